From an optimization exercise on the open Yosys and OpenROAD flow, aimed at small area; shortcuts taken in it are not production practice.
At most, simulation tests tie the RTL to the original design; equivalence was not proved.
Runs are listed by start time; runs that overlapped did not see each other's results, and the first one shown may already differ from the original design.
Some runs may be left out. An edit can pass the tests and still lose a function that they never use.
No functional check of the RTL was part of run 5.
Power is estimated from default activity; no workload was simulated.

**run.sh**
```bash
#!/bin/bash
# synth_recipe.tcl (not shown) runs the flow's synth.tcl, then flattens the netlist and writes it again
# the make line also repeats each setting of config.mk as NAME=value (left out here)
make -C /OpenROAD-flow-scripts/flow DESIGN_CONFIG=/design/flow/config.mk WORK_HOME=/design/flow/orfs CLKGATE_MAP_FILE= SYNTH_SCRIPT=/design/flow/synth_recipe.tcl finish
```
**config.mk**
```make
export PLATFORM = sky130hd
export DESIGN_NAME = aws_core
export DESIGN_NICKNAME = aws_core
export VERILOG_FILES = /design/flow/design.v
export SDC_FILE = /design/flow/constraint.sdc
export NUM_CORES = 4
export LEC_CHECK = 0
export CAP_MARGIN = 20
export CORE_MARGIN = 2
export CORE_UTILIZATION = 40
export SLEW_MARGIN = 20
```
**constraint.sdc**
```tcl
create_clock -name core_clock -period 25.0 [get_ports {clk}]
set_input_delay 5.0000 -clock core_clock [delete_from_list [all_inputs] [get_ports {clk}]]
set_output_delay 5.0000 -clock core_clock [all_outputs]
set_load 0.01 [all_outputs]
```
**design.v**
```verilog
module aws_core (
    input  wire        clk,
    input  wire        rst,           
    input  wire        host_we,
    input  wire [7:0]  host_addr,
    input  wire [31:0] host_wdata,
    output reg  [31:0] host_rdata,
    input  wire [31:0] now,
    input  wire        rx_valid,
    input  wire [7:0]  rx_data,
    output reg         tx_valid,
    output wire [3:0]  tx_len,
    output wire [87:0] tx_frame
);
    localparam [15:0] READ_MS        = 16'd100;
    localparam [31:0] RESEND_MS      = 32'd100;
    localparam [31:0] OUTER_MS       = 32'd1000;
    localparam [31:0] SPEED_SENTINEL = 32'hFFFF_FFFB;
    localparam [31:0] DIR_SENTINEL   = 32'h0000_0012;
    localparam        BUF_SIZE       = 16;
    localparam        RX_DEPTH       = 64;
    localparam [7:0] S_IDLE    = 8'h00;
    localparam [7:0] S_SENT    = 8'h01;
    localparam [7:0] S_AH1     = 8'h02;
    localparam [7:0] S_AH2     = 8'h03;
    localparam [7:0] S_AH3     = 8'h04;
    localparam [7:0] S_APAY    = 8'h05;
    localparam [7:0] S_VERIFY  = 8'h06;
    localparam [7:0] S_SUCCESS = 8'h07;
    localparam [7:0] S_TIMEOUT = 8'h08;
    localparam [7:0] S_READING = 8'h09;
    localparam [7:0] S_ACK0    = 8'h10;
    localparam [7:0] S_ACK5    = 8'h15;
    localparam [7:0] S_PWRCYC  = 8'h18;
    localparam [3:0] OP_CRC  = 4'h1;
    localparam [3:0] OP_CRCA = 4'h2;
    localparam [3:0] OP_CRCV = 4'h3;
    localparam [3:0] OP_FRQ  = 4'h4;
    localparam [3:0] OP_FRA  = 4'h5;
    localparam [3:0] OP_RDN  = 4'h6;
    localparam [3:0] OP_QRYS = 4'h8;
    localparam [3:0] OP_QRYD = 4'h9;
    localparam [3:0] OP_SETA = 4'hA;
    function [15:0] crc_byte;
        input [15:0] c_in;
        input [7:0]  b;
        integer i;
        reg [15:0] c;
        begin
            c = c_in ^ {8'h00, b};
            for (i = 0; i < 8; i = i + 1)
                c = c[0] ? ((c >> 1) ^ 16'hA001) : (c >> 1);
            crc_byte = c;
        end
    endfunction
    reg [31:0] cmd;
    reg [7:0]  state;
    reg        done_f, ok_f, tmo_f, pwr_f, short_f;
    reg        err_busy, err_illegal, err_operand, rxovf;
    reg [31:0] result;
    reg [15:0] crc_raw;
    reg [7:0]  count;
    reg [15:0] resends;
    reg [31:0] t_start, t_last;
    reg        rd_active;
    reg [31:0] rd_start;
    reg [7:0]  rd_n, rd_count;
    reg [15:0] rd_dl;
    reg [7:0]  ch;
    reg [7:0]  txf [0:10];
    reg [3:0]  txlen;
    reg [7:0]  rxf [0:6];
    reg [7:0]  buf_q [0:BUF_SIZE-1];
    reg [7:0]  fifo [0:RX_DEPTH-1];
    reg [5:0]  fifo_rd, fifo_wr;
    reg [6:0]  fifo_level;
    wire [15:0] crc_out = {crc_raw[7:0], crc_raw[15:8]};
    wire busy = (state == S_SENT) || (state == S_AH1) || (state == S_AH2) ||
                (state == S_AH3) || (state == S_APAY) || (state == S_VERIFY) ||
                (state == S_READING) || (state >= S_ACK0 && state <= S_ACK5) ||
                (state == S_PWRCYC);
    wire st_await = (state == S_AH1) || (state == S_AH2) || (state == S_AH3) ||
                    (state == S_APAY) || (state >= S_ACK0 && state <= S_ACK5);
    always @(*) begin
        host_rdata = 32'h0;
        case (host_addr)
            8'h00: host_rdata = cmd;
            8'h01: host_rdata = {20'h0, rxovf, err_operand, err_illegal, err_busy,
                                 2'b00, short_f, pwr_f, tmo_f, ok_f, done_f, busy};
            8'h02: host_rdata = {ch, 11'h0, rd_active, cmd[31:28], state};
            8'h03: host_rdata = result;
            8'h04: host_rdata = {crc_raw, crc_out};
            8'h05: host_rdata = {24'h0, count};
            8'h06: host_rdata = {16'h0, resends};
            8'h07: host_rdata = t_start;
            8'h08: host_rdata = t_last;
            8'h09: host_rdata = rd_start;
            8'h0A: host_rdata = {28'h0, txlen};
            8'h0B: host_rdata = now;
            8'h0C: host_rdata = {25'h0, fifo_level};
            8'h0D: host_rdata = {rd_dl, rd_count, rd_n};
            default: begin
                if (host_addr >= 8'h10 && host_addr <= 8'h1A)
                    host_rdata = {24'h0, txf[host_addr[3:0]]};
                else if (host_addr >= 8'h20 && host_addr <= 8'h26)
                    host_rdata = {24'h0, rxf[host_addr[2:0]]};
                else if (host_addr >= 8'h40 && host_addr < 8'h40 + BUF_SIZE)
                    host_rdata = {24'h0, buf_q[host_addr[3:0]]};
            end
        endcase
    end
    assign tx_len = txlen;
    genvar g;
    generate
        for (g = 0; g < 11; g = g + 1) begin : g_txf
            assign tx_frame[8*g +: 8] = txf[g];
        end
    endgenerate
    wire [3:0]  w_op  = host_wdata[31:28];
    wire [3:0]  w_rsv = host_wdata[27:24];
    wire [7:0]  w_a   = host_wdata[23:16];
    wire [15:0] w_imm = host_wdata[15:0];
    wire cmd_wr   = host_we && (host_addr == 8'h00);
    wire buf_wr   = host_we && (host_addr >= 8'h40) && (host_addr < 8'h40 + BUF_SIZE);
    reg w_illegal, w_operand;
    always @(*) begin
        w_illegal = 1'b0;
        case (w_op)
            OP_CRC, OP_CRCA, OP_CRCV: w_illegal = (w_imm != 16'h0);
            OP_FRQ, OP_RDN, OP_QRYS, OP_QRYD: w_illegal = 1'b0;
            OP_FRA, OP_SETA: w_illegal = (w_imm[15:8] != 8'h0);
            default: w_illegal = 1'b1;
        endcase
        if (w_rsv != 4'h0) w_illegal = 1'b1;
        w_operand = 1'b0;
        case (w_op)
            OP_CRC, OP_RDN:           w_operand = (w_a > BUF_SIZE);
            OP_CRCA, OP_CRCV:         w_operand = (w_a > BUF_SIZE - 2);
            OP_FRQ, OP_QRYS, OP_QRYD: w_operand = (w_a == 8'h00);
            OP_FRA, OP_SETA:          w_operand = (w_imm[7:0] == 8'h00);
            default:                  w_operand = 1'b0;
        endcase
    end
    wire accept = cmd_wr && !busy && !w_illegal && !w_operand;
    reg [15:0] buf_crc;
    integer k;
    always @(*) begin
        buf_crc = 16'hFFFF;
        for (k = 0; k < BUF_SIZE; k = k + 1)
            if (k < w_a)
                buf_crc = crc_byte(buf_crc, buf_q[k]);
    end
    wire [3:0]  w_n     = w_a[3:0];
    wire [15:0] buf_trl = {buf_q[w_n], buf_q[w_n + 4'd1]};
    wire [7:0] q_b0 = w_a;
    wire [7:0] q_b1 = 8'h03;
    wire [7:0] q_b2 = w_imm[15:8];
    wire [7:0] q_b3 = w_imm[7:0];
    wire [7:0] q_b4 = 8'h00;
    wire [7:0] q_b5 = 8'h01;
    wire [15:0] q_crc = crc_byte(crc_byte(crc_byte(crc_byte(crc_byte(crc_byte(
                            16'hFFFF, q_b0), q_b1), q_b2), q_b3), q_b4), q_b5);
    wire [7:0] a_old = w_a;
    wire [7:0] a_new = w_imm[7:0];
    wire [15:0] a_crc = crc_byte(crc_byte(crc_byte(crc_byte(crc_byte(crc_byte(
                            crc_byte(crc_byte(crc_byte(16'hFFFF, a_old), 8'h10), 8'h10),
                            8'h00), 8'h00), 8'h01), 8'h02), 8'h00), a_new);
    wire [31:0] el_start = now - t_start;
    wire [31:0] el_last  = now - t_last;
    wire [31:0] el_rd    = now - rd_start;
    wire        rd_expired = el_rd > {16'h0, rd_dl};
    wire fifo_empty = (fifo_level == 7'd0);
    wire [7:0] fifo_head = fifo[fifo_rd];
    wire do_sent   = (state == S_SENT);
    wire do_verify = (state == S_VERIFY);
    wire do_top    = st_await && !rd_active;
    wire do_poll   = (st_await || state == S_READING) && rd_active &&
                     (!fifo_empty || rd_expired);
    wire       take      = do_poll && (rd_count < rd_n) && !fifo_empty;
    wire [7:0] cnt_new   = take ? rd_count + 8'd1 : rd_count;
    wire [7:0] ch_new    = take ? fifo_head : ch;
    wire       rd_finish = do_poll && ((cnt_new == rd_n) || rd_expired);
    wire [15:0] v_crc = crc_byte(crc_byte(crc_byte(crc_byte(crc_byte(
                            16'hFFFF, rxf[0]), rxf[1]), rxf[2]), rxf[3]), rxf[4]);
    wire        v_ok  = ({v_crc[7:0], v_crc[15:8]} == {rxf[5], rxf[6]});
    wire [2:0] ack_k = state[2:0];
    reg  [7:0] ack_exp;
    always @(*) begin
        case (ack_k)
            3'd0: ack_exp = cmd[23:16];
            3'd1: ack_exp = 8'h10;
            3'd2: ack_exp = 8'h10;
            3'd3: ack_exp = 8'h00;
            3'd4: ack_exp = 8'h00;
            default: ack_exp = 8'h01;
        endcase
    end
    wire pop = take;
    wire [6:0] level_after_pop = fifo_level - {6'h0, pop};
    wire push = rx_valid && (level_after_pop < RX_DEPTH);
    integer i;
    always @(posedge clk) begin
        if (rst) begin
            cmd         <= 32'h0;
            state       <= S_IDLE;
            done_f      <= 1'b0;
            ok_f        <= 1'b0;
            tmo_f       <= 1'b0;
            pwr_f       <= 1'b0;
            short_f     <= 1'b0;
            err_busy    <= 1'b0;
            err_illegal <= 1'b0;
            err_operand <= 1'b0;
            rxovf       <= 1'b0;
            result      <= 32'h0;
            crc_raw     <= 16'h0;
            count       <= 8'h0;
            resends     <= 16'h0;
            t_start     <= 32'h0;
            t_last      <= 32'h0;
            rd_active   <= 1'b0;
            rd_start    <= 32'h0;
            rd_n        <= 8'h0;
            rd_count    <= 8'h0;
            rd_dl       <= 16'h0;
            ch          <= 8'h0;
            txlen       <= 4'h0;
            tx_valid    <= 1'b0;
            for (i = 0; i < 11; i = i + 1) txf[i] <= 8'h0;
            for (i = 0; i < 7; i = i + 1) rxf[i] <= 8'h0;
            for (i = 0; i < BUF_SIZE; i = i + 1) buf_q[i] <= 8'h0;
            fifo_rd     <= 6'h0;
            fifo_wr     <= 6'h0;
            fifo_level  <= 7'h0;
        end else begin
            tx_valid <= 1'b0;
            if (cmd_wr) begin
                if (busy)           err_busy    <= 1'b1;
                else if (w_illegal) err_illegal <= 1'b1;
                else if (w_operand) err_operand <= 1'b1;
            end
            if (buf_wr) begin
                if (busy) err_busy <= 1'b1;
                else      buf_q[host_addr[3:0]] <= host_wdata[7:0];
            end
            if (accept) begin
                cmd     <= host_wdata;
                done_f  <= 1'b0;
                ok_f    <= 1'b0;
                tmo_f   <= 1'b0;
                short_f <= 1'b0;
                case (w_op)
                    OP_CRC: begin
                        crc_raw <= buf_crc;
                        ok_f <= 1'b1; done_f <= 1'b1; state <= S_IDLE;
                    end
                    OP_CRCA: begin
                        crc_raw <= buf_crc;
                        buf_q[w_n]        <= buf_crc[7:0];
                        buf_q[w_n + 4'd1] <= buf_crc[15:8];
                        ok_f <= 1'b1; done_f <= 1'b1; state <= S_IDLE;
                    end
                    OP_CRCV: begin
                        crc_raw <= buf_crc;
                        ok_f <= ({buf_crc[7:0], buf_crc[15:8]} == buf_trl);
                        done_f <= 1'b1; state <= S_IDLE;
                    end
                    OP_FRQ, OP_QRYS, OP_QRYD: begin
                        txf[0] <= q_b0; txf[1] <= q_b1; txf[2] <= q_b2;
                        txf[3] <= q_b3; txf[4] <= q_b4; txf[5] <= q_b5;
                        txf[6] <= q_crc[7:0]; txf[7] <= q_crc[15:8];
                        txf[8] <= 8'h00; txf[9] <= 8'h00; txf[10] <= 8'h00;
                        txlen <= 4'd8;
                        crc_raw <= q_crc;
                        if (w_op == OP_FRQ) begin
                            ok_f <= 1'b1; done_f <= 1'b1; state <= S_IDLE;
                        end else begin
                            for (i = 0; i < 7; i = i + 1) rxf[i] <= 8'h0;
                            resends <= 16'h0;
                            state <= S_SENT;
                        end
                    end
                    OP_FRA, OP_SETA: begin
                        txf[0] <= a_old; txf[1] <= 8'h10; txf[2] <= 8'h10;
                        txf[3] <= 8'h00; txf[4] <= 8'h00; txf[5] <= 8'h01;
                        txf[6] <= 8'h02; txf[7] <= 8'h00; txf[8] <= a_new;
                        txf[9] <= a_crc[7:0]; txf[10] <= a_crc[15:8];
                        txlen <= 4'd11;
                        crc_raw <= a_crc;
                        if (w_op == OP_FRA) begin
                            ok_f <= 1'b1; done_f <= 1'b1; state <= S_IDLE;
                        end else begin
                            for (i = 0; i < 7; i = i + 1) rxf[i] <= 8'h0;
                            resends <= 16'h0;
                            state <= S_SENT;
                        end
                    end
                    OP_RDN: begin
                        if (w_a == 8'h00) begin
                            count <= 8'h0;
                            ok_f <= 1'b1; done_f <= 1'b1; state <= S_IDLE;
                        end else begin
                            rd_active <= 1'b1;
                            rd_start  <= now;
                            rd_n      <= w_a;
                            rd_count  <= 8'h0;
                            rd_dl     <= w_imm;
                            state     <= S_READING;
                        end
                    end
                    default: ;
                endcase
            end
            if (do_sent) begin
                tx_valid <= 1'b1;
                t_start  <= now;
                t_last   <= now;
                state    <= (cmd[31:28] == OP_SETA) ? S_ACK0 : S_AH1;
            end
            if (do_verify) begin
                crc_raw <= v_crc;
                if (v_ok) begin
                    result <= (cmd[31:28] == OP_QRYS) ? {16'h0, rxf[3], rxf[4]}
                                                      : {24'h0, rxf[4]};
                    ok_f   <= 1'b1;
                    tmo_f  <= 1'b0;
                    done_f <= 1'b1;
                    state  <= S_SUCCESS;
                end else begin
                    state  <= S_AH1;
                end
            end
            if (do_top) begin
                if (el_start > OUTER_MS) begin
                    case (cmd[31:28])
                        OP_QRYS: result <= SPEED_SENTINEL;
                        OP_QRYD: result <= DIR_SENTINEL;
                        default: result <= 32'h0;
                    endcase
                    ok_f   <= 1'b0;
                    tmo_f  <= 1'b1;
                    done_f <= 1'b1;
                    state  <= S_TIMEOUT;
                end else begin
                    if (el_last > RESEND_MS) begin
                        tx_valid <= 1'b1;
                        t_last   <= now;
                        resends  <= resends + 16'd1;
                    end
                    rd_active <= 1'b1;
                    rd_start  <= now;
                    rd_n      <= (state == S_APAY) ? 8'd4 : 8'd1;
                    rd_count  <= 8'h0;
                    rd_dl     <= READ_MS;
                end
            end
            if (do_poll) begin
                if (take) begin
                    case (state)
                        S_READING: buf_q[rd_count[3:0]] <= fifo_head;
                        S_APAY:    rxf[3 + rd_count[1:0]] <= fifo_head;
                        default:   ch <= fifo_head;
                    endcase
                end
                rd_count <= cnt_new;
                if (rd_finish) begin
                    rd_active <= 1'b0;
                    case (state)
                        S_READING: begin
                            count   <= cnt_new;
                            short_f <= (cnt_new < rd_n);
                            ok_f    <= (cnt_new == rd_n);
                            done_f  <= 1'b1;
                            state   <= S_IDLE;
                        end
                        S_AH1: begin
                            if (cnt_new == 8'd1 && ch_new == cmd[23:16]) begin
                                rxf[0] <= ch_new; state <= S_AH2;
                            end else
                                state <= S_AH1;
                        end
                        S_AH2: begin
                            if (cnt_new == 8'd1 && ch_new == 8'h03) begin
                                rxf[1] <= ch_new; state <= S_AH3;
                            end else
                                state <= S_AH1;
                        end
                        S_AH3: begin
                            if (cnt_new == 8'd1 && ch_new == 8'h02) begin
                                rxf[2] <= ch_new; state <= S_APAY;
                            end else
                                state <= S_AH1;
                        end
                        S_APAY: begin
                            state <= (cnt_new == 8'd4) ? S_VERIFY : S_AH1;
                        end
                        default: begin  
                            if (cnt_new == 8'd1 && ch_new == ack_exp) begin
                                rxf[ack_k] <= ch_new;
                                if (state == S_ACK5) begin
                                    pwr_f  <= 1'b1;
                                    done_f <= 1'b0;
                                    ok_f   <= 1'b1;
                                    result <= 32'h1;
                                    state  <= S_PWRCYC;
                                end else
                                    state <= state + 8'd1;
                            end else
                                state <= S_ACK0;
                        end
                    endcase
                end
            end
            if (pop) fifo_rd <= fifo_rd + 6'd1;
            if (rx_valid) begin
                if (push) begin
                    fifo[fifo_wr] <= rx_data;
                    fifo_wr <= fifo_wr + 6'd1;
                end else
                    rxovf <= 1'b1;
            end
            fifo_level <= level_after_pop + {6'h0, push};
        end
    end
endmodule
```
==> results of run 1 <==
==> through the flow <==
step | hold slack (ns) | area (sq um) | cells
after detailed placement | 0.449 | 69500 | 8359
after CTS | 0.459 | 73200 | 8557
final | 0.458 | 73200 | 8562
after floorplan | 0.430 | 65800 | 6330
after global placement | 0.442 | 69500 | 8358
after global routing | 0.474 | 73200 | 8558
==> placed cells by master (no fill, tap or decap), types with 63 or more instances in the layout <==
master           count
mux4_2             295
o21ai_0            203
clkbuf_16          106
a21oi_1            407
a22oi_1             75
o22ai_1            148
nand2_1            586
a21boi_0            63
xor2_1             195
xnor2_1            369
dfxtp_1            349
buf_4              113
nor2_1             630
ha_1               154
mux2i_1            117
nand3_1            141
clkdlybuf4s50_1    172
nor3_1             110
edfxtp_1           704
inv_1              256
==> worst max-delay path by stage <==
stage / from / endpoint / slack [ns] / cells past startpoint
after CTS: host_wdata[19] / buf_q[1][7]$_DFFE_PP_ / 5.11 / 43
after floorplan: host_wdata[16] / buf_q[14][7]$_DFFE_PP_ / 6.66 / 52
after global routing: host_wdata[19] / buf_q[15][7]$_DFFE_PP_ / 4.00 / 43
after global placement: host_wdata[19] / buf_q[1][7]$_DFFE_PP_ / 4.79 / 43
final: host_wdata[19] / buf_q[1][7]$_DFFE_PP_ / 4.94 / 43
after detailed placement: host_wdata[19] / buf_q[1][7]$_DFFE_PP_ / 4.43 / 43
==> metal layers <==
metal	share of wire [%]	up-vias	GRT usage (%)
li1	-	23400	-
met2	44	2913	41.8
met1	41	26100	37.6
met5	0.011	-	0
met4	5.3	4	12.4
met3	9.8	543	5.33
==> flip-flops by register name (all words and copies together) (netlist names), 7 cells and up, named ones only <==
signal / count
count: 8
state: 8
rd_n: 8
t_last: 32
fifo_level: 7
rd_count: 8
cmd: 32
result: 32
rd_dl: 16
buf_q: 128
resends: 16
ch: 8
rxf: 64
t_start: 32
crc_raw: 16
txf: 66
rd_start: 32
fifo: 512
==> kinds of logic (layout without fill, tap and decap cells) <==
| family | after synthesis | after routing |
|---|---|---|
| AND/OR/NAND/NOR | 1876 | 1876 |
| other | 1 | 25 |
| AO/OA/AOI/OAI | 1460 | 1460 |
| adder cells (fa/ha/maj) | 158 | 158 |
| buffers and inverters | 695 | 748 |
| XOR/XNOR | 624 | 624 |
| multiplexers | 440 | 440 |
| flip-flops | 1056 | 1056 |
==> cell type report <==
class	count	share of cell area, %
inverter	258	1.32
clock inverter	67	1.15
clock buffer	131	3.87
multi-input combinational	4579	47.8
tap	2175	3.72
sequential	1056	38.5
antenna	4	0.0137
timing repair buffer	292	3.61
==> worst min-delay path: stages, from the launching register on <==
cell and delay, ns:
dfxtp_1 0.31, nand2_1 0.05, a21oi_1 0.05
==> summary.md, run 1 <==
| Metric | Value |
|---|---|
| Status | no timing/DRC/antenna violations |
| Internal reg-to-reg setup slack | 10.58 ns |
| Hold Path End | result[30]$_SDFF_PP0_ |
| Syn Std Cell Area | 65700 sq um |
| Max Fclk | 49.8 MHz |
| Worst Reg-to-Reg Cells | 39 |
| Top FF cell, synth | edfxtp_1 |
| Post-route ant nets | 0 |
| Avg WL per Cell | 27.7 um |
| I/O pin count | 209 |
| Initial Utilization | 40.3% |
| Simple-gate area share of the yosys netlist | 13.1% |
| Num CTS Buffers | 106 |
| Yosys cell types | 118 |
| Hold-fix buffers, CTS | 0 |
| Most common cell in the synthesized netlist | edfxtp_1 |
| Crit-path most repeated cell | xnor3_1 |
| Core area | 163000 sq um |
| Post-synth EDFFs | 704 |
| Endpoint type of the worst setup path | register |
| WP buf/inv | 3 |
| Mapped Cells | 6310 |
| Crit path kind | input pin to register |
| Pre-CTS WS | 4.43 ns |
| Number of global-route vias before repair | 49500 |
| Crit-path max FO | 23 |
| Clock Sinks | 1056 |
| Layout fillers | 15200 |
| Mux cell area share after synthesis | 12.4% |
| Asr flop ratio synth | 0% |
| Die area | 168000 sq um |
| GRT Util Overall | 27.4% |
| RSZ-0062 raised after global routing | false |
| Nets | 6535 |
| GP Congestion | 0.963 |
| Seq/Total Area, Yosys | 42.9% |
| Global-route wire length before repair | 344000 um |
| DRT iter0 DRCs | 7146 |
| CTS tree | built |
| Layout Area Growth over Synthesis | 11.4% |
| Setup Viol. Count Final | 0 |
| Worst reg2reg endpoint | buf_q[1][7]$_DFFE_PP_ |
| GR Overflow Total | 0 |
| Compound-gate portion of the synthesized area | 14.9% |
| Top post-synthesis cells by area | edfxtp_1 (32%), dfxtp_1 (11%), mux4_2 (10%), xnor2_1 (4.9%), nor2_1 (3.6%) |
| Skew-Pair Late Insertion Delay | 0.79 ns |
| CTS resizes | 0 |
| # rows | 148 |
| R2R Path Start | buf_q[1][4]$_DFFE_PP_ |
| Synth area leader | edfxtp_1 |
| Slowest-stage cell, CP | and4_1 |
| Most frequent cells after synthesis | edfxtp_1 (704), nor2_1 (639), nand2_1 (589) |
| Final core utilization | 44.9% |
| Final period utilization | 80.2% |
| Min-Delay Startpoint | result[30]$_SDFF_PP0_ |
| Clock transition at path regs | 0.06 ns |
| Critical path's top delay family | XOR/XNOR gates |
| Worst Hold Path Cells | 2 |
| Port Buffers | 187 |
| Hold Vio Cnt, Final | 0 |
| Fraction of layout cells with a size suffix above 1 | 11.6% |
| Headroom to the max-slew limit | 17.9% |
| Fin. max-slew vios | 0 |
| Tmin final | 20.06 ns |
| Die height | 409 um |
| Residual DRC | 0 |
| Max cap viols | 0 |
| Initial antenna violation count | 10 |
| Min-delay worst type | register to register |
| Multi-input logic area | 35000 sq um |
| Worst path required time | 25.43 ns |
| Total wire length | 237000 um |
| Hpwl dp | 172000 um |
| Avg Inst Size Synth | 10.4 sq um |
| Final worst slack | 4.94 ns |
| Post-synthesis xor/xnor area fraction | 9.52% |
| H-tree levels | 3 |
| Adder-cell share of the synthesized area | 3.04% |
| Vias | 53000 |
| Clk_skew | 0.0825 ns |
| Clk root buf | clkbuf_16 |
| Clk buf depth | 3 |
| Drt pass-1 iters | 7 |
| Main combinational cell family by area after synthesis | compound AO/OA/AOI/OAI gates |
| Worst path max stage delay | 0.86 ns |
| Die W | 409 um |
| Routed vias/inst | 6.19 |
| Startpoint Class | input pin |
| Setup bufs post-CTS | 0 |
| Setup TNS Final | 0 ns |
| Largest net degree at the start of global routing | 164 |
| Slew at the pin with the worst max-slew slack | 1.23 ns |
| CP arrival | 20.49 ns |
| Synth top area share | 32.2% |
| Area occupied by registers | 28200 sq um |
| YS warnings | 2 |
| FF+latch count, synth | 1056 |
Power of run 1 is not shown: default switching activity piles up to over one toggle a cycle in this logic, so the estimate is an artifact.
==> inputs of run 2 (changes only) <==
==> design.v (replaced) <==
module aws_core (
    input  wire        clk,
    input  wire        rst,           
    input  wire        host_we,
    input  wire [7:0]  host_addr,
    input  wire [31:0] host_wdata,
    output reg  [31:0] host_rdata,
    input  wire [31:0] now,
    input  wire        rx_valid,
    input  wire [7:0]  rx_data,
    output reg         tx_valid,
    output wire [3:0]  tx_len,
    output wire [87:0] tx_frame
);
    localparam [4:0] S_IDLE    = 5'h00;
    localparam [4:0] S_SENT    = 5'h01;
    localparam [4:0] S_AH1     = 5'h02;
    localparam [4:0] S_AH2     = 5'h03;
    localparam [4:0] S_AH3     = 5'h04;
    localparam [4:0] S_APAY    = 5'h05;
    localparam [4:0] S_VERIFY  = 5'h06;
    localparam [4:0] S_SUCCESS = 5'h07;
    localparam [4:0] S_TIMEOUT = 5'h08;
    localparam [4:0] S_READING = 5'h09;
    localparam [4:0] S_ACK0    = 5'h10;
    localparam [4:0] S_ACK5    = 5'h15;
    localparam [4:0] S_PWRCYC  = 5'h18;
    localparam [3:0] OP_CRC  = 4'h1;
    localparam [3:0] OP_CRCA = 4'h2;
    localparam [3:0] OP_CRCV = 4'h3;
    localparam [3:0] OP_FRQ  = 4'h4;
    localparam [3:0] OP_FRA  = 4'h5;
    localparam [3:0] OP_RDN  = 4'h6;
    localparam [3:0] OP_QRYS = 4'h8;
    localparam [3:0] OP_QRYD = 4'h9;
    localparam [3:0] OP_SETA = 4'hA;
    function [15:0] crc_byte;
        input [15:0] c;
        input [7:0]  d;
        reg   [7:0]  x;
        reg          p7;
        begin
            x  = c[7:0] ^ d;
            p7 = ^x[6:0];
            crc_byte[0]    = p7 ^ x[7] ^ c[8];
            crc_byte[5:1]  = c[13:9];
            crc_byte[6]    = x[0] ^ c[14];
            crc_byte[7]    = x[0] ^ x[1] ^ c[15];
            crc_byte[13:8] = x[6:1] ^ x[7:2];
            crc_byte[14]   = p7;
            crc_byte[15]   = p7 ^ x[7];
        end
    endfunction
    reg [3:0]  c_op;             
    reg [7:0]  c_a;              
    reg [15:0] c_imm;            
    reg        c_v;              
    reg [4:0]  state;
    reg        done_f, ok_f, tmo_f, pwr_f, short_f;
    reg        err_busy, err_illegal, err_operand, rxovf;
    reg        r_hi;             
    reg [15:0] r_lo;
    reg        r_v;
    reg [15:0] crc_raw;
    reg        crc_v;
    reg [4:0]  count;
    reg [15:0] resends;
    reg [31:0] t_start, t_last;
    reg        t_v;
    reg        rd_active;
    reg [31:0] rd_start;
    reg [4:0]  rd_n, rd_count;
    reg [15:0] rd_dl;
    reg        rd_v;
    reg [7:0]  ch;
    reg        ch_v;
    reg        f_q, f_ad;
    reg [7:0]  f_a;
    reg [15:0] f_imm;
    reg [15:0] f_crc;
    reg [7:0]  rxf0;
    reg        rxf1_03, rxf1_10, rxf2_02, rxf2_10;
    reg [7:0]  rxf3, rxf4, rxf5, rxf6;
    reg [7:0]  buf_q [0:15];
    reg [7:0]  fifo [0:63];
    reg [5:0]  fifo_rd, fifo_wr;
    reg [6:0]  fifo_level;
    wire busy = !((state == S_IDLE) || (state == S_SUCCESS) || (state == S_TIMEOUT));
    wire st_ack = state[4] && !state[3];
    wire st_await = st_ack || (state == S_AH1) || (state == S_AH2) ||
                    (state == S_AH3) || (state == S_APAY);
    wire [7:0] txf [0:10];
    assign txf[0]  = f_a;
    assign txf[1]  = {3'b000, f_ad, 2'b00, f_q, f_q};
    assign txf[2]  = f_q ? f_imm[15:8] : {3'b000, f_ad, 4'h0};
    assign txf[3]  = f_q ? f_imm[7:0] : 8'h00;
    assign txf[4]  = 8'h00;
    assign txf[5]  = {7'h0, f_q | f_ad};
    assign txf[6]  = f_q ? f_crc[7:0] : {6'h0, f_ad, 1'b0};
    assign txf[7]  = f_q ? f_crc[15:8] : 8'h00;
    assign txf[8]  = f_ad ? f_imm[7:0] : 8'h00;
    assign txf[9]  = f_ad ? f_crc[7:0] : 8'h00;
    assign txf[10] = f_ad ? f_crc[15:8] : 8'h00;
    wire [3:0] txlen = {f_q | f_ad, 1'b0, f_ad, f_ad};
    wire [7:0] rxf1 = {3'b000, rxf1_10, 2'b00, rxf1_03, rxf1_03};
    wire [7:0] rxf2 = {3'b000, rxf2_10, 2'b00, rxf2_02, 1'b0};
    always @(*) begin
        host_rdata = 32'h0;
        case (host_addr)
            8'h00: if (c_v) host_rdata = {c_op, 4'h0, c_a, c_imm};
            8'h01: host_rdata = {20'h0, rxovf, err_operand, err_illegal, err_busy,
                                 2'b00, short_f, pwr_f, tmo_f, ok_f, done_f, busy};
            8'h02: host_rdata = {(ch_v ? ch : 8'h00), 11'h0, rd_active,
                                 (c_v ? c_op : 4'h0), 3'b000, state};
            8'h03: if (r_v) host_rdata = {{16{r_hi}}, r_lo};
            8'h04: if (crc_v) host_rdata = {crc_raw, crc_raw[7:0], crc_raw[15:8]};
            8'h05: host_rdata = {27'h0, count};
            8'h06: host_rdata = {16'h0, resends};
            8'h07: if (t_v) host_rdata = t_start;
            8'h08: if (t_v) host_rdata = t_last;
            8'h09: if (rd_v) host_rdata = rd_start;
            8'h0A: host_rdata = {28'h0, txlen};
            8'h0B: host_rdata = now;
            8'h0C: host_rdata = {25'h0, fifo_level};
            8'h0D: if (rd_v) host_rdata = {rd_dl, 3'b000, rd_count, 3'b000, rd_n};
            8'h10, 8'h11, 8'h12, 8'h13, 8'h14, 8'h15, 8'h16, 8'h17,
            8'h18, 8'h19, 8'h1A:
                host_rdata = {24'h0, txf[host_addr[3:0]]};
            8'h20: host_rdata = {24'h0, rxf0};
            8'h21: host_rdata = {24'h0, rxf1};
            8'h22: host_rdata = {24'h0, rxf2};
            8'h23: host_rdata = {24'h0, rxf3};
            8'h24: host_rdata = {24'h0, rxf4};
            8'h25: host_rdata = {24'h0, rxf5};
            8'h26: host_rdata = {24'h0, rxf6};
            8'h40, 8'h41, 8'h42, 8'h43, 8'h44, 8'h45, 8'h46, 8'h47,
            8'h48, 8'h49, 8'h4A, 8'h4B, 8'h4C, 8'h4D, 8'h4E, 8'h4F:
                host_rdata = {24'h0, buf_q[host_addr[3:0]]};
            default: host_rdata = 32'h0;
        endcase
    end
    assign tx_len = txlen;
    genvar g;
    generate
        for (g = 0; g < 11; g = g + 1) begin : g_txf
            assign tx_frame[8*g +: 8] = txf[g];
        end
    endgenerate
    wire [3:0]  w_op  = host_wdata[31:28];
    wire [3:0]  w_rsv = host_wdata[27:24];
    wire [7:0]  w_a   = host_wdata[23:16];
    wire [15:0] w_imm = host_wdata[15:0];
    wire cmd_wr = host_we && (host_addr == 8'h00);
    wire buf_wr = host_we && (host_addr[7:4] == 4'h4);
    wire op_crcx = (w_op == OP_CRC) || (w_op == OP_CRCA) || (w_op == OP_CRCV);
    wire op_q    = (w_op == OP_FRQ) || (w_op == OP_QRYS) || (w_op == OP_QRYD);
    wire op_ad   = (w_op == OP_FRA) || (w_op == OP_SETA);
    reg w_illegal, w_operand;
    always @(*) begin
        case (w_op)
            OP_CRC, OP_CRCA, OP_CRCV: w_illegal = (w_imm != 16'h0);
            OP_FRQ, OP_RDN, OP_QRYS, OP_QRYD: w_illegal = 1'b0;
            OP_FRA, OP_SETA: w_illegal = (w_imm[15:8] != 8'h0);
            default: w_illegal = 1'b1;
        endcase
        if (w_rsv != 4'h0) w_illegal = 1'b1;
        case (w_op)
            OP_CRC, OP_RDN:           w_operand = (w_a > 8'd16);
            OP_CRCA, OP_CRCV:         w_operand = (w_a > 8'd14);
            OP_FRQ, OP_QRYS, OP_QRYD: w_operand = (w_a == 8'h00);
            OP_FRA, OP_SETA:          w_operand = (w_imm[7:0] == 8'h00);
            default:                  w_operand = 1'b0;
        endcase
    end
    wire accept = cmd_wr && !busy && !w_illegal && !w_operand;
    wire do_verify = (state == S_VERIFY);
    wire e_v = do_verify;
    wire e_q = !do_verify && op_q;
    wire e_a = !do_verify && op_ad;
    wire e_b = !do_verify && !op_q && !op_ad;
    reg [7:0] e [0:15];
    reg [4:0] e_n;
    integer k;
    always @(*) begin
        for (k = 0; k < 16; k = k + 1) e[k] = buf_q[k];
        if (e_v) begin
            e[0] = rxf0; e[1] = 8'h03; e[2] = 8'h02; e[3] = rxf3; e[4] = rxf4;
            e[5] = rxf5; e[6] = rxf6;
        end else if (e_q) begin
            e[0] = w_a; e[1] = 8'h03; e[2] = w_imm[15:8]; e[3] = w_imm[7:0];
            e[4] = 8'h00; e[5] = 8'h01;
        end else if (e_a) begin
            e[0] = w_a; e[1] = 8'h10; e[2] = 8'h10; e[3] = 8'h00; e[4] = 8'h00;
            e[5] = 8'h01; e[6] = 8'h02; e[7] = 8'h00; e[8] = w_imm[7:0];
        end
        e_n = e_v ? 5'd5 : e_q ? 5'd6 : e_a ? 5'd9 : w_a[4:0];
    end
    reg [15:0] p [0:16];
    reg [16:0] pz;
    always @(*) begin
        p[0] = 16'hFFFF;
        for (k = 0; k < 16; k = k + 1)
            p[k+1] = crc_byte(p[k], e[k]);
        for (k = 0; k <= 16; k = k + 1)
            pz[k] = (p[k] == 16'h0);
    end
    wire [15:0] e_crc  = p[e_n];
    wire        crcv_ok = pz[w_a[4:0] + 5'd2];
    wire [31:0] el_start = now - t_start;
    wire [31:0] el_last  = now - t_last;
    wire [31:0] el_rd    = now - rd_start;
    wire        rd_expired = (el_rd[31:16] != 16'h0) || (el_rd[15:0] > rd_dl);
    wire fifo_empty = (fifo_level == 7'd0);
    wire [7:0] fifo_head = fifo[fifo_rd];
    wire do_sent = (state == S_SENT);
    wire do_top  = st_await && !rd_active;
    wire do_poll = rd_active && (!fifo_empty || rd_expired);
    wire       take      = do_poll && (rd_count != rd_n) && !fifo_empty;
    wire [4:0] cnt_new   = rd_count + {4'h0, take};
    wire       rd_finish = do_poll && ((cnt_new == rd_n) || rd_expired);
    reg [7:0] ack_exp;
    always @(*) begin
        case (state[2:0])
            3'd0: ack_exp = c_a;
            3'd1: ack_exp = 8'h10;
            3'd2: ack_exp = 8'h10;
            3'd3: ack_exp = 8'h00;
            3'd4: ack_exp = 8'h00;
            default: ack_exp = 8'h01;
        endcase
    end
    reg [7:0] hdr_exp;
    always @(*) begin
        case (state[1:0])
            2'd2: hdr_exp = c_a;
            2'd3: hdr_exp = 8'h03;
            default: hdr_exp = 8'h02;
        endcase
    end
    wire byte_ok = take && (fifo_head == (st_ack ? ack_exp : hdr_exp));
    wire pop = take;
    wire [6:0] level_after_pop = fifo_level - {6'h0, pop};
    wire push = rx_valid && !level_after_pop[6];
    integer i;
    always @(posedge clk) begin
        if (rst) begin
            c_v         <= 1'b0;
            state       <= S_IDLE;
            done_f      <= 1'b0;
            ok_f        <= 1'b0;
            tmo_f       <= 1'b0;
            pwr_f       <= 1'b0;
            short_f     <= 1'b0;
            err_busy    <= 1'b0;
            err_illegal <= 1'b0;
            err_operand <= 1'b0;
            rxovf       <= 1'b0;
            r_v         <= 1'b0;
            crc_v       <= 1'b0;
            count       <= 5'h0;
            resends     <= 16'h0;
            t_v         <= 1'b0;
            rd_active   <= 1'b0;
            rd_v        <= 1'b0;
            ch_v        <= 1'b0;
            f_q         <= 1'b0;
            f_ad        <= 1'b0;
            f_a         <= 8'h0;
            tx_valid    <= 1'b0;
            rxf0        <= 8'h0;
            rxf1_03     <= 1'b0;
            rxf1_10     <= 1'b0;
            rxf2_02     <= 1'b0;
            rxf2_10     <= 1'b0;
            rxf3        <= 8'h0;
            rxf4        <= 8'h0;
            rxf5        <= 8'h0;
            rxf6        <= 8'h0;
            for (i = 0; i < 16; i = i + 1) buf_q[i] <= 8'h0;
            fifo_rd     <= 6'h0;
            fifo_wr     <= 6'h0;
            fifo_level  <= 7'h0;
        end else begin
            tx_valid <= 1'b0;
            if (cmd_wr) begin
                if (busy)           err_busy    <= 1'b1;
                else if (w_illegal) err_illegal <= 1'b1;
                else if (w_operand) err_operand <= 1'b1;
            end
            if (buf_wr) begin
                if (busy) err_busy <= 1'b1;
                else      buf_q[host_addr[3:0]] <= host_wdata[7:0];
            end
            if (accept) begin
                c_v     <= 1'b1;
                c_op    <= w_op;
                c_a     <= w_a;
                c_imm   <= w_imm;
                done_f  <= 1'b0;
                ok_f    <= 1'b0;
                tmo_f   <= 1'b0;
                short_f <= 1'b0;
                if (op_crcx || op_q || op_ad) begin
                    crc_v   <= 1'b1;
                    crc_raw <= e_crc;
                end
                if (op_q || op_ad) begin
                    f_q   <= op_q;
                    f_ad  <= op_ad;
                    f_a   <= w_a;
                    f_imm <= w_imm;
                    f_crc <= e_crc;
                end
                case (w_op)
                    OP_CRC, OP_FRQ, OP_FRA: begin
                        ok_f <= 1'b1; done_f <= 1'b1; state <= S_IDLE;
                    end
                    OP_CRCA: begin
                        buf_q[w_a[3:0]]        <= e_crc[7:0];
                        buf_q[w_a[3:0] + 4'd1] <= e_crc[15:8];
                        ok_f <= 1'b1; done_f <= 1'b1; state <= S_IDLE;
                    end
                    OP_CRCV: begin
                        ok_f <= crcv_ok;
                        done_f <= 1'b1; state <= S_IDLE;
                    end
                    OP_QRYS, OP_QRYD, OP_SETA: begin
                        rxf0 <= 8'h0;
                        rxf1_03 <= 1'b0; rxf1_10 <= 1'b0;
                        rxf2_02 <= 1'b0; rxf2_10 <= 1'b0;
                        rxf3 <= 8'h0; rxf4 <= 8'h0; rxf5 <= 8'h0; rxf6 <= 8'h0;
                        resends <= 16'h0;
                        state <= S_SENT;
                    end
                    OP_RDN: begin
                        if (w_a == 8'h00) begin
                            count <= 5'h0;
                            ok_f <= 1'b1; done_f <= 1'b1; state <= S_IDLE;
                        end else begin
                            rd_v      <= 1'b1;
                            rd_active <= 1'b1;
                            rd_start  <= now;
                            rd_n      <= w_a[4:0];
                            rd_count  <= 5'h0;
                            rd_dl     <= w_imm;
                            state     <= S_READING;
                        end
                    end
                    default: ;
                endcase
            end
            if (do_sent) begin
                tx_valid <= 1'b1;
                t_v      <= 1'b1;
                t_start  <= now;
                t_last   <= now;
                state    <= (c_op == OP_SETA) ? S_ACK0 : S_AH1;
            end
            if (do_verify) begin
                crc_raw <= e_crc;
                if (pz[7]) begin
                    r_v  <= 1'b1;
                    r_hi <= 1'b0;
                    r_lo <= {(c_op == OP_QRYS) ? rxf3 : 8'h00, rxf4};
                    ok_f   <= 1'b1;
                    tmo_f  <= 1'b0;
                    done_f <= 1'b1;
                    state  <= S_SUCCESS;
                end else begin
                    state  <= S_AH1;
                end
            end
            if (do_top) begin
                if ((el_start[31:10] != 22'h0) || (el_start[9:0] > 10'd1000)) begin
                    r_v  <= 1'b1;
                    r_hi <= (c_op == OP_QRYS);
                    r_lo <= (c_op == OP_QRYS) ? 16'hFFFB :
                            (c_op == OP_QRYD) ? 16'h0012 : 16'h0000;
                    ok_f   <= 1'b0;
                    tmo_f  <= 1'b1;
                    done_f <= 1'b1;
                    state  <= S_TIMEOUT;
                end else begin
                    if ((el_last[31:7] != 25'h0) || (el_last[6:0] > 7'd100)) begin
                        tx_valid <= 1'b1;
                        t_last   <= now;
                        resends  <= resends + 16'd1;
                    end
                    rd_v      <= 1'b1;
                    rd_active <= 1'b1;
                    rd_start  <= now;
                    rd_n      <= (state == S_APAY) ? 5'd4 : 5'd1;
                    rd_count  <= 5'h0;
                    rd_dl     <= 16'd100;
                end
            end
            if (do_poll) begin
                if (take) begin
                    if (state == S_READING)
                        buf_q[rd_count[3:0]] <= fifo_head;
                    else if (state == S_APAY) begin
                        case (rd_count[1:0])
                            2'd0: rxf3 <= fifo_head;
                            2'd1: rxf4 <= fifo_head;
                            2'd2: rxf5 <= fifo_head;
                            default: rxf6 <= fifo_head;
                        endcase
                    end else begin
                        ch_v <= 1'b1;
                        ch   <= fifo_head;
                    end
                end
                rd_count <= cnt_new;
                if (rd_finish) begin
                    rd_active <= 1'b0;
                    if (state == S_READING) begin
                        count   <= cnt_new;
                        short_f <= (cnt_new != rd_n);
                        ok_f    <= (cnt_new == rd_n);
                        done_f  <= 1'b1;
                        state   <= S_IDLE;
                    end else if (state == S_APAY) begin
                        state <= (cnt_new == 5'd4) ? S_VERIFY : S_AH1;
                    end else if (st_ack) begin
                        if (byte_ok) begin
                            case (state[2:0])
                                3'd0: rxf0 <= fifo_head;
                                3'd1: rxf1_10 <= 1'b1;
                                3'd2: rxf2_10 <= 1'b1;
                                3'd5: rxf5 <= 8'h01;
                                default: ;
                            endcase
                            if (state == S_ACK5) begin
                                pwr_f  <= 1'b1;
                                done_f <= 1'b0;
                                ok_f   <= 1'b1;
                                r_v    <= 1'b1;
                                r_hi   <= 1'b0;
                                r_lo   <= 16'h1;
                                state  <= S_PWRCYC;
                            end else
                                state <= state + 5'd1;
                        end else
                            state <= S_ACK0;
                    end else begin  
                        if (byte_ok) begin
                            case (state[1:0])
                                2'd2: rxf0 <= fifo_head;
                                2'd3: rxf1_03 <= 1'b1;
                                default: rxf2_02 <= 1'b1;
                            endcase
                            state <= state + 5'd1;
                        end else
                            state <= S_AH1;
                    end
                end
            end
            if (pop) fifo_rd <= fifo_rd + 6'd1;
            if (rx_valid) begin
                if (push) begin
                    fifo[fifo_wr] <= rx_data;
                    fifo_wr <= fifo_wr + 6'd1;
                end else
                    rxovf <= 1'b1;
            end
            fifo_level <= level_after_pop + {6'h0, push};
        end
    end
endmodule
==> summary.md, run 2 <==
| Metric | Value |
|---|---|
| Status | failed layout checks |
| SO Viols | negative setup slack |
| Top post-synthesis cells by area | edfxtp_1 (44%), mux4_2 (7.9%), dfxtp_1 (4.1%), xnor2_1 (3.7%), ha_1 (2.9%) |
| Worst setup path start | host_wdata[16] |
| Main combinational cell family by area after synthesis | compound AO/OA/AOI/OAI gates |
| Vias | 47400 (-11%) |
| Global-route wire length before repair | 335000 um (-2.5%) |
| Num CTS Buffers | 102 (-3.8%) |
| R2R Path Start | state[1]$_SDFF_PP0_ |
| Asr flop ratio synth | 0% (unchanged) |
| Max Fclk | 39.5 MHz (-21%) |
| Setup Viol. Count Final | 34 (+34) |
| Slowest-stage cell, CP | clkdlybuf4s50_1 |
| Worst path max stage delay | 0.45 ns (-0.41 ns) |
| GR Util met3 | 6.46% (+1.1 points) |
| Clock transition at path regs | 0.06 ns (about the same) |
| Avg Inst Size Synth | 11.6 sq um (+12%) |
| I/O pin count | 209 (unchanged) |
| FF+latch count, synth | 985 (-6.7%) |
| Met2 Usage GRT | 46.5% (+4.7 points) |
| Port Buffers | 187 (unchanged) |
| Clk_skew | 0.0686 ns (-0.0138 ns) |
| Layout Cells excl Fill | 7516 (-12%) |
| Total wire length | 240000 um (+1.4%) |
| Fin. max-slew vios | 0 (unchanged) |
| Leading cell type in the layout, fill and taps excluded | edfxtp_1 |
| Min-delay worst type | register to register |
| Adder-cell share of the synthesized area | 3.00% (-0.043 points) |
| Endpoint type of the worst setup path | register |
| Clk buf depth | 3 (unchanged) |
| Avg WL per Cell | 32.0 um (+16%) |
| Met1 global-route usage | 41.8% (+4.1 points) |
| GR Overflow Total | 0 (unchanged) |
| GRT Max-Usage Layer | met2 |
| Clk root buf | clkbuf_16 |
| # rows | 141 (-4.7%) |
| Simple-gate area share of the yosys netlist | 11.6% (-1.5 points) |
| Number of global-route vias before repair | 44700 (-9.7%) |
| Residual DRC | 0 (unchanged) |
| CP arrival | 25.76 ns (+5.27 ns) |
| Headroom to the max-slew limit | 15.3% (-2.6 points) |
| Nets | 5718 (-13%) |
| Syn Std Cell Area | 59600 sq um (-9.4%) |
| Hold-fix buffers, CTS | 0 (unchanged) |
| Tmin final | 25.31 ns (+5.25 ns) |
| Most frequent cells after synthesis | edfxtp_1 (863), nand2_1 (387), nor2_1 (362) |
| YS warnings | 3 (+1) |
| Mapped Cells | 5123 (-19%) |
| Startpoint Class | input pin |
| Slew at the pin with the worst max-slew slack | 1.27 ns (+0.0433 ns) |
| Biggest register | fifo |
| CTS tree | built |
| Post-synth EDFFs | 863 (+23%) |
| Synth top area share | 43.5% (+11 points) |
| Crit-path most repeated cell | xnor2_2 |
| Fraction of layout cells with a size suffix above 1 | 19.2% (+7.6 points) |
| Layout Area Growth over Synthesis | 17.7% |
| Initial Utilization | 40.3% (-0.041 points) |
| Die area | 152000 sq um (-9.3%) |
| DRT iter0 DRCs | 6759 (-5.4%) |
| Largest register FFs | 512 (unchanged) |
| DP Cell Count | 7252 (-13%) |
| Die height | 390 um (-4.8%) |
| Worst path required time | 25.45 ns (+0.02 ns) |
| Min-Delay Startpoint | ch_v$_SDFFE_PP0P_ |
| Final worst slack | -0.312 ns (-5.25 ns) |
| Skew-Pair Late Insertion Delay | 0.76 ns (-0.03 ns) |
| Hold Vio Cnt, Final | 0 (unchanged) |
| Top FF cell, synth | edfxtp_1 |
| Post-synthesis xor/xnor area fraction | 10.4% (+0.84 points) |
| Die W | 390 um (-4.8%) |
| Most common cell in the synthesized netlist | edfxtp_1 |
| Mux cell area share after synthesis | 9.63% (-2.8 points) |
| Core area | 148000 sq um (-9.3%) |
| Yosys cell types | 118 (unchanged) |
| Largest net degree at the start of global routing | 130 (-21%) |
| Final period utilization | 101% (+21 points) |
| Hpwl dp | 179000 um (+4.3%) |
| Most frequent cells in the layout | edfxtp_1 (863), nand2_1 (387), buf_4 (366) |
| Compound-gate portion of the synthesized area | 14.1% (-0.82 points) |
| H-tree levels | 3 (unchanged) |
| Max cap viols | 0 (unchanged) |
| Synth area leader | edfxtp_1 |
| Initial antenna violation count | 14 (+4) |
| GP Congestion | 1.02 (+6.0%) |
| Crit path kind | input pin to register |
| Clock Sinks | 985 (-6.7%) |
| Post-route ant nets | 0 (unchanged) |
| Seq/Total Area, Yosys | 47.6% (+4.7 points) |
| Drt pass-1 iters | 6 (-1) |
| GRT Util Overall | 30.7% (+3.3 points) |
| Top flop regs | fifo (512), buf_q (128) |
| Crit-path max FO | 7 (-70%) |
| Routed vias/inst | 6.31 (+1.9%) |
| RSZ-0062 raised after global routing | true |
-- run 2: cell types whose count changed after synthesis, moves of 100 or more --
| cell | previous run | this run |
|---|---|---|
| clkbuf_1 | 320 | 220 |
| a21oi_1 | 411 | 234 |
| nor2_1 | 639 | 362 |
| nand2_1 | 589 | 387 |
| edfxtp_1 | 704 | 863 |
| dfxtp_1 | 352 | 122 |
| xnor2_1 | 369 | 251 |
-- run 2: cell families after synthesis --
family | after synthesis
buffers and inverters | 537
AND/OR/NAND/NOR | 1425
flip-flops | 985
multiplexers | 307
adder cells (fa/ha/maj) | 141
AO/OA/AOI/OAI | 1191
XOR/XNOR | 536
other | 1
-- run 2: timing repair --
action	in CTS	in global routing
setup buffers	34	31
cloned	0	2
hold endpoints to repair	0	0
pin swaps	47	79
gates resized for setup	20	91
setup endpoints to repair	35	85
-- run 2: worst max-delay path: cells and delay by family --
| family | cells | cell delay, ns |
|---|---|---|
| xor gates and xnor gates | 62 | 12.92 |
| buffers and inverters | 5 | 1.07 |
| AOI/OAI and AO/OA | 7 | 1.42 |
| and+or+nand+nor | 4 | 0.82 |
| adders and majority gates | 15 | 4.49 |
-- run 2: path summary, 6_finish.rpt --
| kind | depth (start not counted) | slack (ns) | end |
|---|---|---|---|
| max | 93 | -0.31 | buf_q[15][7]$_DFFE_PP_ |
| min | 1 | 0.44 | ch_v$_SDFFE_PP0P_ |
| max reg2reg | 92 | 3.03 | buf_q[15][7]$_DFFE_PP_ |
| min reg2reg | 1 | 0.44 | ch_v$_SDFFE_PP0P_ |
-- run 2: layer usage --
| layer | up-vias | share of wire, % |
|---|---|---|
| met2 | 2776 | 44 |
| met4 | 8 | 5.8 |
| met3 | 590 | 10 |
| met1 | 23700 | 40 |
| met5 | - | 0.022 |
| li1 | 20300 | - |
-- run 2: area by class of cell --
| class | count | area [sq um] |
|---|---|---|
| antenna | 6 | 15.0 |
| clock buffer | 120 | 2690 |
| clock inverter | 71 | 883 |
| fill | 13300 | 77700 |
| inverter | 216 | 820 |
| multi-input combinational | 3621 | 30000 |
| sequential | 985 | 28400 |
| tap | 1930 | 2410 |
| timing repair buffer | 567 | 4900 |
-- run 2: stage by stage --
step | hold WS (ns) | TNS, ns | util [%] | worst slack (ns) | instance area [sq um]
after floorplan | 0.418 | -65.52 | - | -1.56 | 60000
after global placement | 0.426 | -37.36 | 44.2 | -1.06 | 65400
after detailed placement | 0.431 | -50.77 | 44.2 | -1.32 | 65400
after CTS | 0.445 | 0 | 46.9 | 0.00898 | 69400
after global routing | 0.458 | -29.97 | 47.4 | -0.987 | 70100
final | 0.444 | -7.04 | 47.4 | -0.312 | 70100
Power of run 2 is left out for the same reason.
==> inputs of run 3 (changes only) <==
--- a/design.v
+++ b/design.v
@@ -39,15 +39,65 @@
         input [7:0]  d;
         reg   [7:0]  x;
-        reg          p7;
+        reg          q, q7;
         begin
             x  = c[7:0] ^ d;
-            p7 = ^x[6:0];
-            crc_byte[0]    = p7 ^ x[7] ^ c[8];
+            q  = (x[1] ^ x[2]) ^ (x[3] ^ x[4]) ^ (x[5] ^ x[6]);
+            q7 = q ^ x[7];
+            crc_byte[0]    = ((q7 ^ c[8])) ^ x[0];
             crc_byte[5:1]  = c[13:9];
-            crc_byte[6]    = x[0] ^ c[14];
-            crc_byte[7]    = x[0] ^ x[1] ^ c[15];
+            crc_byte[6]    = c[14] ^ x[0];
+            crc_byte[7]    = (x[1] ^ c[15]) ^ x[0];
             crc_byte[13:8] = x[6:1] ^ x[7:2];
-            crc_byte[14]   = p7;
-            crc_byte[15]   = p7 ^ x[7];
+            crc_byte[14]   = q ^ x[0];
+            crc_byte[15]   = q7 ^ x[0];
+        end
+    endfunction
+    function [31:0] sub32;           
+        input [31:0] a;
+        input [31:0] b;
+        integer j;
+        reg bw;
+        begin
+            bw = 1'b0;
+            for (j = 0; j < 32; j = j + 1) begin
+                sub32[j] = a[j] ^ b[j] ^ bw;
+                bw = (~a[j] & b[j]) | (~(a[j] ^ b[j]) & bw);
+            end
+        end
+    endfunction
+    function gt16;                   
+        input [15:0] a;
+        input [15:0] b;
+        integer j;
+        reg g;
+        begin
+            g = 1'b0;
+            for (j = 0; j < 16; j = j + 1)
+                g = (a[j] & ~b[j]) | (~(a[j] ^ b[j]) & g);
+            gt16 = g;
+        end
+    endfunction
+    function [15:0] inc16;
+        input [15:0] a;
+        integer j;
+        reg cy;
+        begin
+            cy = 1'b1;
+            for (j = 0; j < 16; j = j + 1) begin
+                inc16[j] = a[j] ^ cy;
+                cy = cy & a[j];
+            end
+        end
+    endfunction
+    function [5:0] inc6;
+        input [5:0] a;
+        integer j;
+        reg cy;
+        begin
+            cy = 1'b1;
+            for (j = 0; j < 6; j = j + 1) begin
+                inc6[j] = a[j] ^ cy;
+                cy = cy & a[j];
+            end
         end
     endfunction
@@ -166,6 +216,7 @@
         if (w_rsv != 4'h0) w_illegal = 1'b1;
         case (w_op)
-            OP_CRC, OP_RDN:           w_operand = (w_a > 8'd16);
-            OP_CRCA, OP_CRCV:         w_operand = (w_a > 8'd14);
+            OP_CRC, OP_RDN:           w_operand = (w_a[7:5] != 3'h0) ||
+                                                  (w_a[4] && (w_a[3:0] != 4'h0));
+            OP_CRCA, OP_CRCV:         w_operand = (w_a[7:4] != 4'h0) || (w_a[3:0] == 4'hF);
             OP_FRQ, OP_QRYS, OP_QRYD: w_operand = (w_a == 8'h00);
             OP_FRA, OP_SETA:          w_operand = (w_imm[7:0] == 8'h00);
@@ -179,4 +230,5 @@
     wire e_a = !do_verify && op_ad;
     wire e_b = !do_verify && !op_q && !op_ad;
+    wire e_f = e_v || e_q || e_a;
     reg [7:0] e [0:15];
     reg [4:0] e_n;
@@ -185,14 +237,14 @@
         for (k = 0; k < 16; k = k + 1) e[k] = buf_q[k];
         if (e_v) begin
-            e[0] = rxf0; e[1] = 8'h03; e[2] = 8'h02; e[3] = rxf3; e[4] = rxf4;
-            e[5] = rxf5; e[6] = rxf6;
+            e[7] = rxf0; e[8] = 8'h03; e[9] = 8'h02; e[10] = rxf3; e[11] = rxf4;
+            e[12] = rxf5; e[13] = rxf6;
         end else if (e_q) begin
-            e[0] = w_a; e[1] = 8'h03; e[2] = w_imm[15:8]; e[3] = w_imm[7:0];
-            e[4] = 8'h00; e[5] = 8'h01;
+            e[7] = w_a; e[8] = 8'h03; e[9] = w_imm[15:8]; e[10] = w_imm[7:0];
+            e[11] = 8'h00; e[12] = 8'h01;
         end else if (e_a) begin
-            e[0] = w_a; e[1] = 8'h10; e[2] = 8'h10; e[3] = 8'h00; e[4] = 8'h00;
-            e[5] = 8'h01; e[6] = 8'h02; e[7] = 8'h00; e[8] = w_imm[7:0];
+            e[7] = w_a; e[8] = 8'h10; e[9] = 8'h10; e[10] = 8'h00; e[11] = 8'h00;
+            e[12] = 8'h01; e[13] = 8'h02; e[14] = 8'h00; e[15] = w_imm[7:0];
         end
-        e_n = e_v ? 5'd5 : e_q ? 5'd6 : e_a ? 5'd9 : w_a[4:0];
+        e_n = e_v ? 5'd12 : e_q ? 5'd13 : e_a ? 5'd16 : w_a[4:0];
     end
     reg [15:0] p [0:16];
@@ -201,14 +253,20 @@
         p[0] = 16'hFFFF;
         for (k = 0; k < 16; k = k + 1)
-            p[k+1] = crc_byte(p[k], e[k]);
+            p[k+1] = crc_byte((k == 7) ? (p[k] | {16{e_f}}) : p[k], e[k]);
         for (k = 0; k <= 16; k = k + 1)
             pz[k] = (p[k] == 16'h0);
     end
     wire [15:0] e_crc  = p[e_n];
-    wire        crcv_ok = pz[w_a[4:0] + 5'd2];
-    wire [31:0] el_start = now - t_start;
-    wire [31:0] el_last  = now - t_last;
-    wire [31:0] el_rd    = now - rd_start;
-    wire        rd_expired = (el_rd[31:16] != 16'h0) || (el_rd[15:0] > rd_dl);
+    wire [15:0] pz2 = pz[16:2];
+    wire        crcv_ok = pz2[w_a[3:0]];
+    wire [31:0] el_a     = sub32(now, rd_active ? rd_start : t_start);
+    wire [31:0] el_last  = sub32(now, t_last);
+    wire        rd_expired = (el_a[31:16] != 16'h0) || gt16(el_a[15:0], rd_dl);
+    wire        outer_exp  = (el_a[31:10] != 22'h0) ||
+                             (el_a[9:4] == 6'h3F) ||
+                             (el_a[9:3] == 7'h7D && el_a[2:0] != 3'h0);    
+    wire        resend_due = (el_last[31:7] != 25'h0) ||
+                             (el_last[6:5] == 2'b11 && (el_last[4] || el_last[3] ||
+                              (el_last[2] && (el_last[1] || el_last[0]))));    
     wire fifo_empty = (fifo_level == 7'd0);
     wire [7:0] fifo_head = fifo[fifo_rd];
@@ -217,5 +275,6 @@
     wire do_poll = rd_active && (!fifo_empty || rd_expired);
     wire       take      = do_poll && (rd_count != rd_n) && !fifo_empty;
-    wire [4:0] cnt_new   = rd_count + {4'h0, take};
+    wire [5:0] cnt_inc   = inc6({1'b0, rd_count});
+    wire [4:0] cnt_new   = take ? cnt_inc[4:0] : rd_count;
     wire       rd_finish = do_poll && ((cnt_new == rd_n) || rd_expired);
     reg [7:0] ack_exp;
@@ -240,6 +299,15 @@
     wire byte_ok = take && (fifo_head == (st_ack ? ack_exp : hdr_exp));
     wire pop = take;
-    wire [6:0] level_after_pop = fifo_level - {6'h0, pop};
-    wire push = rx_valid && !level_after_pop[6];
+    wire push = rx_valid && !(fifo_level[6] && !pop);
+    reg [6:0] level_next;
+    reg       lc;
+    integer   m;
+    always @(*) begin
+        lc = 1'b1;
+        for (m = 0; m < 7; m = m + 1) begin
+            level_next[m] = fifo_level[m] ^ ((push ^ pop) & lc);
+            lc = lc & (push ? fifo_level[m] : ~fifo_level[m]);
+        end
+    end
     integer i;
     always @(posedge clk) begin
@@ -317,6 +385,8 @@
                     end
                     OP_CRCA: begin
-                        buf_q[w_a[3:0]]        <= e_crc[7:0];
-                        buf_q[w_a[3:0] + 4'd1] <= e_crc[15:8];
+                        for (i = 0; i < 16; i = i + 1) begin
+                            if (w_a[3:0] == i)     buf_q[i] <= e_crc[7:0];
+                            if (w_a[3:0] == i - 1) buf_q[i] <= e_crc[15:8];
+                        end
                         ok_f <= 1'b1; done_f <= 1'b1; state <= S_IDLE;
                     end
@@ -359,5 +429,5 @@
             if (do_verify) begin
                 crc_raw <= e_crc;
-                if (pz[7]) begin
+                if (pz[14]) begin
                     r_v  <= 1'b1;
                     r_hi <= 1'b0;
@@ -372,5 +442,5 @@
             end
             if (do_top) begin
-                if ((el_start[31:10] != 22'h0) || (el_start[9:0] > 10'd1000)) begin
+                if (outer_exp) begin
                     r_v  <= 1'b1;
                     r_hi <= (c_op == OP_QRYS);
@@ -382,8 +452,8 @@
                     state  <= S_TIMEOUT;
                 end else begin
-                    if ((el_last[31:7] != 25'h0) || (el_last[6:0] > 7'd100)) begin
+                    if (resend_due) begin
                         tx_valid <= 1'b1;
                         t_last   <= now;
-                        resends  <= resends + 16'd1;
+                        resends  <= inc16(resends);
                     end
                     rd_v      <= 1'b1;
@@ -431,5 +501,5 @@
                                 default: ;
                             endcase
-                            if (state == S_ACK5) begin
+                            if (state[2:0] == 3'd5) begin
                                 pwr_f  <= 1'b1;
                                 done_f <= 1'b0;
@@ -440,5 +510,5 @@
                                 state  <= S_PWRCYC;
                             end else
-                                state <= state + 5'd1;
+                                state <= {2'b10, state[2:0] + 3'd1};
                         end else
                             state <= S_ACK0;
@@ -450,5 +520,5 @@
                                 default: rxf2_02 <= 1'b1;
                             endcase
-                            state <= state + 5'd1;
+                            state <= {2'b00, state[2:0] + 3'd1};
                         end else
                             state <= S_AH1;
@@ -456,13 +526,13 @@
                 end
             end
-            if (pop) fifo_rd <= fifo_rd + 6'd1;
+            if (pop) fifo_rd <= inc6(fifo_rd);
             if (rx_valid) begin
                 if (push) begin
                     fifo[fifo_wr] <= rx_data;
-                    fifo_wr <= fifo_wr + 6'd1;
+                    fifo_wr <= inc6(fifo_wr);
                 end else
                     rxovf <= 1'b1;
             end
-            fifo_level <= level_after_pop + {6'h0, push};
+            fifo_level <= level_next;
         end
     end
==> summary.md, run 3 <==
| Metric | Value |
|---|---|
| Avg Inst Size Synth | 12.3 sq um (+5.5%) |
| Core area | 142000 sq um (-4.1%) |
| Clk buf depth | 3 (unchanged) |
| Skew-Pair Late Insertion Delay | 0.78 ns (+0.02 ns) |
| Worst path required time | 25.46 ns (about the same) |
| Nets | 4972 (-13%) |
| Die W | 382 um (-1.9%) |
| Startpoint Class | input pin |
| R2R Path Start | rd_active$_SDFF_PP0_ |
| FF+latch count, synth | 985 (unchanged) |
| Hold Vio Cnt, Final | 0 (unchanged) |
| Layout Area Growth over Synthesis | 13.5% |
| Status | no timing/DRC/antenna violations |
| Setup bufs post-CTS | 0 (-100%) |
| Worst setup path start | now[0] |
| Top FF cell, synth | edfxtp_1 |
| Initial antenna violation count | 20 (+6) |
| Area occupied by registers | 28400 sq um (about the same) |
| # rows | 138 (-2.1%) |
| Yosys cell types | 104 (-12%) |
| Post-route ant nets | 0 (unchanged) |
| Biggest register | fifo |
| Initial Utilization | 40.4% (+0.11 points) |
| Residual DRC | 0 (unchanged) |
| Worst path max stage delay | 0.73 ns (+0.28 ns) |
| Crit-path max FO | 34 (+27) |
| Avg WL per Cell | 33.4 um (+4.4%) |
| GR Overflow Total | 0 (unchanged) |
| GRT Util Overall | 30.4% (-0.29 points) |
| GP Congestion | 1.05 (+2.5%) |
| Vias | 43700 (-7.9%) |
| Hold-fix buffers, CTS | 0 (unchanged) |
| Clk root buf | clkbuf_16 |
| Max cap viols | 0 (unchanged) |
| H-tree levels | 3 (unchanged) |
| Crit path to | t_last[8]$_DFFE_PN_ |
| YS warnings | 3 (unchanged) |
| Slowest-stage cell, CP | nand2_2 |
| Mapped Cells | 4668 (-8.9%) |
| Setup TNS Final | 0 ns (+7.04 ns) |
| Final period utilization | 78.4% (-23 points) |
| Seq/Total Area, Yosys | 49.5% (+1.9 points) |
| Number of global-route vias before repair | 41200 (-7.7%) |
| Top flop regs | fifo (512), buf_q (128) |
| Leading cell type in the layout, fill and taps excluded | edfxtp_1 |
| DRT iter0 DRCs | 7080 (+4.7%) |
| Hpwl dp | 162000 um (-9.3%) |
| Max Fclk | 51.0 MHz (+29%) |
| Synth top area share | 45.3% (+1.7 points) |
| Most common cell in the synthesized netlist | edfxtp_1 |
| Worst Reg-to-Reg Cells | 42 (-54%) |
| Largest register FFs | 512 (unchanged) |
| Internal reg-to-reg setup slack | 9.84 ns (+6.81 ns) |
| Die area | 146000 sq um (-3.8%) |
| Min-delay worst type | register to register |
| Fin. max-slew vios | 0 (unchanged) |
| I/O pin count | 209 (unchanged) |
| Endpoint type of the worst setup path | register |
| Asr flop ratio synth | 0% (unchanged) |
| Crit path kind | input pin to register |
| Setup Viol. Count Final | 0 (-100%) |
| Top post-synthesis cells by area | edfxtp_1 (45%), mux4_2 (8.2%), dfxtp_1 (4.3%), xnor2_1 (3.9%), mux2i_1 (2.8%) |
| Slew at the pin with the worst max-slew slack | 1.27 ns (+0.00245 ns) |
| Die height | 382 um (-1.9%) |
| Crit-path most repeated cell | fa_1 |
| Port Buffers | 187 (unchanged) |
| Clock Sinks | 985 (unchanged) |
| CTS tree | built |
| Most frequent cells after synthesis | edfxtp_1 (863), nand2_1 (379), nor2_1 (324) |
| Layout fillers | 12800 (-4.1%) |
| Synth area leader | edfxtp_1 |
| Num CTS Buffers | 104 (+2.0%) |
| Total wire length | 226000 um (-5.9%) |
| Multi-input logic area | 27400 sq um (-8.6%) |
| Largest net degree at the start of global routing | 68 (-48%) |
| Drt pass-1 iters | 6 (unchanged) |
| Fraction of layout cells with a size suffix above 1 | 14.1% (-5.1 points) |
| RSZ-0062 raised after global routing | false |
| Clock transition at path regs | 0.06 ns (about the same) |
| Post-synth EDFFs | 863 (unchanged) |
| Syn Std Cell Area | 57300 sq um (-3.9%) |
| Worst reg2reg endpoint | t_last[8]$_DFFE_PN_ |
| Headroom to the max-slew limit | 12.9% (-2.4 points) |
| Most frequent cells in the layout | edfxtp_1 (863), nand2_1 (377), nor2_1 (314) |
| CP arrival | 20.07 ns (-5.69 ns) |
| Routed vias/inst | 6.45 (+2.2%) |
| Tmin final | 19.61 ns (-5.70 ns) |
| CTS resizes | 0 (-100%) |
| Global-route wire length before repair | 319000 um (-4.9%) |
| Clk_skew | 0.115 ns (+0.0465 ns) |
-- run 3: cell types whose count changed after synthesis, sizes merged, moves of 26 or more --
cell    previous run  this run
inv              216        93
mux2i             56       165
ha               138        49
a22oi             74       159
fa                 3        60
o21ai            218       168
o22ai            114        64
nand3            178       133
nor2             363       325
xor2             178       143
a211o             34         3
a21boi            30         2
a21oi            239       213
clkbuf           221       247
-- run 3: final cells by class --
| type | instances | share of cell area, % |
|---|---|---|
| clock inverter | 48 | 0.953 |
| multi-input combinational | 3262 | 42.2 |
| tap | 1890 | 3.64 |
| timing repair buffer | 330 | 4.45 |
| clock buffer | 150 | 4.53 |
| inverter | 96 | 0.562 |
| antenna | 14 | 0.0539 |
| sequential | 985 | 43.6 |
-- run 3: worst min-delay path by stage --
stage / cells past startpoint / endpoint / from
floorplan: 1 / ch_v$_SDFFE_PP0P_ / ch_v$_SDFFE_PP0P_
global placement: 1 / ch_v$_SDFFE_PP0P_ / ch_v$_SDFFE_PP0P_
detailed placement: 1 / ch_v$_SDFFE_PP0P_ / ch_v$_SDFFE_PP0P_
CTS: 1 / ch_v$_SDFFE_PP0P_ / ch_v$_SDFFE_PP0P_
global route: 1 / ch_v$_SDFFE_PP0P_ / ch_v$_SDFFE_PP0P_
finish: 1 / ch_v$_SDFFE_PP0P_ / ch_v$_SDFFE_PP0P_
-- run 3: cell families (layout without fill, tap and decap cells) --
logic type | Yosys count | count (layout) | synth area share [%]
simple gates | 1267 | 1267 | 10.5
fa+ha+maj | 109 | 109 | 3.17
other cells | 1 | 35 | 0.00655
flops | 985 | 985 | 49.5
mux | 428 | 428 | 12.2
xor+xnor | 497 | 497 | 10.1
buf+inv | 441 | 624 | 3.21
compound gates | 940 | 940 | 11.2
-- run 3: critical path: cells and delay by family --
| family | cells | cell delay (ns) |
|---|---|---|
| AND/OR/NAND/NOR | 5 | 1.91 |
| adder cells (fa/ha/maj) | 31 | 11.66 |
| multiplexers | 1 | 0.53 |
| buffers and inverters | 6 | 0.89 |
-- run 3: metrics by stage --
stage	std cells	hold WS [ns]	instance area, sq um	utilization (%)	setup slack [ns]
CTS	6758	0.453	64900	45.8	5.48
global route	6761	0.485	65000	45.8	4.90
floorplan	4688	0.418	57300	-	7.00
global placement	6559	0.428	61300	43.3	4.87
detailed placement	6560	0.439	61400	43.3	4.68
finish	6775	0.457	65000	45.9	5.39
-- run 3: per-layer routing --
layer | track usage [%] | vias to the layer above | wire length (um)
met2 | 43.9 | 2934 | 96100
met3 | 7.40 | 543 | 26000
met1 | 42.9 | 22100 | 92100
li1 | - | 18100 | -
met4 | 14.5 | 24 | 11800
met5 | 0 | - | 193
Power of run 3 is not shown: the default activity estimate is doubtful for this run.
==> inputs of run 4 (changes only) <==
--- a/design.v
+++ b/design.v
@@ -133,5 +133,5 @@
     reg [7:0]  rxf3, rxf4, rxf5, rxf6;
     reg [7:0]  buf_q [0:15];
-    reg [7:0]  fifo [0:63];
+    reg [511:0] fifo_q;          
     reg [5:0]  fifo_rd, fifo_wr;
     reg [6:0]  fifo_level;
@@ -270,5 +270,24 @@
                               (el_last[2] && (el_last[1] || el_last[0]))));    
     wire fifo_empty = (fifo_level == 7'd0);
-    wire [7:0] fifo_head = fifo[fifo_rd];
+    reg  [7:0] fifo_head;
+    reg  [7:0] fm32 [0:31];
+    reg  [7:0] fm16 [0:15];
+    reg  [7:0] fm8  [0:7];
+    reg  [7:0] fm4  [0:3];
+    reg  [7:0] fm2  [0:1];
+    integer fi;
+    always @(*) begin
+        for (fi = 0; fi < 32; fi = fi + 1)
+            fm32[fi] = fifo_rd[0] ? fifo_q[16*fi+8 +: 8] : fifo_q[16*fi +: 8];
+        for (fi = 0; fi < 16; fi = fi + 1)
+            fm16[fi] = fifo_rd[1] ? fm32[2*fi+1] : fm32[2*fi];
+        for (fi = 0; fi < 8; fi = fi + 1)
+            fm8[fi] = fifo_rd[2] ? fm16[2*fi+1] : fm16[2*fi];
+        for (fi = 0; fi < 4; fi = fi + 1)
+            fm4[fi] = fifo_rd[3] ? fm8[2*fi+1] : fm8[2*fi];
+        for (fi = 0; fi < 2; fi = fi + 1)
+            fm2[fi] = fifo_rd[4] ? fm4[2*fi+1] : fm4[2*fi];
+        fifo_head = fifo_rd[5] ? fm2[1] : fm2[0];
+    end
     wire do_sent = (state == S_SENT);
     wire do_top  = st_await && !rd_active;
@@ -310,4 +329,9 @@
         end
     end
+    integer fw;
+    always @(posedge clk)
+        for (fw = 0; fw < 64; fw = fw + 1)
+            if (!rst && push && fifo_wr == fw)
+                fifo_q[8*fw +: 8] <= rx_data;
     integer i;
     always @(posedge clk) begin
@@ -351,12 +375,11 @@
         end else begin
             tx_valid <= 1'b0;
-            if (cmd_wr) begin
-                if (busy)           err_busy    <= 1'b1;
-                else if (w_illegal) err_illegal <= 1'b1;
+            if ((cmd_wr || buf_wr) && busy) err_busy <= 1'b1;
+            if (cmd_wr && !busy) begin
+                if (w_illegal) err_illegal <= 1'b1;
                 else if (w_operand) err_operand <= 1'b1;
             end
             if (buf_wr) begin
-                if (busy) err_busy <= 1'b1;
-                else      buf_q[host_addr[3:0]] <= host_wdata[7:0];
+                if (!busy) buf_q[host_addr[3:0]] <= host_wdata[7:0];
             end
             if (accept) begin
@@ -529,5 +552,4 @@
             if (rx_valid) begin
                 if (push) begin
-                    fifo[fifo_wr] <= rx_data;
                     fifo_wr <= inc6(fifo_wr);
                 end else
==> flow/run.sh (new file) <==
#!/bin/bash
# Layout flow: the standard ORFS flow, except that synthesis maps the
# combinational logic with an area-oriented ABC script (flow/abc.script).
# Everything else in synthesis (synth_recipe.tcl: -nofsm -noshare, flatten,
# register naming) is unchanged, so the registers match the standard
# synthesis by name and cell type.
set -euo pipefail
W=$(pwd)
rm -rf "$W/scripts_abc"
cp -r "$FLOW_HOME/scripts" "$W/scripts_abc"
cp "$W/flow/abc.script" "$W/scripts_abc/abc_speed.script"
bash "$W/standard.sh" "SCRIPTS_DIR=$W/scripts_abc" synth > "$W/make_synth.log" 2>&1
bash "$W/standard.sh" finish > "$W/make_finish.log" 2>&1
==> flow/abc.script (new file) <==
&get -n
&st
&dc2
&syn2
&dch -f
&nf -R 1000 -p -F 8
&st
&dc2
&dch -f
&nf -R 1000 -p -F 8
&st
&dch -f
&nf -R 1000 -p -F 8
&put
==> standard.sh (new file) <==
#!/bin/bash
# synth_recipe.tcl (not shown) runs the flow's synth.tcl, then flattens the netlist and writes it again
# the make line also repeats each setting of config.mk as NAME=value (left out here)
make -C /OpenROAD-flow-scripts/flow DESIGN_CONFIG=/design/flow/config.mk WORK_HOME=/design/flow/orfs CLKGATE_MAP_FILE= SYNTH_SCRIPT=/design/flow/synth_recipe.tcl "${@:-finish}"
removed: run.sh
==> summary.md, run 4 <==
| Metric | Value |
|---|---|
| Worst path required time | 25.47 ns (about the same) |
| Leading cell type in the layout, fill and taps excluded | edfxtp_1 |
| Nets | 4851 (-2.4%) |
| # rows | 131 (-5.1%) |
| Hold-fix buffers, CTS | 0 (unchanged) |
| Synth top area share | 50.7% (+5.4 points) |
| Worst setup path start | now[0] |
| Clock transition at path regs | 0.06 ns (about the same) |
| Vias | 41100 (-5.9%) |
| Residual DRC | 0 (unchanged) |
| Tmin final | 19.89 ns (+0.282 ns) |
| Clk root buf | clkbuf_16 |
| Die height | 361 um (-5.5%) |
| R2R Path Start | t_last[0]$_DFFE_PN_ |
| Final core utilization | 47.1% (+1.2 points) |
| Num CTS Buffers | 104 (unchanged) |
| Setup TNS Final | 0 ns (unchanged) |
| Syn Std Cell Area | 51100 sq um (-11%) |
| Post-synth EDFFs | 863 (unchanged) |
| Die area | 131000 sq um (-11%) |
| YS warnings | 8 (+5) |
| Worst path max stage delay | 0.60 ns (-0.13 ns) |
| Fin. max-slew vios | 0 (unchanged) |
| Min-delay worst type | register to register |
| FF+latch count, synth | 979 (-0.61%) |
| Initial Utilization | 40.2% (-0.21 points) |
| Startpoint Class | input pin |
| GR Overflow Total | 0 (unchanged) |
| Status | no timing/DRC/antenna violations |
| Clk_skew | 0.0560 ns (-0.0592 ns) |
| Number of global-route vias before repair | 39400 (-4.4%) |
| Largest register FFs | 512 (unchanged) |
| Endpoint type of the worst setup path | register |
| Clk buf depth | 3 (unchanged) |
| Avg WL per Cell | 32.8 um (-1.9%) |
| Top flop regs | fifo_q (512), buf_q (128) |
| Top post-synthesis cells by area | edfxtp_1 (51%), mux4_2 (4.8%), dfxtp_1 (4.5%), xnor2_1 (4.2%), a21oi_1 (3.3%) |
| Layout fillers | 11500 (-10%) |
| CTS tree | built |
| I/O pin count | 209 (unchanged) |
| GRT Util Overall | 31.5% (+1.1 points) |
| Skew-Pair Late Insertion Delay | 0.76 ns (-0.02 ns) |
| Asr flop ratio synth | 0% (unchanged) |
| Mapped Cells | 4235 (-9.3%) |
| Post-route ant nets | 0 (unchanged) |
| Seq/Total Area, Yosys | 55.2% (+5.7 points) |
| Fraction of layout cells with a size suffix above 1 | 9.89% (-4.3 points) |
| Biggest register | fifo_q |
| Most frequent cells in the layout | edfxtp_1 (863), nand2_1 (375), nor2_1 (333) |
| Top FF cell, synth | edfxtp_1 |
| Crit-path max FO | 41 (+21%) |
| CP arrival | 20.36 ns (+0.29 ns) |
| Layout Area Growth over Synthesis | 17.1% |
| Setup bufs post-CTS | 0 (unchanged) |
| Largest net degree at the start of global routing | 107 (+57%) |
| Multi-input logic area | 22600 sq um (-18%) |
| Crit path kind | input pin to register |
| Crit-path most repeated cell | fa_1 |
| Headroom to the max-slew limit | 15.2% (+2.2 points) |
| Most frequent cells after synthesis | edfxtp_1 (863), nand2_1 (375), nor2_1 (342) |
| Slowest-stage cell, CP | a21oi_4 |
| Avg Inst Size Synth | 12.1 sq um (-1.6%) |
| RSZ-0062 raised after global routing | false |
| Hold Vio Cnt, Final | 0 (unchanged) |
| H-tree levels | 3 (unchanged) |
| Die W | 361 um (-5.5%) |
| Setup Viol. Count Final | 0 (unchanged) |
| Max Fclk | 50.3 MHz (-1.4%) |
| Min-Delay Startpoint | ch_v$_SDFFE_PP0P_ |
| Port Buffers | 187 (unchanged) |
| CTS resizes | 0 (unchanged) |
| Most common cell in the synthesized netlist | edfxtp_1 |
| Synth area leader | edfxtp_1 |
| Routed vias/inst | 6.41 (-0.47%) |
| Drt pass-1 iters | 7 (+1) |
| Clock Sinks | 979 (-0.61%) |
| Total wire length | 210000 um (-7.2%) |
| Yosys cell types | 67 (-36%) |
| Global-route wire length before repair | 296000 um (-7.1%) |
| Initial antenna violation count | 10 (-50%) |
| Hpwl dp | 149000 um (-8.3%) |
| GP Congestion | 1.05 (+0.46%) |
| Final period utilization | 79.6% (+1.1 points) |
| Internal reg-to-reg setup slack | 9.69 ns (-0.15 ns) |
| Max cap viols | 0 (unchanged) |
| Area occupied by registers | 28300 sq um (-0.41%) |
| Slew at the pin with the worst max-slew slack | 1.26 ns (-0.00835 ns) |
| Core area | 127000 sq um (-10%) |
| DRT iter0 DRCs | 6643 (-6.2%) |
-- run 4: changes by cell type in the layout (fill, tap and decap cells not counted), sizes merged, moves of 28 or more --
cell    previous run  this run
a21oi            213       333
a221oi            41        97
inv               96         6
nand3            133        78
clkinv            37       149
o21ai            168       261
mux2i            165        66
a22oi            159       131
mux2              55        27
o22ai             64        99
xnor3             71         0
mux4             208       110
-- run 4: path summary, 6_finish.rpt --
kind / to / cells past startpoint
setup / recovery: t_last[31]$_DFFE_PN_ / 43
hold / removal: ch_v$_SDFFE_PP0P_ / 1
setup reg to reg: t_last[31]$_DFFE_PN_ / 41
hold reg to reg: ch_v$_SDFFE_PP0P_ / 1
-- run 4: layout make-up --
| class | instances | share of cell area, % |
|---|---|---|
| inverter | 115 | 0.730 |
| timing repair buffer | 322 | 4.80 |
| antenna | 3 | 0.0125 |
| clock inverter | 57 | 1.24 |
| multi-input combinational | 3133 | 37.7 |
| sequential | 979 | 47.2 |
| clock buffer | 137 | 4.85 |
| tap | 1662 | 3.47 |
-- run 4: per-stage QoR --
step	worst slack [ns]	hold WS (ns)	cell area (sq um)	std cells
after floorplan	4.90	0.414	51200	4255
after global placement	4.69	0.426	56100	6208
after detailed placement	4.49	0.434	56100	6208
after CTS	5.23	0.449	59800	6402
after global routing	4.55	0.463	59800	6405
final	5.11	0.452	59900	6408
-- run 4: metal layers --
layer	vias to the layer above	track usage, %	share of wire, %
met1	20400	41.9	39
met5	-	0	0.020
met3	555	7.92	11
li1	17500	-	-
met4	6	14.6	5.4
met2	2634	48.3	45
-- run 4: cells by family (layout without fill, tap and decap cells) --
logic type               Yosys count  in the layout  share of synthesized area [%]
AO/OA/AOI/OAI                   1249           1249                           16.0
XOR/XNOR                         383            383                           6.56
adder cells (fa/ha/maj)          112            112                           3.62
buffers and inverters            143            631                           1.26
flip-flops                       979            979                           55.2
multiplexers                     203            203                           6.73
other                              1             24                        0.00734
AND/OR/NAND/NOR                 1165           1165                           10.6
-- run 4: critical path, delay by kind of cell --
family                     cells  cell delay, ns
muxes                          1            0.37
adders and majority gates     31           11.86
buffers and inverters          7            1.45
and+or+nand+nor                2            0.50
AOI/OAI and AO/OA              2            1.14
Power of run 4 is left out: the tool's default activity adds up to more than one toggle a clock period on the data nets, which glitch-free logic cannot reach.
==> inputs of run 5 (changes only) <==
--- a/design.v
+++ b/design.v
@@ -334,4 +334,19 @@
             if (!rst && push && fifo_wr == fw)
                 fifo_q[8*fw +: 8] <= rx_data;
+    wire       crca_acc = accept && (w_op == OP_CRCA);
+    wire       rdn_take = take && (state == S_READING);
+    wire [7:0] bw_data  = busy ? fifo_head : host_wdata[7:0];
+    wire [7:0] crc_even = w_a[0] ? e_crc[15:8] : e_crc[7:0];
+    wire [7:0] crc_odd  = w_a[0] ? e_crc[7:0] : e_crc[15:8];
+    integer bk;
+    always @(posedge clk)
+        for (bk = 0; bk < 16; bk = bk + 1)
+            if (rst)
+                buf_q[bk] <= 8'h0;
+            else if (crca_acc && ((w_a[3:0] == bk) || (w_a[3:0] == bk - 1)))
+                buf_q[bk] <= bk[0] ? crc_odd : crc_even;
+            else if ((buf_wr && !busy && host_addr[3:0] == bk) ||
+                     (rdn_take && rd_count[3:0] == bk))
+                buf_q[bk] <= bw_data;
     integer i;
     always @(posedge clk) begin
@@ -369,5 +384,4 @@
             rxf5        <= 8'h0;
             rxf6        <= 8'h0;
-            for (i = 0; i < 16; i = i + 1) buf_q[i] <= 8'h0;
             fifo_rd     <= 6'h0;
             fifo_wr     <= 6'h0;
@@ -381,5 +395,4 @@
             end
             if (buf_wr) begin
-                if (!busy) buf_q[host_addr[3:0]] <= host_wdata[7:0];
             end
             if (accept) begin
@@ -408,8 +421,4 @@
                     end
                     OP_CRCA: begin
-                        for (i = 0; i < 16; i = i + 1) begin
-                            if (w_a[3:0] == i)     buf_q[i] <= e_crc[7:0];
-                            if (w_a[3:0] == i - 1) buf_q[i] <= e_crc[15:8];
-                        end
                         ok_f <= 1'b1; done_f <= 1'b1; state <= S_IDLE;
                     end
@@ -491,5 +500,5 @@
                 if (take) begin
                     if (state == S_READING)
-                        buf_q[rd_count[3:0]] <= fifo_head;
+                        ;
                     else if (state == S_APAY) begin
                         case (rd_count[1:0])
==> flow/run.sh (replaced) <==
#!/bin/bash
# Layout flow: the standard ORFS flow, except that
# - synthesis maps the combinational logic with an area-oriented ABC script
#   (flow/abc.script); everything else in synthesis (synth_recipe.tcl:
#   -nofsm -noshare, flatten, register naming) is unchanged, so the
#   registers match the standard synthesis by name and cell type;
# - clock tree synthesis uses small clock buffers and no dummy loads.
set -euo pipefail
W=$(pwd)
rm -rf "$W/scripts_abc"
cp -r "$FLOW_HOME/scripts" "$W/scripts_abc"
cp "$W/flow/abc.script" "$W/scripts_abc/abc_speed.script"
bash "$W/standard.sh" "SCRIPTS_DIR=$W/scripts_abc" synth > "$W/make_synth.log" 2>&1
export BUFFER_PORTS_ARGS="-buffer_cell sky130_fd_sc_hd__buf_1"
export CTS_ARGS="-sink_clustering_enable -repair_clock_nets -dont_use_dummy_load -buf_list {sky130_fd_sc_hd__clkbuf_4 sky130_fd_sc_hd__clkbuf_8}"
bash "$W/standard.sh" finish > "$W/make_finish.log" 2>&1
--- a/config.mk
+++ b/config.mk
@@ -8,4 +8,5 @@
 export CAP_MARGIN = 20
 export CORE_MARGIN = 2
-export CORE_UTILIZATION = 40
+export CORE_UTILIZATION = 70
+export PLACE_DENSITY = 0.8
 export SLEW_MARGIN = 20
==> summary.md, run 5 <==
| Metric | Value |
|---|---|
| Hold-fix buffers, CTS | 0 (unchanged) |
| # rows | 98 (-25%) |
| DP Cell Count | 5656 (-8.9%) |
| Mux cell area share after synthesis | 7.58% (+0.84 points) |
| GP Congestion | 1.14 (+8.2%) |
| Initial Utilization | 70.6% (+30 points) |
| Err | [ERROR GRT-0232] Routing congestion too high. Check the congestion heatmap in the GUI. |
| I/O pin count | 209 (unchanged) |
| Hpwl dp | 158000 um (+5.9%) |
| Die W | 273 um (-25%) |
| Most frequent cells after synthesis | edfxtp_1 (735), nand2_1 (448), nor2_1 (437) |
| H-tree levels | 4 (+1) |
| Asr flop ratio synth | 0% (unchanged) |
| Clk buf depth | 3 (unchanged) |
| Main combinational cell family by area after synthesis | compound AO/OA/AOI/OAI gates |
| Clk root buf | clkbuf_8 |
| Post-synthesis xor/xnor area fraction | 6.54% (-0.023 points) |
| Pre-CTS WS | 5.43 ns (+0.940 ns) |
| Clock Sinks | 979 (unchanged) |
| Initial antenna violation count | 53 |
| Status | did not finish |
| Die height | 273 um (-25%) |
| Yosys cell types | 65 (-3.0%) |
| Seq/Total Area, Yosys | 53.4% (-1.9 points) |
| Post-synth EDFFs | 735 (-15%) |
| Setup bufs post-CTS | 0 (unchanged) |
| CTS resizes | 0 (unchanged) |
| Port Buffers | 187 (unchanged) |
| Top post-synthesis cells by area | edfxtp_1 (44%), dfxtp_1 (9.7%), mux4_2 (5.0%), xnor2_1 (4.5%), nand2_1 (3.3%) |
| FF+latch count, synth | 979 (unchanged) |
| Compound-gate portion of the synthesized area | 15.1% (-0.89 points) |
| GR Overflow Total | 6 |
| Exit stage | 5_1_grt |
| Most common cell in the synthesized netlist | edfxtp_1 |
| Top FF cell, synth | edfxtp_1 |
| Largest net degree at the start of global routing | 113 |
| Simple-gate area share of the yosys netlist | 12.5% (+1.9 points) |
| Adder-cell share of the synthesized area | 3.67% (+0.045 points) |
| Mapped Cells | 4391 (+3.7%) |
| Avg Inst Size Synth | 11.5 sq um (-4.7%) |
| Syn Std Cell Area | 50500 sq um (-1.2%) |
| GRT Util Overall | 78.7% |
| Synth area leader | edfxtp_1 |
| YS warnings | 9 (+1) |
| Num CTS Buffers | 151 (+45%) |
| Synth top area share | 43.7% (-7.0 points) |
## run 5: cell count changes after synthesis, moves of 18 or more
cell      previous run  this run
o21ai_0            261       235
nand3_1             78       100
edfxtp_1           863       735
o22ai_1             99        54
a311oi_1             0        36
nand2_1            375       448
nor3_1              72       127
dfxtp_1            116       244
xor2_1             137       119
o211a_1              0        24
a221oi_1            97        43
mux2i_1             66        92
nor2_1             342       437
## run 5: metrics by stage
stage / cell area, sq um / hold WS [ns]
4_1_cts: 55600 / 0.442
3_3_place_gp: 53500 / 0.426
3_5_place_dp: 53500 / 0.432
2_1_floorplan: 50600 / 0.418
## run 5: per-layer routing
metal	overflow	GRT usage, %
met5	1	42.9
met4	4	73.1
met3	0	66.2
met2	1	90.9
met1	0	81.9
## run 5: how the worst max path moves through the flow
stage,endpoint
after global placement,t_last[31]$_DFFE_PN_
after floorplan,t_last[31]$_DFFE_PN_
after detailed placement,resends[1]$_SDFF_PP0_
after CTS,resends[1]$_SDFF_PP0_
## run 5: cells by family after synthesis
group / Yosys count
and+or+nand+nor: 1398
AOI/OAI and AO/OA: 1153
DFF: 979
xor gates and xnor gates: 377
muxes: 239
buffers and inverters: 132
adders and majority gates: 112
other: 1
==> inputs of run 6 (changes only) <==
--- a/design.v
+++ b/design.v
@@ -155,38 +155,39 @@
     wire [7:0] rxf1 = {3'b000, rxf1_10, 2'b00, rxf1_03, rxf1_03};
     wire [7:0] rxf2 = {3'b000, rxf2_10, 2'b00, rxf2_02, 1'b0};
+    reg [15:0] ha_lo;
+    reg        g0, g1, g2, g4;
+    integer ri;
     always @(*) begin
-        host_rdata = 32'h0;
-        case (host_addr)
-            8'h00: if (c_v) host_rdata = {c_op, 4'h0, c_a, c_imm};
-            8'h01: host_rdata = {20'h0, rxovf, err_operand, err_illegal, err_busy,
-                                 2'b00, short_f, pwr_f, tmo_f, ok_f, done_f, busy};
-            8'h02: host_rdata = {(ch_v ? ch : 8'h00), 11'h0, rd_active,
-                                 (c_v ? c_op : 4'h0), 3'b000, state};
-            8'h03: if (r_v) host_rdata = {{16{r_hi}}, r_lo};
-            8'h04: if (crc_v) host_rdata = {crc_raw, crc_raw[7:0], crc_raw[15:8]};
-            8'h05: host_rdata = {27'h0, count};
-            8'h06: host_rdata = {16'h0, resends};
-            8'h07: if (t_v) host_rdata = t_start;
-            8'h08: if (t_v) host_rdata = t_last;
-            8'h09: if (rd_v) host_rdata = rd_start;
-            8'h0A: host_rdata = {28'h0, txlen};
-            8'h0B: host_rdata = now;
-            8'h0C: host_rdata = {25'h0, fifo_level};
-            8'h0D: if (rd_v) host_rdata = {rd_dl, 3'b000, rd_count, 3'b000, rd_n};
-            8'h10, 8'h11, 8'h12, 8'h13, 8'h14, 8'h15, 8'h16, 8'h17,
-            8'h18, 8'h19, 8'h1A:
-                host_rdata = {24'h0, txf[host_addr[3:0]]};
-            8'h20: host_rdata = {24'h0, rxf0};
-            8'h21: host_rdata = {24'h0, rxf1};
-            8'h22: host_rdata = {24'h0, rxf2};
-            8'h23: host_rdata = {24'h0, rxf3};
-            8'h24: host_rdata = {24'h0, rxf4};
-            8'h25: host_rdata = {24'h0, rxf5};
-            8'h26: host_rdata = {24'h0, rxf6};
-            8'h40, 8'h41, 8'h42, 8'h43, 8'h44, 8'h45, 8'h46, 8'h47,
-            8'h48, 8'h49, 8'h4A, 8'h4B, 8'h4C, 8'h4D, 8'h4E, 8'h4F:
-                host_rdata = {24'h0, buf_q[host_addr[3:0]]};
-            default: host_rdata = 32'h0;
-        endcase
+        for (ri = 0; ri < 16; ri = ri + 1) ha_lo[ri] = (host_addr[3:0] == ri);
+        g0 = (host_addr[7:4] == 4'h0);
+        g1 = (host_addr[7:4] == 4'h1);
+        g2 = (host_addr[7:4] == 4'h2);
+        g4 = (host_addr[7:4] == 4'h4);
+        host_rdata =
+              ({32{g0 & ha_lo[0] & c_v}}  & {c_op, 4'h0, c_a, c_imm})
+            | ({32{g0 & ha_lo[1]}}        & {20'h0, rxovf, err_operand, err_illegal, err_busy,
+                                             2'b00, short_f, pwr_f, tmo_f, ok_f, done_f, busy})
+            | ({32{g0 & ha_lo[2]}}        & {(ch_v ? ch : 8'h00), 11'h0, rd_active,
+                                             (c_v ? c_op : 4'h0), 3'b000, state})
+            | ({32{g0 & ha_lo[3] & r_v}}  & {{16{r_hi}}, r_lo})
+            | ({32{g0 & ha_lo[4] & crc_v}} & {crc_raw, crc_raw[7:0], crc_raw[15:8]})
+            | ({32{g0 & ha_lo[5]}}        & {27'h0, count})
+            | ({32{g0 & ha_lo[6]}}        & {16'h0, resends})
+            | ({32{g0 & ha_lo[7] & t_v}}  & t_start)
+            | ({32{g0 & ha_lo[8] & t_v}}  & t_last)
+            | ({32{g0 & ha_lo[9] & rd_v}} & rd_start)
+            | ({32{g0 & ha_lo[10]}}       & {28'h0, txlen})
+            | ({32{g0 & ha_lo[11]}}       & now)
+            | ({32{g0 & ha_lo[12]}}       & {25'h0, fifo_level})
+            | ({32{g0 & ha_lo[13] & rd_v}} & {rd_dl, 3'b000, rd_count, 3'b000, rd_n});
+        for (ri = 0; ri < 11; ri = ri + 1)
+            host_rdata[7:0] = host_rdata[7:0] | (txf[ri] & {8{g1 & ha_lo[ri]}});
+        host_rdata[7:0] = host_rdata[7:0]
+            | (rxf0 & {8{g2 & ha_lo[0]}}) | (rxf1 & {8{g2 & ha_lo[1]}})
+            | (rxf2 & {8{g2 & ha_lo[2]}}) | (rxf3 & {8{g2 & ha_lo[3]}})
+            | (rxf4 & {8{g2 & ha_lo[4]}}) | (rxf5 & {8{g2 & ha_lo[5]}})
+            | (rxf6 & {8{g2 & ha_lo[6]}});
+        for (ri = 0; ri < 16; ri = ri + 1)
+            host_rdata[7:0] = host_rdata[7:0] | (buf_q[ri] & {8{g4 & ha_lo[ri]}});
     end
     assign tx_len = txlen;
@@ -257,5 +258,14 @@
             pz[k] = (p[k] == 16'h0);
     end
-    wire [15:0] e_crc  = p[e_n];
+    reg  [15:0] e_crc;
+    reg  [16:0] e_sel;
+    always @(*) begin
+        for (k = 0; k <= 16; k = k + 1)
+            e_sel[k] = (e_n == k);
+        e_crc = 16'h0;
+        for (k = 1; k <= 16; k = k + 1)
+            e_crc = e_crc | (p[k] & {16{e_sel[k]}});
+        e_crc = e_crc | {16{e_sel[0]}};
+    end
     wire [15:0] pz2 = pz[16:2];
     wire        crcv_ok = pz2[w_a[3:0]];
@@ -271,22 +281,14 @@
     wire fifo_empty = (fifo_level == 7'd0);
     reg  [7:0] fifo_head;
-    reg  [7:0] fm32 [0:31];
-    reg  [7:0] fm16 [0:15];
-    reg  [7:0] fm8  [0:7];
-    reg  [7:0] fm4  [0:3];
-    reg  [7:0] fm2  [0:1];
+    reg  [7:0] rd_lo, rd_hi;
     integer fi;
     always @(*) begin
-        for (fi = 0; fi < 32; fi = fi + 1)
-            fm32[fi] = fifo_rd[0] ? fifo_q[16*fi+8 +: 8] : fifo_q[16*fi +: 8];
-        for (fi = 0; fi < 16; fi = fi + 1)
-            fm16[fi] = fifo_rd[1] ? fm32[2*fi+1] : fm32[2*fi];
-        for (fi = 0; fi < 8; fi = fi + 1)
-            fm8[fi] = fifo_rd[2] ? fm16[2*fi+1] : fm16[2*fi];
-        for (fi = 0; fi < 4; fi = fi + 1)
-            fm4[fi] = fifo_rd[3] ? fm8[2*fi+1] : fm8[2*fi];
-        for (fi = 0; fi < 2; fi = fi + 1)
-            fm2[fi] = fifo_rd[4] ? fm4[2*fi+1] : fm4[2*fi];
-        fifo_head = fifo_rd[5] ? fm2[1] : fm2[0];
+        for (fi = 0; fi < 8; fi = fi + 1) begin
+            rd_lo[fi] = (fifo_rd[2:0] == fi);
+            rd_hi[fi] = (fifo_rd[5:3] == fi);
+        end
+        fifo_head = 8'h00;
+        for (fi = 0; fi < 64; fi = fi + 1)
+            fifo_head = fifo_head | (fifo_q[8*fi +: 8] & {8{rd_hi[fi/8] & rd_lo[fi%8]}});
     end
     wire do_sent = (state == S_SENT);
--- a/flow/run.sh
+++ b/flow/run.sh
@@ -13,4 +13,4 @@
 bash "$W/standard.sh" "SCRIPTS_DIR=$W/scripts_abc" synth > "$W/make_synth.log" 2>&1
 export BUFFER_PORTS_ARGS="-buffer_cell sky130_fd_sc_hd__buf_1"
-export CTS_ARGS="-sink_clustering_enable -repair_clock_nets -dont_use_dummy_load -buf_list {sky130_fd_sc_hd__clkbuf_4 sky130_fd_sc_hd__clkbuf_8}"
+export CTS_ARGS="-sink_clustering_enable -repair_clock_nets -dont_use_dummy_load -sink_clustering_size 24 -sink_clustering_max_diameter 60 -buf_list {sky130_fd_sc_hd__clkbuf_4 sky130_fd_sc_hd__clkbuf_8 sky130_fd_sc_hd__clkbuf_16}"
 bash "$W/standard.sh" finish > "$W/make_finish.log" 2>&1
--- a/config.mk
+++ b/config.mk
@@ -8,5 +8,4 @@
 export CAP_MARGIN = 20
 export CORE_MARGIN = 2
-export CORE_UTILIZATION = 70
-export PLACE_DENSITY = 0.8
+export CORE_UTILIZATION = 50
 export SLEW_MARGIN = 20
==> summary.md, run 6 <==
| Metric | Value |
|---|---|
| GRT Util Overall | 48.5% |
| Clk_skew | 0.0779 ns |
| Routed vias/inst | 7.28 |
| CP arrival | 19.60 ns |
| Crit-path most repeated cell | fa_1 |
| Crit path kind | input pin to register |
| # rows | 114 (+16%) |
| Setup bufs post-CTS | 0 (unchanged) |
| Compound-gate portion of the synthesized area | 18.2% (+3.1 points) |
| Worst reg2reg endpoint | t_last[31]$_DFFE_PN_ |
| RSZ-0062 raised after global routing | false |
| Max Fclk | 52.1 MHz |
| Largest net degree at the start of global routing | 77 |
| Final worst slack | 5.80 ns |
| Die W | 317 um (+16%) |
| Most common cell in the synthesized netlist | edfxtp_1 |
| Power per cell area | 117 nW/um^2 |
| Most frequent cells after synthesis | edfxtp_1 (735), nor2_1 (503), nand2_1 (404) |
| Post-synthesis xor/xnor area fraction | 6.57% (+0.029 points) |
| Layout Area Growth over Synthesis | 12.7% |
| Setup Viol. Count Final | 0 |
| Drt pass-1 iters | 10 |
| Met1 global-route usage | 64.3% |
| Leading cell type in the layout, fill and taps excluded | edfxtp_1 |
| Final Power | 6.44 mW |
| Hpwl dp | 185000 um (+17%) |
| Worst setup path start | now[0] |
| DRT iter0 DRCs | 8945 |
| Clk root buf | clkbuf_16 |
| Clock Sinks | 979 (unchanged) |
| Global-route wire length before repair | 335000 um |
| LEAKAGE | 18.2 nW |
| Die area | 100000 sq um |
| Pre-CTS WS | 5.28 ns (-0.149 ns) |
| Total wire length | 249000 um |
| Max cap viols | 0 |
| Hold Vio Cnt, Final | 0 |
| Layout fillers | 8351 |
| GP Congestion | 1.11 (-2.5%) |
| H-tree levels | 3 (-1) |
| Asr flop ratio synth | 0% (unchanged) |
| Startpoint Class | input pin |
| Tmin final | 19.20 ns |
| Endpoint type of the worst setup path | register |
| Biggest register | fifo_q |
| Vias | 44800 |
| Adder-cell share of the synthesized area | 3.89% (+0.22 points) |
| Status | no timing/DRC/antenna violations |
| Hold-fix buffers, CTS | 0 (unchanged) |
| Synth top area share | 45.1% (+1.4 points) |
| Headroom to the max-slew limit | 10.1% |
| Synth area leader | edfxtp_1 |
| Clk buf depth | 3 (unchanged) |
| Setup TNS Final | 0 ns |
| Avg WL per Cell | 40.4 um |
| Internal reg-to-reg setup slack | 10.00 ns |
| Post-synth EDFFs | 735 (unchanged) |
| Max VDD drop | 0.824 mV |
| Most frequent cells in the layout | edfxtp_1 (735), nor2_1 (480), nand2_1 (404) |
| FF+latch count, synth | 979 (unchanged) |
| I/O pin count | 209 (unchanged) |
| Avg Inst Size Synth | 11.2 sq um (-3.0%) |
| Fin. max-slew vios | 0 |
| Number of global-route vias before repair | 40800 |
| Slew at the pin with the worst max-slew slack | 1.35 ns |
| Mux cell area share after synthesis | 1.23% (-6.3 points) |
| Final period utilization | 76.8% |
| Nets | 5070 |
| Syn Std Cell Area | 48900 sq um (-3.1%) |
| Yosys cell types | 64 (-1.5%) |
| Worst path max stage delay | 0.63 ns |
| Initial antenna violation count | 25 |
| GR Overflow Total | 0 |
| Fraction of layout cells with a size suffix above 1 | 7.72% |
| Slowest-stage cell, CP | o31a_1 |
| GR Util met3 | 20.4% |
| R2R Path Start | t_last[0]$_DFFE_PN_ |
| Main combinational cell family by area after synthesis | compound AO/OA/AOI/OAI gates |
| Skew-Pair Late Insertion Delay | 0.70 ns |
| Final core utilization | 56.9% |
| Top FF cell, synth | edfxtp_1 |
| Die height | 317 um (+16%) |
| Worst Reg-to-Reg Cells | 42 |
| Top post-synthesis cells by area | edfxtp_1 (45%), dfxtp_1 (10%), xnor2_1 (4.1%), nor2_1 (3.9%), a22oi_1 (3.3%) |
| Worst path required time | 25.40 ns |
| YS warnings | 4 (-5) |
| Post-route ant nets | 0 |
| Simple-gate area share of the yosys netlist | 13.8% (+1.3 points) |
| Crit path to | t_last[31]$_DFFE_PN_ |
| Met2 Usage GRT | 67.0% |
| GRT Max-Usage Layer | met2 |
| Mapped Cells | 4387 (-0.091%) |
| Residual DRC | 0 |
| Min-delay worst type | register to register |
| CTS tree | built |
| Clock transition at path regs | 0.07 ns |
| Num CTS Buffers | 81 (-46%) |
| Port Buffers | 187 (unchanged) |
| Crit-path max FO | 64 |
| CTS resizes | 0 (unchanged) |
| Seq/Total Area, Yosys | 55.1% (+1.7 points) |
| Top flop regs | fifo_q (512), buf_q (128) |
| Initial Utilization | 50.5% (-20 points) |
| Core area | 96900 sq um |
| Largest register FFs | 512 |
[run 6: changes by cell type after synthesis, sizes merged, moves of 44 or more]
cell    before  now
nor2       437  503
o21ai      235  172
a221oi      43  110
mux2i       92   31
nand2      448  404
mux4       111    0
a22oi      133  212
[run 6: critical path: cells and delay by family]
family,cells,cell delay (ns)
adders and majority gates,31,11.77
buffers and inverters,7,1.17
AOI/OAI and AO/OA,3,0.82
muxes,1,0.39
and+or+nand+nor,1,0.24
xor gates and xnor gates,1,0.20
[run 6: cells by family after synthesis]
group | count (synthesis)
simple gates | 1470
compound gates | 1267
flops | 979
xor+xnor | 367
buf+inv | 130
fa+ha+maj | 116
mux | 57
other cells | 1
[run 6: area by class of cell]
cell class	count	area, sq um	area share [%]
flip-flops and latches	979	27000	48.9
multi-input cells	3298	21800	39.5
repair buffers	408	2380	4.32
clock buffers	81	2030	3.68
well taps	1276	1600	2.90
inverters	102	388	0.704
diodes	9	22.5	0.0409
[run 6: stage by stage]
stage | area, sq um | hold slack [ns] | cells
after floorplan | 49000 | 0.414 | 4407
after global placement | 53000 | 0.426 | 6058
after detailed placement | 53000 | 0.447 | 6060
after CTS | 55000 | 0.458 | 6141
after global routing | 55100 | 0.484 | 6144
final | 55100 | 0.461 | 6153
[run 6: worst min-delay path by stage]
stage	slack, ns	startpoint	cells past startpoint	endpoint
CTS	0.46	ch_v$_SDFFE_PP0P_	1	ch_v$_SDFFE_PP0P_
floorplan	0.41	pwr_f$_SDFFE_PP0P_	2	pwr_f$_SDFFE_PP0P_
finish	0.46	ch_v$_SDFFE_PP0P_	1	ch_v$_SDFFE_PP0P_
detailed placement	0.45	ch_v$_SDFFE_PP0P_	1	ch_v$_SDFFE_PP0P_
global route	0.48	ch_v$_SDFFE_PP0P_	1	ch_v$_SDFFE_PP0P_
global placement	0.43	ch_v$_SDFFE_PP0P_	1	ch_v$_SDFFE_PP0P_
[run 6: per-layer routing]
layer	up-vias	wire (um)	share of wire (%)
met3	826	40700	16
met1	21900	90700	37
met2	4053	99500	40
li1	18000	-	-
met5	-	323	0.13
met4	28	17300	6.9
[run 6: power by group]
| part | internal (mW) | switching [mW] |
|---|---|---|
| clock network | 0.570 | 0.563 |
| registers | 1.81 | 0.0169 |
| logic | 1.13 | 2.35 |
==> inputs of run 7 (changes only) <==
--- a/config.mk
+++ b/config.mk
@@ -6,6 +6,6 @@
 export NUM_CORES = 4
 export LEC_CHECK = 0
-export CAP_MARGIN = 20
+export CAP_MARGIN = 5
 export CORE_MARGIN = 2
 export CORE_UTILIZATION = 50
-export SLEW_MARGIN = 20
+export SLEW_MARGIN = 5
==> summary.md, run 7 <==
| Metric | Value |
|---|---|
| Max VDD drop | 0.588 mV (-29%) |
| Initial Utilization | 50.5% (unchanged) |
| SO Viols | max-capacitance violations, max-slew violations |
| Min-delay worst type | register to register |
| Setup TNS Final | 0 ns (unchanged) |
| Largest register FFs | 512 (unchanged) |
| # rows | 114 (unchanged) |
| Crit path kind | input pin to register |
| Biggest register | fifo_q |
| Slew at the pin with the worst max-slew slack | 1.58 ns (+0.230 ns) |
| Final period utilization | 76.7% (about the same) |
| Hpwl dp | 184000 um (-0.34%) |
| Vias | 44800 (-0.051%) |
| Hold-fix buffers, CTS | 0 (unchanged) |
| GP Congestion | 1.11 (unchanged) |
| Synth area leader | edfxtp_1 |
| CTS resizes | 0 (unchanged) |
| Residual DRC | 0 (unchanged) |
| Slowest-stage cell, CP | o31a_1 |
| GRT Util Overall | 48.6% (about the same) |
| Most frequent cells after synthesis | edfxtp_1 (735), nor2_1 (503), nand2_1 (404) |
| Most common cell in the synthesized netlist | edfxtp_1 |
| Initial antenna violation count | 26 (+4.0%) |
| Global-route wire length before repair | 334000 um (-0.15%) |
| Hold Vio Cnt, Final | 0 (unchanged) |
| Setup bufs post-CTS | 0 (unchanged) |
| Synth top area share | 45.1% (unchanged) |
| Post-synth EDFFs | 735 (unchanged) |
| Num CTS Buffers | 83 (+2.5%) |
| DRT iter0 DRCs | 8966 (+0.23%) |
| Number of global-route vias before repair | 40700 (-0.25%) |
| Clk_skew | 0.100 ns (+0.0226 ns) |
| YS warnings | 4 (unchanged) |
| Final Power | 6.47 mW (+0.58%) |
| Core area | 96900 sq um (unchanged) |
| Most frequent cells in the layout | edfxtp_1 (735), nor2_1 (487), nand2_1 (404) |
| Yosys cell types | 64 (unchanged) |
| Layout Area Growth over Synthesis | 12.6% (about the same) |
| Asr flop ratio synth | 0% (unchanged) |
| RSZ-0062 raised after global routing | false |
| Syn Std Cell Area | 48900 sq um (unchanged) |
| I/O pin count | 209 (unchanged) |
| Setup Viol. Count Final | 0 (unchanged) |
| Crit-path most repeated cell | fa_1 |
| GR Overflow Total | 0 (unchanged) |
| Die height | 317 um (unchanged) |
| Clock transition at path regs | 0.09 ns (+0.02 ns) |
| Top FF cell, synth | edfxtp_1 |
| Max cap viols | 2 (+2) |
| Clk root buf | clkbuf_16 |
| Nets | 5068 (-0.039%) |
| Drt pass-1 iters | 9 (-1) |
| Tmin final | 19.19 ns (-0.00774 ns) |
| Fin. max-slew vios | 2 (+2) |
| Max Fclk | 52.1 MHz (about the same) |
| CP arrival | 19.62 ns (+0.02 ns) |
| H-tree levels | 3 (unchanged) |
| Routed vias/inst | 7.27 (-0.13%) |
| Die W | 317 um (unchanged) |
| Clock Sinks | 979 (unchanged) |
| Startpoint Class | input pin |
| Clk buf depth | 3 (unchanged) |
| Worst path required time | 25.43 ns (+0.03 ns) |
| FF+latch count, synth | 979 (unchanged) |
| Largest net degree at the start of global routing | 77 (unchanged) |
| Status | failed layout checks |
| Top post-synthesis cells by area | edfxtp_1 (45%), dfxtp_1 (10%), xnor2_1 (4.1%), nor2_1 (3.9%), a22oi_1 (3.3%) |
| Power per cell area | 118 nW/um^2 (+0.65%) |
| Worst path max stage delay | 0.62 ns (about the same) |
| Fraction of layout cells with a size suffix above 1 | 7.36% (-0.37 points) |
| Leading cell type in the layout, fill and taps excluded | edfxtp_1 |
| Mapped Cells | 4387 (unchanged) |
| Avg Inst Size Synth | 11.2 sq um (unchanged) |
| Avg WL per Cell | 40.3 um (-0.20%) |
| Headroom to the max-slew limit | -5.42% (-16 points) |
| LEAKAGE | 18.1 nW (about the same) |
| Port Buffers | 187 (unchanged) |
| Total wire length | 248000 um (-0.12%) |
| Skew-Pair Late Insertion Delay | 0.72 ns (+0.02 ns) |
| Crit-path max FO | 64 (unchanged) |
| CTS tree | built |
| Seq/Total Area, Yosys | 55.1% (unchanged) |
| Post-route ant nets | 0 (unchanged) |
| Endpoint type of the worst setup path | register |
| Die area | 100000 sq um (unchanged) |
| Top flop regs | fifo_q (512), buf_q (128) |
[run 7: cell counts after synthesis]
No cell type changed its count.
[run 7: final timing paths]
check,from,cells past startpoint,end,slack [ns]
setup / recovery,now[0],44,t_last[31]$_DFFE_PN_,5.81
hold / removal,ch_v$_SDFFE_PP0P_,1,ch_v$_SDFFE_PP0P_,0.46
setup reg to reg,t_last[0]$_DFFE_PN_,42,t_last[31]$_DFFE_PN_,10.05
hold reg to reg,ch_v$_SDFFE_PP0P_,1,ch_v$_SDFFE_PP0P_,0.46
[run 7: final cells by class]
class / count / area, sq um
Sequential cell: 979 / 27000
Clock buffer: 83 / 2080
Antenna cell: 16 / 40.0
Fill cell: 8268 / 41800
Inverter: 102 / 388
Multi-Input combinational cell: 3298 / 21700
Tap cell: 1276 / 1600
Timing Repair Buffer: 404 / 2350
[run 7: kinds of logic (layout without fill, tap and decap cells)]
group           after synthesis  count (layout)  synth area share, %
compound gates             1267            1267                 18.2
xor+xnor                    367             367                 6.57
fa+ha+maj                   116             116                 3.89
buf+inv                     130             589                 1.21
flops                       979             979                 55.1
mux                          57              57                 1.23
other cells                   1              37              0.00766
simple gates               1470            1470                 13.8
[run 7: where the power goes]
group          leakage (nW)  total, mW  switching [mW]  internal [mW]
Combinational          8.45       3.49            2.37           1.13
Sequential             8.66       1.82          0.0169           1.81
Clock                  1.02       1.16           0.573          0.582
[run 7: per-layer routing]
layer / vias to the layer above / share of wire [%] / GRT usage, % / wire length [um]
met2: 4157 / 40 / 66.3 / 98500
met1: 21700 / 37 / 64.0 / 90900
li1: 18000 / - / - / -
met5: - / 0.076 / 0 / 188
met4: 25 / 7.2 / 27.4 / 17900
met3: 929 / 16 / 21.6 / 40800
[run 7: through the flow]
step	instance area [sq um]	std cells	setup WS (ns)	hold WS, ns	utilization, %
floorplan	49000	4407	5.89	0.414	-
global placement	53000	6058	5.48	0.426	54.7
detailed placement	53000	6059	5.29	0.451	54.7
CTS	55000	6142	5.96	0.459	56.8
global route	55000	6142	5.31	0.492	56.8
finish	55100	6158	5.81	0.462	56.9
[run 7: worst max-delay path: cells and delay by family]
family          cells  cell delay (ns)
compound gates      3             0.81
xor+xnor            1             0.20
fa+ha+maj          31            11.78
buf+inv             7             1.18
mux                 1             0.39
simple gates        1             0.24
==> inputs of run 8 (changes only) <==
--- a/flow/run.sh
+++ b/flow/run.sh
@@ -13,4 +13,4 @@
 bash "$W/standard.sh" "SCRIPTS_DIR=$W/scripts_abc" synth > "$W/make_synth.log" 2>&1
 export BUFFER_PORTS_ARGS="-buffer_cell sky130_fd_sc_hd__buf_1"
-export CTS_ARGS="-sink_clustering_enable -repair_clock_nets -dont_use_dummy_load -sink_clustering_size 24 -sink_clustering_max_diameter 60 -buf_list {sky130_fd_sc_hd__clkbuf_4 sky130_fd_sc_hd__clkbuf_8 sky130_fd_sc_hd__clkbuf_16}"
+export CTS_ARGS="-sink_clustering_enable -repair_clock_nets -dont_use_dummy_load -sink_clustering_size 12 -sink_clustering_max_diameter 40 -sink_clustering_buffer sky130_fd_sc_hd__clkbuf_8 -buf_list {sky130_fd_sc_hd__clkbuf_8 sky130_fd_sc_hd__clkbuf_16}"
 bash "$W/standard.sh" finish > "$W/make_finish.log" 2>&1
--- a/config.mk
+++ b/config.mk
@@ -6,6 +6,6 @@
 export NUM_CORES = 4
 export LEC_CHECK = 0
-export CAP_MARGIN = 5
+export CAP_MARGIN = 20
 export CORE_MARGIN = 2
 export CORE_UTILIZATION = 50
-export SLEW_MARGIN = 5
+export SLEW_MARGIN = 20
==> summary.md, run 8 <==
| Metric | Value |
|---|---|
| Status | no timing/DRC/antenna violations |
| LEAKAGE | 18.3 nW (+0.64%) |
| YS warnings | 4 (unchanged) |
| Most frequent cells in the layout | edfxtp_1 (735), nor2_1 (479), nand2_1 (404) |
| Startpoint Class | input pin |
| Leading cell type in the layout, fill and taps excluded | edfxtp_1 |
| Num CTS Buffers | 141 (+70%) |
| Max Fclk | 52.2 MHz (+0.15%) |
| Max cap viols | 0 (-2) |
| Avg Inst Size Synth | 11.2 sq um (unchanged) |
| Worst path max stage delay | 0.64 ns (+0.02 ns) |
| Most frequent cells after synthesis | edfxtp_1 (735), nor2_1 (503), nand2_1 (404) |
| Post-synth EDFFs | 735 (unchanged) |
| Die W | 317 um (unchanged) |
| Vias | 45100 (+0.81%) |
| Most common cell in the synthesized netlist | edfxtp_1 |
| Slowest-stage cell, CP | o31a_1 |
| GR Overflow Total | 0 (unchanged) |
| Crit path kind | input pin to register |
| Int Power | 3.49 mW (-0.68%) |
| Headroom to the max-slew limit | 14.1% (+20 points) |
| Setup TNS Final | 0 ns (unchanged) |
| Hold Vio Cnt, Final | 0 (unchanged) |
| Fin. max-slew vios | 0 (-2) |
| Clock network power share | 17.7% (about the same) |
| Residual DRC | 0 (unchanged) |
| Nets | 5130 (+1.2%) |
| I/O pin count | 209 (unchanged) |
| Asr flop ratio synth | 0% (unchanged) |
| Synth top area share | 45.1% (unchanged) |
| Top post-synthesis cells by area | edfxtp_1 (45%), dfxtp_1 (10%), xnor2_1 (4.1%), nor2_1 (3.9%), a22oi_1 (3.3%) |
| CP arrival | 19.61 ns (about the same) |
| Syn Std Cell Area | 48900 sq um (unchanged) |
| Clk_skew | 0.0833 ns (-0.0172 ns) |
| Layout Area Growth over Synthesis | 12.9% |
| Hold-fix buffers, CTS | 0 (unchanged) |
| Largest net degree at the start of global routing | 77 (unchanged) |
| Endpoint type of the worst setup path | register |
| Top FF cell, synth | edfxtp_1 |
| Clk buf depth | 3 (unchanged) |
| Min-delay worst type | register to register |
| Comb pwr share | 54.1% (about the same) |
| Power per cell area | 117 nW/um^2 (-0.35%) |
| GRT Util Overall | 48.9% (+0.34 points) |
| Top flop regs | fifo_q (512), buf_q (128) |
| Initial antenna violation count | 25 (-3.8%) |
| Global-route wire length before repair | 337000 um (+0.61%) |
| FF+latch count, synth | 979 (unchanged) |
| Largest register FFs | 512 (unchanged) |
| Clock transition at path regs | 0.07 ns (-0.02 ns) |
| Final Power | 6.47 mW (about the same) |
| Routed vias/inst | 7.26 (-0.15%) |
| CTS tree | built |
| Fraction of layout cells with a size suffix above 1 | 8.87% (+1.5 points) |
| DRT iter0 DRCs | 8891 (-0.84%) |
| # rows | 114 (unchanged) |
| Initial Utilization | 50.5% (unchanged) |
| Worst path required time | 25.45 ns (+0.02 ns) |
| Final period utilization | 76.6% (-0.12 points) |
| Clock Sinks | 979 (unchanged) |
| CTS resizes | 0 (unchanged) |
| Avg WL per Cell | 40.1 um (-0.42%) |
| Sw Ratio | 46.0% (+0.33 points) |
| Core area | 96900 sq um (unchanged) |
| GP Congestion | 1.11 (unchanged) |
| Drt pass-1 iters | 10 (+1) |
| Yosys cell types | 64 (unchanged) |
| Die height | 317 um (unchanged) |
| Number of global-route vias before repair | 41600 (+2.1%) |
| Crit-path most repeated cell | fa_1 |
| RSZ-0062 raised after global routing | false |
| Sequential fraction of design power | 28.2% (about the same) |
| Total wire length | 250000 um (+0.54%) |
| Crit-path max FO | 64 (unchanged) |
| Post-route ant nets | 0 (unchanged) |
| Layout fillers | 8395 (+1.5%) |
| Clk root buf | clkbuf_16 |
| Hpwl dp | 185000 um (+0.34%) |
| Tmin final | 19.16 ns (-0.0297 ns) |
| H-tree levels | 4 (+1) |
| Seq/Total Area, Yosys | 55.1% (unchanged) |
| Max VDD drop | 0.845 mV (+44%) |
| Setup bufs post-CTS | 0 (unchanged) |
| Die area | 100000 sq um (unchanged) |
| Skew-Pair Late Insertion Delay | 0.74 ns (+0.02 ns) |
| Synth area leader | edfxtp_1 |
| Switch Pwr | 2.98 mW (+0.67%) |
| Mapped Cells | 4387 (unchanged) |
| Setup Viol. Count Final | 0 (unchanged) |
| Port Buffers | 187 (unchanged) |
| Biggest register | fifo_q |
| Slew at the pin with the worst max-slew slack | 1.29 ns (-0.289 ns) |
[run 8: cell counts after synthesis]
No cell type changed its count.
[run 8: logic make-up (layout without fill, tap and decap cells)]
kind of cell             count (synthesis)  in the layout  share of synthesized area, %
XOR/XNOR                               367            367                          6.57
multiplexers                            57             57                          1.23
AO/OA/AOI/OAI                         1267           1267                          18.2
flip-flops                             979            979                          55.1
AND/OR/NAND/NOR                       1470           1470                          13.8
adder cells (fa/ha/maj)                116            116                          3.89
buffers and inverters                  130            651                          1.21
other                                    1             34                       0.00766
[run 8: layout make-up]
cell class	count	area, sq um	share of cell area (%)
sequential	979	27000	48.8
multi-input combinational	3298	21800	39.4
timing repair buffer	408	2380	4.31
clock buffer	141	2130	3.86
tap	1276	1600	2.89
inverter	102	388	0.702
antenna	13	32.5	0.0589
[run 8: per-stage QoR]
stage	instances	hold WS [ns]	setup WS (ns)	area, sq um	util [%]
final	6217	0.467	5.84	55200	57.0
after global routing	6204	0.489	5.33	55200	57.0
after CTS	6201	0.463	5.99	55100	56.9
after detailed placement	6060	0.447	5.28	53000	54.7
after global placement	6058	0.426	5.48	53000	54.7
after floorplan	4407	0.414	5.89	49000	-
[run 8: metal layers]
| metal | track usage, % | wire [um] | share of wire, % |
|---|---|---|---|
| met1 | 64.4 | 91300 | 37 |
| met2 | 66.8 | 99700 | 40 |
| met3 | 21.5 | 41000 | 16 |
| met4 | 27.9 | 17400 | 7.0 |
| met5 | 0 | 239 | 0.096 |
[run 8: final timing paths]
path                       startpoint                   end  slack (ns)  cells after the start
setup / recovery               now[0]  t_last[31]$_DFFE_PN_        5.84                     44
hold / removal      ch_v$_SDFFE_PP0P_     ch_v$_SDFFE_PP0P_        0.47                      1
setup reg to reg  t_last[0]$_DFFE_PN_  t_last[31]$_DFFE_PN_       10.00                     42
hold reg to reg     ch_v$_SDFFE_PP0P_     ch_v$_SDFFE_PP0P_        0.47                      1
[run 8: critical path: cells and delay by family]
kind | cells | cell delay (ns)
AND/OR/NAND/NOR | 1 | 0.24
XOR/XNOR | 1 | 0.19
buffers and inverters | 7 | 1.17
AO/OA/AOI/OAI | 3 | 0.83
adder cells (fa/ha/maj) | 31 | 11.79
multiplexers | 1 | 0.39
[run 8: power groups by stage]
stage               Combinational [mW]  Clock (mW)  Sequential, mW
floorplan                         2.28           0            1.85
global placement                  3.33           0            1.86
detailed placement                3.32           0            1.86
CTS                               3.34        1.14            1.82
global route                      3.63        1.20            1.83
finish                            3.50        1.15            1.83
==> inputs of run 9 (changes only) <==
--- a/flow/run.sh
+++ b/flow/run.sh
@@ -13,4 +13,4 @@
 bash "$W/standard.sh" "SCRIPTS_DIR=$W/scripts_abc" synth > "$W/make_synth.log" 2>&1
 export BUFFER_PORTS_ARGS="-buffer_cell sky130_fd_sc_hd__buf_1"
-export CTS_ARGS="-sink_clustering_enable -repair_clock_nets -dont_use_dummy_load -sink_clustering_size 12 -sink_clustering_max_diameter 40 -sink_clustering_buffer sky130_fd_sc_hd__clkbuf_8 -buf_list {sky130_fd_sc_hd__clkbuf_8 sky130_fd_sc_hd__clkbuf_16}"
+export CTS_ARGS="-sink_clustering_enable -repair_clock_nets -dont_use_dummy_load -sink_clustering_size 24 -sink_clustering_max_diameter 60 -buf_list {sky130_fd_sc_hd__clkbuf_4 sky130_fd_sc_hd__clkbuf_8 sky130_fd_sc_hd__clkbuf_16}"
 bash "$W/standard.sh" finish > "$W/make_finish.log" 2>&1
--- a/config.mk
+++ b/config.mk
@@ -8,4 +8,5 @@
 export CAP_MARGIN = 20
 export CORE_MARGIN = 2
-export CORE_UTILIZATION = 50
+export CORE_UTILIZATION = 60
+export PLACE_DENSITY = 0.7
 export SLEW_MARGIN = 20
==> summary.md, run 9 <==
| Metric | Value |
|---|---|
| Largest register FFs | 512 (unchanged) |
| Post-synth EDFFs | 735 (unchanged) |
| Skew-Pair Late Insertion Delay | 0.67 ns (-0.07 ns) |
| Asr flop ratio synth | 0% (unchanged) |
| GR Overflow Total | 0 (unchanged) |
| DP Cell Count | 5815 (-4.0%) |
| Layout Area Growth over Synthesis | 11.3% |
| Post-route ant nets | 0 (unchanged) |
| Final period utilization | 77.3% (+0.67 points) |
| Clk root buf | clkbuf_16 |
| Worst path max stage delay | 0.64 ns (about the same) |
| Crit-path max FO | 64 (unchanged) |
| H-tree levels | 3 (-1) |
| CTS tree | built |
| Headroom to the max-slew limit | 5.54% (-8.5 points) |
| Number of global-route vias before repair | 42400 (+2.1%) |
| Endpoint type of the worst setup path | register |
| Yosys cell types | 64 (unchanged) |
| Max Fclk | 51.7 MHz (-0.87%) |
| Avg Inst Size Synth | 11.2 sq um (unchanged) |
| WP buf/inv | 7 (unchanged) |
| Internal reg-to-reg setup slack | 9.95 ns (-0.05 ns) |
| Clk_skew | 0.0758 ns (-0.00750 ns) |
| Crit path kind | input pin to register |
| Residual DRC | 0 (unchanged) |
| Fin. max-slew vios | 0 (unchanged) |
| Critical path's top delay family | adder cells |
| Setup Viol. Count Final | 0 (unchanged) |
| Most common cell in the synthesized netlist | edfxtp_1 |
| Seq/Total Area, Yosys | 55.1% (unchanged) |
| Slew at the pin with the worst max-slew slack | 1.40 ns (+0.115 ns) |
| Layout fillers | 5941 (-29%) |
| RSZ-0062 raised after global routing | false |
| Final Power | 6.35 mW (-1.8%) |
| Initial Utilization | 60.6% (+10 points) |
| LEAKAGE | 17.9 nW (-2.1%) |
| Die height | 290 um (-8.6%) |
| Clock Sinks | 979 (unchanged) |
| Startpoint Class | input pin |
| Fraction of layout cells with a size suffix above 1 | 6.87% (-2.0 points) |
| DR WL met3 | 47500 um (+16%) |
| Largest net degree at the start of global routing | 129 (+68%) |
| Power per cell area | 117 nW/um^2 (-0.37%) |
| I/O pin count | 209 (unchanged) |
| Clk buf depth | 3 (unchanged) |
| Die area | 83900 sq um (-16%) |
| Worst path required time | 25.40 ns (-0.05 ns) |
| Nets | 5032 (-1.9%) |
| Hold Vio Cnt, Final | 0 (unchanged) |
| Min-delay worst type | register to register |
| Drt pass-1 iters | 13 (+3) |
| Vias | 46900 (+4.0%) |
| Most frequent cells after synthesis | edfxtp_1 (735), nor2_1 (503), nand2_1 (404) |
| GRT Util Overall | 57.1% (+8.2 points) |
| Setup bufs post-CTS | 0 (unchanged) |
| Tmin final | 19.33 ns (+0.168 ns) |
| DRT iter0 DRCs | 10500 (+19%) |
| # rows | 104 (-8.8%) |
| Wire length on met1 | 78500 um (-14%) |
| Port Buffers | 187 (unchanged) |
| Routed vias/inst | 7.93 (+9.2%) |
| Met2 wire length | 94200 um (-5.5%) |
| Hold-fix buffers, CTS | 0 (unchanged) |
| Global-route wire length before repair | 330000 um (-1.8%) |
| Setup TNS Final | 0 ns (unchanged) |
| Core area | 80700 sq um (-17%) |
| Most frequent cells in the layout | edfxtp_1 (735), nor2_1 (479), nand2_1 (404) |
| GP Congestion | 1.15 (+3.5%) |
| Max cap viols | 0 (unchanged) |
| Num CTS Buffers | 72 (-49%) |
| Crit-path most repeated cell | fa_1 |
| Leading cell type in the layout, fill and taps excluded | edfxtp_1 |
| Layout Cells excl Fill | 5921 (-4.8%) |
| Biggest register | fifo_q |
| Top post-synthesis cells by area | edfxtp_1 (45%), dfxtp_1 (10%), xnor2_1 (4.1%), nor2_1 (3.9%), a22oi_1 (3.3%) |
| YS warnings | 4 (unchanged) |
| CP arrival | 19.72 ns (+0.11 ns) |
| Top flop regs | fifo_q (512), buf_q (128) |
| Mapped Cells | 4387 (unchanged) |
| Slowest-stage cell, CP | o31a_1 |
| CTS resizes | 0 (unchanged) |
| FF+latch count, synth | 979 (unchanged) |
| Initial antenna violation count | 33 (+32%) |
| Hpwl dp | 175000 um (-5.2%) |
| Synth area leader | edfxtp_1 |
| Synth top area share | 45.1% (unchanged) |
| Total wire length | 243000 um (-2.7%) |
| Die W | 290 um (-8.6%) |
| Status | no timing/DRC/antenna violations |
| Avg WL per Cell | 41.0 um (+2.2%) |
| Clock transition at path regs | 0.08 ns (about the same) |
| Syn Std Cell Area | 48900 sq um (unchanged) |
| Top FF cell, synth | edfxtp_1 |
| Max VDD drop | 0.649 mV (-23%) |
| DR top layer | met5 |
-- run 9: changes by cell type in the layout (fill, tap and decap cells not counted), sizes merged --
cell | before | now
clkbuf | 155 | 83
diode | 13 | 31
buf | 394 | 368
-- run 9: area by class of cell --
| class | instances | area (sq um) | share of cell area [%] |
|---|---|---|---|
| tap | 1060 | 1330 | 2.44 |
| clock buffer | 72 | 1800 | 3.31 |
| sequential | 979 | 27000 | 49.5 |
| timing repair buffer | 379 | 2160 | 3.98 |
| inverter | 102 | 388 | 0.712 |
| antenna | 31 | 77.6 | 0.142 |
| multi-input combinational | 3298 | 21700 | 39.9 |
-- run 9: cells by family after synthesis --
group	share of synthesized area (%)
flops	55.1
xor+xnor	6.57
compound gates	18.2
mux	1.23
fa+ha+maj	3.89
simple gates	13.8
buf+inv	1.21
other cells	0.00766
-- run 9: worst paths after layout --
kind,end,depth (start not counted),startpoint
setup / recovery,t_last[31]$_DFFE_PN_,44,now[0]
setup reg to reg,t_last[31]$_DFFE_PN_,42,t_last[0]$_DFFE_PN_
hold / removal,ch_v$_SDFFE_PP0P_,1,ch_v$_SDFFE_PP0P_
hold reg to reg,ch_v$_SDFFE_PP0P_,1,ch_v$_SDFFE_PP0P_
-- run 9: worst reg2reg max path: cells and delay by family, from the launching register on --
family	cells	cell delay [ns]
AOI/OAI and AO/OA	3	0.85
xor gates and xnor gates	1	0.20
buffers and inverters	5	0.86
adders and majority gates	31	11.83
muxes	1	0.38
and+or+nand+nor	1	0.25
DFF	1	0.45
-- run 9: power breakdown --
part	leakage (nW)	switching, mW	internal [mW]
combinational	8.33	2.35	1.11
clock	0.887	0.557	0.510
sequential	8.66	0.0175	1.81
-- run 9: routing by layer --
layer	up-vias	global-route usage, %
met4	29	37.2
met5	-	4.15
met2	5349	76.6
li1	17900	-
met3	1451	32.8
met1	22200	69.5
-- run 9: through the flow --
stage,worst slack [ns],utilization [%],hold slack [ns],instance area (sq um)
floorplan,5.89,-,0.414,49000
global placement,5.56,65.0,0.429,52500
detailed placement,5.19,65.1,0.446,52500
CTS,5.85,67.3,0.467,54300
global route,5.33,67.4,0.503,54400
finish,5.67,67.5,0.476,54400

## port drivers added, routing unchanged
The flow's constraints put no driver on any port. The routed layouts listed below were extracted and timed again, unchanged, in two steps.
Step 1 assumes that a clkbuf_16 drives the clock port and a buf_2 every other input.
Step 2 adds t to the input delays and takes it off the output delays; t is the mean of the earliest and latest rising clock arrival at the registers after step 1. Input paths then give back, and output paths get back, about the clock's delay inside the block.
a / b / c = ideal / step 1 / step 2; a / b = the first two.
run | t, ns | slack for setup (ns) | latest minus earliest clock arrival (ns)
run 1 | 0.829 | 4.939 / 4.998 / 4.169 | 0.086 / 0.086
run 2 | 0.810 | -0.312 / -0.279 / -1.089 | 0.069 / 0.068
run 3 | 0.791 | 5.392 / 5.425 / 4.633 | 0.116 / 0.115
run 4 | 0.803 | 5.110 / 5.133 / 4.329 | 0.059 / 0.059
run 6 | 0.734 | 5.805 / 5.858 / 5.124 | 0.078 / 0.078
run 7 | 0.740 | 5.813 / 5.862 / 5.122 | 0.101 / 0.101
run 8 | 0.778 | 5.842 / 5.897 / 5.118 | 0.083 / 0.083
run 9 | 0.712 | 5.674 / 5.719 / 5.007 | 0.076 / 0.076
For run 4, which loses most, drivers alone change the setup slack by +0.023 ns; drivers and shift together by -0.781 ns.
